This is an optimization exercise on Yosys and OpenROAD, whose aim is small area, a short achievable clock period and few clock cycles per item, not a production implementation.
In this exercise RTL edits were held to simulation tests only and were not proved equivalent to the original.
Order is by start time. A run may have started before the one above it ended, and the first run may already hold edits.
Some runs may be left out. An edit can pass the tests and still lose a function that they never use.
Power and IR drop assume default switching activity.

### design/flow/design.v
module fckr_div (
    input  wire        clk,
    input  wire        rst,
    input  wire        start,
    input  wire [63:0] dividend,
    input  wire [63:0] divisor,
    output reg         done,
    output reg  [63:0] quo,
    output reg  [63:0] rem
);
    reg        busy;
    reg [6:0]  count;
    reg [63:0] dvsr;
    wire [64:0] rem_sh = {rem, quo[63]};
    wire [64:0] diff   = rem_sh - {1'b0, dvsr};
    wire        fits   = ~diff[64];
    always @(posedge clk) begin
        if (rst) begin
            busy  <= 1'b0;
            done  <= 1'b0;
            count <= 7'd0;
            dvsr  <= 64'd0;
            quo   <= 64'd0;
            rem   <= 64'd0;
        end else begin
            done <= 1'b0;
            if (start) begin
                busy  <= 1'b1;
                count <= 7'd64;
                dvsr  <= divisor;
                quo   <= dividend;
                rem   <= 64'd0;
            end else if (busy) begin
                rem   <= fits ? diff[63:0] : rem_sh[63:0];
                quo   <= {quo[62:0], fits};
                count <= count - 7'd1;
                if (count == 7'd1) begin
                    busy <= 1'b0;
                    done <= 1'b1;
                end
            end
        end
    end
endmodule
module fckr_chooser (
    input  wire        clk,
    input  wire        rst,
    input  wire        start,
    input  wire [1:0]  op,
    input  wire [63:0] n,
    output wire        ready,
    output reg         done,
    output reg  [63:0] a,
    output reg  [63:0] b,
    output reg  [6:0]  fcnt,
    output reg         fq_valid,
    output reg  [63:0] fq_data
);
    localparam [63:0] SIDE_MIN  = 64'd20;
    localparam [63:0] RATIO_MAX = 64'd10;
    localparam [1:0] OP_FACTOR = 2'd1;
    localparam [1:0] OP_SQ     = 2'd2;
    localparam [1:0] OP_NICE   = 2'd3;
    localparam [2:0] S_IDLE   = 3'd0;
    localparam [2:0] S_F_TWO  = 3'd1;   
    localparam [2:0] S_F_DIV  = 3'd2;   
    localparam [2:0] S_SQRT   = 3'd3;   
    localparam [2:0] S_SQ_DIV = 3'd4;   
    reg [2:0]  state;
    reg        nice_cmd;
    reg [63:0] m;         
    reg [63:0] d;         
    reg [6:0]  cnt;       
    reg [63:0] sq_x;
    reg [63:0] sq_res;
    reg [4:0]  sq_k;
    reg         div_start;
    wire        div_done;
    wire [63:0] div_q;
    wire [63:0] div_r;
    fckr_div u_div (
        .clk     (clk),
        .rst     (rst),
        .start   (div_start),
        .dividend(m),
        .divisor (d),
        .done    (div_done),
        .quo     (div_q),
        .rem     (div_r)
    );
    assign ready = (state == S_IDLE);
    wire [63:0] n_neg  = 64'd0 - n;
    wire        n_le0  = n[63] || (n == 64'd0);
    wire [63:0] sq_bit = 64'd1 << {sq_k, 1'b0};
    wire [63:0] sq_try = sq_res + sq_bit;
    wire        sq_ge  = (sq_x >= sq_try);
    wire [67:0] ratio_lim = RATIO_MAX[3:0] * d;
    wire        is_nice   = (d >= SIDE_MIN) && ({4'd0, div_q} <= ratio_lim);
    always @(posedge clk) begin
        if (rst) begin
            state     <= S_IDLE;
            nice_cmd  <= 1'b0;
            m         <= 64'd0;
            d         <= 64'd0;
            cnt       <= 7'd0;
            sq_x      <= 64'd0;
            sq_res    <= 64'd0;
            sq_k      <= 5'd0;
            div_start <= 1'b0;
            done      <= 1'b0;
            a         <= 64'd0;
            b         <= 64'd0;
            fcnt      <= 7'd0;
            fq_valid  <= 1'b0;
            fq_data   <= 64'd0;
        end else begin
            done      <= 1'b0;
            fq_valid  <= 1'b0;
            div_start <= 1'b0;
            case (state)
            S_IDLE: begin
                if (start) begin
                    nice_cmd <= (op == OP_NICE);
                    cnt      <= 7'd0;
                    if (op == OP_FACTOR) begin
                        if (n == 64'd0 || n == 64'd1 || n == {64{1'b1}}) begin
                            fcnt <= 7'd0;
                            done <= 1'b1;
                        end else begin
                            if (n[63]) begin
                                fq_valid <= 1'b1;
                                fq_data  <= {64{1'b1}};
                                cnt      <= 7'd1;
                                m        <= n_neg;
                            end else begin
                                m        <= n;
                            end
                            state <= S_F_TWO;
                        end
                    end else if (op == OP_SQ || op == OP_NICE) begin
                        if (op == OP_SQ && n_le0) begin
                            a    <= 64'd0;
                            b    <= 64'd0;
                            done <= 1'b1;
                        end else begin
                            m      <= n_le0 ? 64'd1 : n;
                            sq_x   <= n_le0 ? 64'd1 : n;
                            sq_res <= 64'd0;
                            sq_k   <= 5'd31;
                            state  <= S_SQRT;
                        end
                    end else begin
                        done <= 1'b1;
                    end
                end
            end
            S_F_TWO: begin
                if (m == 64'd1) begin
                    fcnt  <= cnt;
                    done  <= 1'b1;
                    state <= S_IDLE;
                end else if (!m[0]) begin
                    fq_valid <= 1'b1;
                    fq_data  <= 64'd2;
                    cnt      <= cnt + 7'd1;
                    m        <= {1'b0, m[63:1]};
                end else begin
                    d         <= 64'd3;
                    div_start <= 1'b1;
                    state     <= S_F_DIV;
                end
            end
            S_F_DIV: begin
                if (div_done) begin
                    if (div_r == 64'd0) begin
                        fq_valid <= 1'b1;
                        fq_data  <= d;
                        if (div_q == 64'd1) begin
                            fcnt  <= cnt + 7'd1;
                            done  <= 1'b1;
                            state <= S_IDLE;
                        end else begin
                            cnt       <= cnt + 7'd1;
                            m         <= div_q;
                            div_start <= 1'b1;
                        end
                    end else if (div_q < d) begin
                        fq_valid <= 1'b1;
                        fq_data  <= m;
                        fcnt     <= cnt + 7'd1;
                        done     <= 1'b1;
                        state    <= S_IDLE;
                    end else begin
                        d         <= d + 64'd2;
                        div_start <= 1'b1;
                    end
                end
            end
            S_SQRT: begin
                if (sq_ge) begin
                    sq_x   <= sq_x - sq_try;
                    sq_res <= (sq_res >> 1) + sq_bit;
                end else begin
                    sq_res <= sq_res >> 1;
                end
                sq_k <= sq_k - 5'd1;
                if (sq_k == 5'd0) begin
                    d         <= sq_ge ? ((sq_res >> 1) + sq_bit) : (sq_res >> 1);
                    div_start <= 1'b1;
                    state     <= S_SQ_DIV;
                end
            end
            S_SQ_DIV: begin
                if (div_done) begin
                    if (div_r == 64'd0) begin
                        if (!nice_cmd || is_nice) begin
                            a     <= d;
                            b     <= div_q;
                            done  <= 1'b1;
                            state <= S_IDLE;
                        end else begin
                            m      <= m + 64'd1;
                            sq_x   <= m + 64'd1;
                            sq_res <= 64'd0;
                            sq_k   <= 5'd31;
                            state  <= S_SQRT;
                        end
                    end else begin
                        d         <= d - 64'd1;
                        div_start <= 1'b1;
                    end
                end
            end
            default: state <= S_IDLE;
            endcase
        end
    end
endmodule
### design/flow/run.sh
#!/bin/bash
# synth_recipe.tcl (not shown) runs the flow's synth.tcl, then flattens the netlist and writes it again
# the make line also repeats each setting of config.mk as NAME=value (left out here)
make -C /OpenROAD-flow-scripts/flow DESIGN_CONFIG=/design/flow/config.mk WORK_HOME=/design/flow/orfs CLKGATE_MAP_FILE= SYNTH_SCRIPT=/design/flow/synth_recipe.tcl finish
### design/flow/config.mk
export PLATFORM = sky130hd
export DESIGN_NAME = fckr_chooser
export DESIGN_NICKNAME = fckr_chooser
export VERILOG_FILES = /design/flow/design.v
export SDC_FILE = /design/flow/constraint.sdc
export NUM_CORES = 4
export LEC_CHECK = 0
export CAP_MARGIN = 20
export CORE_MARGIN = 2
export CORE_UTILIZATION = 40
export PLACE_DENSITY = 0.6
export SLEW_MARGIN = 20
### design/flow/constraint.sdc
create_clock -name core_clock -period 10.0 [get_ports {clk}]
set_input_delay 2.0000 -clock core_clock [delete_from_list [all_inputs] [get_ports {clk}]]
set_output_delay 2.0000 -clock core_clock [all_outputs]
set_load 0.01 [all_outputs]
==> flow_metrics.env, run 1 <==
export IMPL_status="no timing/DRC/antenna violations"
export IMPL_grt_pass1_vias=54200
export IMPL_worstReg2RegStart="sq_k[2]"
export IMPL_setup_viol=0
export IMPL_synth_area_sq_um=54500
export IMPL_cts_root_buf="clkbuf_16"
export IMPL_clockBufferDepth=3
export IMPL_drt_iter0_markers=7768
export IMPL_total_power_uw=20700
export IMPL_min_path_type="reg -> reg"
export IMPL_drive_gt1_frac=0.0619
export IMPL_synth_seq_cells=675
export IMPL_min_period_ns=8.29
export IMPL_crit_path_start="sq_k[2]"
export IMPL_h_tree_depth=3
export IMPL_dp_cells=8845
export IMPL_end_kind="flip-flop"
export IMPL_track_usage=0.366
export IMPL_fin_nets=7686
export IMPL_drt_first_pass_iters=7
export IMPL_crit_type="reg -> reg"
export IMPL_cp_start_kind="flip-flop"
export IMPL_core_area_sq_um=135000
export IMPL_fillers=13600
export IMPL_drc=0
export IMPL_postCtsSetupRepairBufs=0
export IMPL_rows=135
export IMPL_globalplace_congestion=1.02
export IMPL_post_place_ws_ns=1.95
export IMPL_slew_headroom=0.227
export IMPL_finalInstanceArea_sq_um=61800
export IMPL_fmax_mhz=121
export IMPL_p_leak_uw=0.0238
export IMPL_yosysSeqAreaShare=0.248
export IMPL_cap_viol_max_count=0
export IMPL_insertion_delay_ns=0.72
export IMPL_holdCritStartpoint="sq_x[62]"
export IMPL_multi_input_area_sq_um=38200
export IMPL_final_common_cell="nor2_1"
export IMPL_io_pins=271
export IMPL_fin_tns_setup_ns=0
export IMPL_cts_resized=0
export IMPL_grt_pass1_wl_mm=382
export IMPL_grt_max_degree=145
export IMPL_routed_wl_mm=268
export IMPL_viasPerCell=6.57
export IMPL_switching_share=0.524
export IMPL_yosysUniqueCellTypes=106
export IMPL_switching_power_uw=10900
export IMPL_ys_flop_type="dfxtp_1"
export IMPL_dieArea_sq_um=139000
export IMPL_tightest_slew_ns=1.14
export IMPL_avgSynthCellArea_sq_um=7.59
export IMPL_die_x_um=373
export IMPL_worstPathMaxFanout=61
export IMPL_rsz0062_at_grt="no"
export IMPL_holdBufCountCts=0
export IMPL_clock_sinks=675
export IMPL_finalNonFillerCells=9010
export IMPL_syn_inst=7185
export IMPL_vias=59200
export IMPL_cts_tree="built"
export IMPL_numPortBuffers=270
export IMPL_synth_edff_count=0
export IMPL_hold_viol_final=0
export IMPL_numCtsBuffers=85
export IMPL_vdd_ir_drop_max_mv=0.791
export IMPL_wl_per_cell_um=29.7
export IMPL_hpwl_mm=201
export IMPL_die_h_um=373
export IMPL_p_seq_frac=0.198
export IMPL_layout_common_cells="nor2_1, dfxtp_1, a21oi_1"
export IMPL_synthArstFlopShare=0
export IMPL_pwr_share_comb=0.638
export IMPL_layout_setup_ws_ns=1.71
export IMPL_start_util=0.403
export IMPL_yosys_warnings=2
export IMPL_seq_area_sq_um=13500
export IMPL_slew_viol_final=0
export IMPL_detail_route_antenna_nets=0
export IMPL_finalClockSkew_ns=0.0257
export IMPL_cp_data_required_time_ns=10.59
export IMPL_areaGrowthSynthToFinish_pct=13.4
export IMPL_power_density_nw_per_um2=335
export IMPL_fin_crit_sh=0.829
export IMPL_antenna_found_initial=11
export IMPL_cp_arrival_ns=8.89
export IMPL_overflow=0
export IMPL_place_area_sq_um=58800
export IMPL_clk_pin_slew_worst_paths_ns=0.06
export IMPL_pwr_share_clk=0.163
export IMPL_internal_power_uw=9860
-- worst max-delay path, cell delays in order, from the launching register on --
cell,delay (ns)
dfxtp_1,0.44
nor3_1,0.41
and2_1,0.23
ha_1,0.28
a31oi_1,0.26
o21bai_1,0.14
a31oi_1,0.36
o21bai_1,0.20
a221oi_1,0.66
o21ai_1,0.30
a31oi_1,0.44
o21bai_1,0.18
a31oi_1,0.28
o21bai_1,0.13
a31oi_1,0.22
xor2_1,0.18
ha_1,0.31
a21o_1,0.22
a21o_1,0.17
a21o_1,0.19
a21o_1,0.17
a211oi_1,0.23
o21ai_0,0.21
a311oi_4,0.74
nand2_2,0.09
buf_4,0.35
nand2_1,0.36
mux2_2,0.38
-- Yosys cell counts, types with 14 or more instances --
cell type	count	area share
or4_1	14	0.0019
ha_1	463	0.11
o31ai_1	53	0.0073
nor3_1	134	0.012
nand2b_1	36	0.0041
a21o_1	136	0.019
nor2b_1	50	0.0057
a41oi_1	15	0.0024
dfxtp_1	675	0.25
o21bai_1	51	0.0070
xor2_1	163	0.026
o221ai_1	25	0.0040
and3_1	59	0.0068
a31o_2	32	0.0051
a221o_1	40	0.0073
a22oi_1	20	0.0028
or2_2	23	0.0026
or3_1	49	0.0056
buf_2	80	0.0073
a21oi_1	663	0.061
buf_1	33	0.0023
and2_1	42	0.0048
nand3_1	205	0.019
o22ai_1	41	0.0047
o21ai_0	491	0.045
o41ai_1	16	0.0026
o211ai_1	53	0.0073
a211oi_1	159	0.022
clkbuf_1	439	0.030
nor3b_1	16	0.0022
nand4_1	158	0.018
mux2i_1	268	0.049
nor2_1	733	0.050
inv_1	222	0.015
nand2_1	568	0.039
and4_1	17	0.0027
a22o_1	136	0.022
xnor2_1	185	0.030
nor4_1	116	0.013
a221oi_1	99	0.016
o21a_1	39	0.0054
a31oi_1	142	0.016
-- per-stage QoR --
stage / util / hold WS (ns)
after floorplan: - / 0.439
after global placement: 0.434 / 0.447
after detailed placement: 0.434 / 0.466
after CTS: 0.457 / 0.474
after global routing: 0.457 / 0.487
final: 0.457 / 0.472
-- per-layer routing --
metal	GRT usage	vias to the layer above	routed length (um)
li1	-	26600	-
met4	0.213	10	18000
met1	0.482	28500	110000
met5	0	-	142
met3	0.0910	764	29000
met2	0.541	3366	111000
-- layout make-up --
cell class,count,area share
inverters,222,0.0135
repair buffers,433,0.0646
clock buffers,120,0.0405
multi-input cells,5734,0.618
flip-flops and latches,675,0.219
clock inverters,37,0.00848
well taps,1781,0.0361
diodes,8,0.000324
-- registers in the layout, summed over array words and instances (netlist names), 64 cells and up --
register / cells
a: 64
b: 64
d: 64
fq_data: 64
m: 64
sq_res: 64
sq_x: 64
u_div.dvsr: 64
u_div.quo: 64
u_div.rem: 64
-- worst paths after layout --
check                  end  slack (ns)  cells past startpoint
hold / removal    sq_x[62]        0.47                      2
setup / recovery  sq_x[34]        1.71                     27
hold reg to reg   sq_x[62]        0.47                      2
setup reg to reg  sq_x[34]        1.71                     27
-- power groups by stage --
| stage | sequential (uW) | combinational, uW | clock [uW] |
|---|---|---|---|
| 2_1_floorplan | 3590 | 9230 | 0 |
| 3_3_place_gp | 4110 | 12700 | 0 |
| 3_5_place_dp | 4110 | 12800 | 0 |
| 4_1_cts | 4060 | 12900 | 3410 |
| 5_1_grt | 4130 | 14200 | 3510 |
| 6_report | 4110 | 13200 | 3380 |
-- cell families after synthesis --
| kind of cell | synth area share |
|---|---|
| flops | 0.248 |
| simple gates | 0.196 |
| buf+inv | 0.0555 |
| mux | 0.0504 |
| xor+xnor | 0.0565 |
| compound gates | 0.286 |
| fa+ha+maj | 0.107 |
Testbench counts, summed over its fixed seeds: cycles 13,314,607, items 240.
==> run 2: changes to the inputs <==
==> design/flow/design.v (replaced) <==
module fckr_div (
    input  wire        isq,      
    input  wire [32:0] rem,
    input  wire [1:0]  nxt,      
    input  wire [31:0] dv,       
    output wire        ge,
    output wire [34:0] sh,       
    output wire [34:0] diff      
);
    assign sh = isq ? {rem[32:0], nxt} : {2'b00, rem[31:0], nxt[1]};
    wire [34:0] trial = isq ? {1'b0, dv, 2'b01} : {3'b000, dv};
    wire [35:0] d36   = {1'b0, sh} - {1'b0, trial};
    assign ge   = ~d36[35];
    assign diff = d36[34:0];
endmodule
module fckr_chooser (
    input  wire        clk,
    input  wire        rst,
    input  wire        start,
    input  wire [1:0]  op,
    input  wire [63:0] n,
    output wire        ready,
    output reg         done,
    output wire [63:0] a,
    output wire [63:0] b,
    output reg  [6:0]  fcnt,
    output reg         fq_valid,
    output wire [63:0] fq_data
);
    localparam integer W = 22;           
    localparam [3:0] S_IDLE  = 4'd0;
    localparam [3:0] S_DISP  = 4'd1;
    localparam [3:0] S_ISQ   = 4'd2;
    localparam [3:0] S_INIT1 = 4'd3;
    localparam [3:0] S_INIT2 = 4'd4;
    localparam [3:0] S_LANE  = 4'd5;
    localparam [3:0] S_DIVST = 4'd6;
    localparam [3:0] S_DIV   = 4'd7;
    localparam [3:0] S_DCHK  = 4'd8;
    localparam [3:0] S_F2    = 4'd9;
    localparam [3:0] S_F2B   = 4'd10;
    localparam [3:0] S_FCHK  = 4'd11;
    reg [3:0]  st;
    reg        idle;
    reg [1:0]  opr;
    reg        neg;
    reg        skip;
    reg        lfirst;
    reg [6:0]  cnt;
    reg [63:0] N;
    reg [63:0] Q;
    reg [32:0] R;
    reg [31:0] D;
    reg [W-1:0] E;
    reg [W-1:0] G;
    reg [31:0] best_d;
    reg [36:0] best_b;
    reg [31:0] best_g;
    assign ready   = idle;
    assign a       = {32'd0, D};
    assign b       = Q;
    assign fq_data = Q;
    wire is_fac  = (opr == 2'd1);
    wire is_nice = (opr == 2'd3);
    wire        st_ge;
    wire [34:0] st_sh;
    wire [34:0] st_diff;
    fckr_div u_step (
        .isq (st == S_ISQ),
        .rem (R),
        .nxt (Q[63:62]),
        .dv  (D),
        .ge  (st_ge),
        .sh  (st_sh),
        .diff(st_diff)
    );
    wire top0 = (Q[63:56] == 8'd0);
    reg  [31:0] dk;
    always @(*) begin
        case (st)
            S_INIT2: dk = 32'd1;
            S_FCHK:  dk = 32'd2;
            default: dk = 32'hFFFF_FFFF;
        endcase
    end
    wire [31:0] Dadd = D + dk;
    wire [W-1:0] Rw = R[W-1:0];
    wire [W-1:0] Dw = D[W-1:0];
    wire [W-1:0] t    = Rw + E;
    wire [W-1:0] t_m  = Rw + E + ~Dw + 2;                      
    wire [W-1:0] t_p  = Rw + E + Dw - 1;                       
    wire [W-1:0] t_m2 = Rw + E + ~{Dw[W-2:0], 1'b0} + 3;       
    wire lo   = t[W-1];
    wire hi   = ~t_m[W-1];
    wire r_up = hi & ~t_m2[W-1];
    wire r_dn = lo & t_p[W-1];
    wire [W-1:0] X     = E + {G[W-2:0], 1'b0};
    wire [W-1:0] E_lo  = X + Dw - 3;
    wire [W-1:0] E_hi  = X + ~Dw + 4;
    wire [W-1:0] E_rup = E + ~Dw + 2;
    wire [W-1:0] E_rdn = E + Dw - 1;
    wire [W-1:0] Y     = Q[W-1:0] + G;
    wire [W-1:0] Q_lo  = Y - 1;
    wire [W-1:0] Q_hi  = Y + 1;
    wire [W-1:0] G_lo  = G - 1;
    wire [W-1:0] G_hi  = G + 1;
    wire [W-1:0] Qn    = lo ? Q_lo : (hi ? Q_hi : Y);
    wire [W-1:0] Rn    = lo ? t_p  : (hi ? t_m  : t);
    wire [W-1:0] En    = lo ? E_lo : (hi ? E_hi : X);
    wire [W-1:0] Gn    = lo ? G_lo : (hi ? G_hi : G);
    wire q_ovf = (Qn[W-1:W-3] != 3'd0);
    wire        rz    = (R[31:0] == 32'd0);
    wire [37:0] lhs   = {1'b0, Q[36:0]} + {37'd0, ~rz};
    wire [37:0] rhs   = {3'b0, D, 3'b0} + {5'b0, D, 1'b0};
    wire        valid = (Q[63:37] == 27'd0) && (lhs <= rhs) && (D >= 32'd20);
    wire [31:0] gap   = rz ? 32'd0 : (D - R[31:0]);
    wire        better = (gap < best_g);
    wire        q_lt_d = (Q[63:32] == 32'd0) && (Q[31:0] < D);
    wire        q_one  = (Q == 64'd1);
    wire        n_one  = (N == 64'd1);
    wire        n_le0   = N[63] || (N == 64'd0);
    wire        n_le400 = N[63] || (N[63:9] == 55'd0 && N[8:0] <= 9'd400);
    wire        n_triv  = (N == 64'd0) || (N == 64'd1) || (N == {64{1'b1}});
    wire [31:0] root_n = {D[30:0], st_ge};
    wire        root_small = (root_n[31:W-4] == 0);
    always @(posedge clk) begin
        done     <= 1'b0;
        fq_valid <= 1'b0;
        if (rst) begin
            st   <= S_IDLE;
            idle <= 1'b1;
        end else begin
            case (st)
            S_IDLE: begin
                if (start) begin
                    N    <= n;
                    opr  <= op;
                    idle <= 1'b0;
                    st   <= S_DISP;
                end
            end
            S_DISP: begin
                Q      <= N;
                R      <= 33'd0;
                D      <= 32'd0;
                E      <= {{(W-1){1'b0}}, 1'b1};
                cnt    <= 7'd32;
                skip   <= 1'b1;
                best_g <= 32'hFFFF_FFFF;
                fcnt   <= 7'd0;
                neg    <= N[63];
                if (opr == 2'd1) begin
                    if (n_triv) begin
                        done <= 1'b1;
                        idle <= 1'b1;
                        st   <= S_IDLE;
                    end else begin
                        if (N[63]) begin
                            fq_valid <= 1'b1;
                            Q        <= {64{1'b1}};
                            fcnt     <= 7'd1;
                        end
                        st <= S_F2;
                    end
                end else if (opr == 2'd2 && n_le0) begin
                    Q    <= 64'd0;
                    D    <= 32'd0;
                    done <= 1'b1;
                    idle <= 1'b1;
                    st   <= S_IDLE;
                end else if (opr == 2'd3 && n_le400) begin
                    Q    <= 64'd20;
                    D    <= 32'd20;
                    done <= 1'b1;
                    idle <= 1'b1;
                    st   <= S_IDLE;
                end else if (opr == 2'd0) begin
                    done <= 1'b1;
                    idle <= 1'b1;
                    st   <= S_IDLE;
                end else begin
                    st <= S_ISQ;
                end
            end
            S_ISQ: begin
                if (skip && top0) begin
                    Q   <= {Q[55:0], 8'd0};
                    cnt <= cnt - 7'd4;
                end else begin
                    skip <= 1'b0;
                    R    <= st_ge ? st_diff[32:0] : st_sh[32:0];
                    D    <= root_n;
                    Q    <= {Q[61:0], 2'b00};
                    cnt  <= cnt - 7'd1;
                    if (cnt == 7'd1)
                        st <= root_small ? S_INIT1 : S_DIVST;
                end
            end
            S_INIT1: begin
                Q  <= {32'd0, Dadd};
                R  <= {{(33-W){1'b0}}, t};
                st <= S_INIT2;
            end
            S_INIT2: begin
                D      <= Dadd;
                G      <= {{(W-1){1'b0}}, 1'b1};
                E      <= {W{1'b1}};
                lfirst <= 1'b1;
                cnt    <= 7'd0;
                st     <= S_LANE;
            end
            S_LANE: begin
                if (!lfirst && !is_nice && rz) begin
                    done <= 1'b1;
                    idle <= 1'b1;
                    st   <= S_IDLE;
                end else if (!lfirst && is_nice && !valid) begin
                    D    <= best_d;
                    Q    <= {27'd0, best_b};
                    done <= 1'b1;
                    idle <= 1'b1;
                    st   <= S_IDLE;
                end else if (!lfirst && is_nice && rz) begin
                    done <= 1'b1;
                    idle <= 1'b1;
                    st   <= S_IDLE;
                end else begin
                    if (!lfirst && is_nice && better) begin
                        best_d <= D;
                        best_b <= lhs[36:0];
                        best_g <= gap;
                    end
                    if (r_up || r_dn) begin
                        G   <= r_up ? G_hi : G_lo;
                        E   <= r_up ? E_rup : E_rdn;
                        cnt <= cnt + 7'd1;
                        if (cnt == 7'd15) begin
                            D  <= Dadd;
                            st <= S_DIVST;
                        end
                    end else if (q_ovf) begin
                        D  <= Dadd;
                        st <= S_DIVST;
                    end else begin
                        lfirst <= 1'b0;
                        cnt    <= 7'd0;
                        Q      <= {{(64-W){1'b0}}, Qn};
                        R      <= {{(33-W){1'b0}}, Rn};
                        E      <= En;
                        G      <= Gn;
                        D      <= Dadd;
                    end
                end
            end
            S_DIVST: begin
                Q    <= N;
                R    <= 33'd0;
                cnt  <= 7'd64;
                skip <= 1'b1;
                st   <= S_DIV;
            end
            S_DIV: begin
                if (skip && top0) begin
                    Q   <= {Q[55:0], 8'd0};
                    cnt <= cnt - 7'd8;
                end else begin
                    skip <= 1'b0;
                    R    <= st_ge ? {1'b0, st_diff[31:0]} : {1'b0, st_sh[31:0]};
                    Q    <= {Q[62:0], st_ge};
                    cnt  <= cnt - 7'd1;
                    if (cnt == 7'd1)
                        st <= is_fac ? S_FCHK : S_DCHK;
                end
            end
            S_DCHK: begin
                if (!is_nice && rz) begin
                    done <= 1'b1;
                    idle <= 1'b1;
                    st   <= S_IDLE;
                end else if (is_nice && !valid) begin
                    D    <= best_d;
                    Q    <= {27'd0, best_b};
                    done <= 1'b1;
                    idle <= 1'b1;
                    st   <= S_IDLE;
                end else if (is_nice && rz) begin
                    done <= 1'b1;
                    idle <= 1'b1;
                    st   <= S_IDLE;
                end else begin
                    if (is_nice && better) begin
                        best_d <= D;
                        best_b <= lhs[36:0];
                        best_g <= gap;
                    end
                    D  <= Dadd;
                    st <= S_DIVST;
                end
            end
            S_F2: begin
                if (!N[0]) begin
                    fq_valid <= 1'b1;
                    Q        <= 64'd2;
                    fcnt     <= fcnt + 7'd1;
                    N        <= {N[63], N[63:1]};
                end else begin
                    if (neg)
                        N <= {~N[63:1], 1'b1};
                    D  <= 32'd3;
                    st <= S_F2B;
                end
            end
            S_F2B: begin
                if (n_one) begin
                    done <= 1'b1;
                    idle <= 1'b1;
                    st   <= S_IDLE;
                end else begin
                    st <= S_DIVST;
                end
            end
            S_FCHK: begin
                if (rz) begin
                    fq_valid <= 1'b1;
                    Q        <= {32'd0, D};
                    N        <= Q;
                    fcnt     <= fcnt + 7'd1;
                    if (q_one) begin
                        done <= 1'b1;
                        idle <= 1'b1;
                        st   <= S_IDLE;
                    end else begin
                        st <= S_DIVST;
                    end
                end else if (q_lt_d) begin
                    fq_valid <= 1'b1;
                    Q        <= N;
                    fcnt     <= fcnt + 7'd1;
                    done     <= 1'b1;
                    idle     <= 1'b1;
                    st       <= S_IDLE;
                end else begin
                    D  <= Dadd;
                    st <= S_DIVST;
                end
            end
            default: begin
                st   <= S_IDLE;
                idle <= 1'b1;
            end
            endcase
        end
    end
endmodule
==> flow_metrics.env, run 2 <==
export IMPL_synth_area_sq_um=42800
export IMPL_layout_setup_ws_ns=1.83
export IMPL_status="no timing/DRC/antenna violations"
export IMPL_yosysMostFrequentCell="ha_1"
export IMPL_cts_root_buf="clkbuf_16"
export IMPL_yosysSeqAreaShare=0.254
export IMPL_areaGrowthSynthToFinish_pct=11.9
export IMPL_post_place_ws_ns=1.81
export IMPL_grt_max_degree=95
export IMPL_crit_path_max_incr_delay_ns=0.70
export IMPL_routed_wl_mm=167
export IMPL_final_common_cell="ha_1"
export IMPL_synth_edff_count=357
export IMPL_holdCritStartpoint="best_b[5]"
export IMPL_dieArea_sq_um=110000
export IMPL_core_area_sq_um=106000
export IMPL_cpMaxStageDelayCell="a2111oi_0"
export IMPL_globalplace_congestion=0.981
export IMPL_numCtsBuffers=47
export IMPL_worstReg2RegStart="R[0]"
export IMPL_crit_type="reg -> reg"
export IMPL_clk_pin_slew_worst_paths_ns=0.07
export IMPL_numPortBuffers=238
export IMPL_end_kind="flip-flop"
export IMPL_synth_seq_cells=364
export IMPL_yosys_warnings=1
export IMPL_overflow=0
export IMPL_holdBufCountCts=0
export IMPL_ys_flop_type="edfxtp_1"
export IMPL_ys_top_cells_by_area="edfxtp_1, ha_1, o21ai_0, a21oi_1, xnor2_1"
export IMPL_synth_top_area_share=0.251
export IMPL_wl_per_cell_um=24.9
export IMPL_cp_start_kind="flip-flop"
export IMPL_drt_first_pass_iters=7
export IMPL_track_usage=0.295
export IMPL_clockBufferDepth=3
export IMPL_die_h_um=331
export IMPL_avgSynthCellArea_sq_um=8.26
export IMPL_grt_pass1_wl_mm=245
export IMPL_top_regs="N: 64 flops, Q: 64 flops, best_b: 37 flops"
export IMPL_drive_gt1_frac=0.0502
export IMPL_rsz0062_at_grt="no"
export IMPL_start_util=0.405
export IMPL_antenna_found_initial=7
export IMPL_fin_crit_sh=0.817
export IMPL_slew_headroom=0.259
export IMPL_fin_nets=5925
export IMPL_tightest_slew_ns=1.11
export IMPL_postCtsSetupRepairBufs=0
export IMPL_detail_route_antenna_nets=0
export IMPL_insertion_delay_ns=0.67
export IMPL_h_tree_depth=2
export IMPL_finalClockSkew_ns=0.0568
export IMPL_yosysTopAreaCell="edfxtp_1"
export IMPL_layout_common_cells="ha_1, o21ai_0, nand2_1"
export IMPL_min_path_type="reg -> reg"
export IMPL_die_x_um=331
export IMPL_fillers=10400
export IMPL_setup_viol=0
export IMPL_cts_tree="built"
export IMPL_rows=119
export IMPL_crit_path_start="R[0]"
export IMPL_cts_resized=0
export IMPL_syn_inst=5179
export IMPL_fin_tns_setup_ns=0
export IMPL_cap_viol_max_count=0
export IMPL_drt_iter0_markers=4622
export IMPL_drc=0
export IMPL_min_period_ns=8.17
export IMPL_worstPathMaxFanout=64
export IMPL_viasPerCell=6.14
export IMPL_fmax_mhz=122
export IMPL_cp_data_required_time_ns=10.31
export IMPL_yosysUniqueCellTypes=104
export IMPL_slew_viol_final=0
export IMPL_io_pins=271
export IMPL_synth_common_cells="ha_1, o21ai_0, nand2_1, a21oi_1, nor2_1"
export IMPL_hold_viol_final=0
export IMPL_grt_pass1_vias=38100
export IMPL_hpwl_mm=126
export IMPL_cp_arrival_ns=8.48
export IMPL_vias=41100
export IMPL_synthArstFlopShare=0
export IMPL_clock_sinks=364
-- run 2: layer usage --
metal,global-route usage,up-vias,wire length (um)
met2,0.450,1915,71700
met4,0.128,8,8040
li1,-,19200,-
met1,0.412,19700,72000
met5,0,-,51
met3,0.0457,295,14700
-- run 2: layout make-up --
cell class,count,area [sq um],area share
Sequential cell,364,10900,0.227
Clock inverter,29,328,0.00685
Tap cell,1391,1740,0.0364
Timing Repair Buffer,336,3160,0.0661
Inverter,349,1310,0.0274
Multi-Input combinational cell,4163,29200,0.611
Antenna cell,1,2.50,0.0000523
Clock buffer,57,1210,0.0254
-- run 2: cells by family (layout without fill, tap and decap cells) --
group / Yosys count / after routing / synth area share
AO/OA/AOI/OAI: 1638 / 1638 / 0.247
flip-flops: 364 / 364 / 0.254
XOR/XNOR: 362 / 362 / 0.0759
multiplexers: 60 / 60 / 0.0144
buffers and inverters: 683 / 771 / 0.0688
adder cells (fa/ha/maj): 595 / 595 / 0.176
other: 1 / 33 / 0.0000877
AND/OR/NAND/NOR: 1476 / 1476 / 0.164
-- run 2: worst paths after layout --
path                            endpoint  slack [ns]  cells after the start
worst max-delay path               Q[22]        1.83                     28
worst min-delay path                Q[5]        0.52                      1
worst max register to register     Q[22]        1.83                     28
worst min register to register      Q[5]        0.52                      1
-- run 2: stage by stage --
step	util	std cells	hold slack (ns)	instance area (sq um)
6_report	0.453	6690	0.518	47900
3_5_place_dp	0.438	6602	0.506	46300
5_1_grt	0.453	6689	0.540	47900
3_3_place_gp	0.438	6601	0.506	46300
4_1_cts	0.453	6688	0.503	47800
2_1_floorplan	-	5210	0.494	42900
-- run 2: critical path, delay by kind of cell, from the launching register on --
family | cells | cell delay, ns
fa+ha+maj | 4 | 1.17
compound gates | 13 | 3.41
simple gates | 5 | 1.05
buf+inv | 3 | 0.55
xor+xnor | 3 | 1.13
flops | 1 | 0.46
Testbench counts for the RTL of run 2, summed over its fixed seeds: cycles 73,056, items 240.
Power of run 2 is left out: the tool's default activity adds up to more than one toggle a clock period on the data nets, which glitch-free logic cannot reach.
==> run 3: changes to the inputs <==
--- a/design/flow/config.mk
+++ b/design/flow/config.mk
@@ -5,8 +5,10 @@
 export SDC_FILE = /design/flow/constraint.sdc
 export NUM_CORES = 4
 export LEC_CHECK = 0
+export ABC_CLOCK_PERIOD_IN_PS = 4000
 export CAP_MARGIN = 20
 export CORE_MARGIN = 2
 export CORE_UTILIZATION = 40
 export PLACE_DENSITY = 0.6
+export SETUP_SLACK_MARGIN = 5
 export SLEW_MARGIN = 20
==> flow_metrics.env, run 3 <==
export IMPL_h_tree_depth=2
export IMPL_synth_common_cells="ha_1, o21ai_0, nand2_1, a21oi_1, nor2_1"
export IMPL_diodes=0
export IMPL_final_common_cell="ha_1"
export IMPL_track_usage=0.315
export IMPL_synth_edff_count=357
export IMPL_areaGrowthSynthToFinish_pct=27.2
export IMPL_ys_top_cells_by_area="edfxtp_1, ha_1, o21ai_0, a21oi_1, xnor2_1"
export IMPL_syn_inst=5179
export IMPL_fin_nets=6233
export IMPL_yosysSeqAreaShare=0.254
export IMPL_synthArstFlopShare=0
export IMPL_fin_tns_setup_ns=0
export IMPL_overflow=0
export IMPL_finalClockSkew_ns=0.0774
export IMPL_layout_common_cells="ha_1, nand2_1, nor2_1"
export IMPL_status="no timing/DRC/antenna violations"
export IMPL_yosysMostFrequentCell="ha_1"
export IMPL_dieArea_sq_um=110000
export IMPL_drive_gt1_frac=0.159
export IMPL_synth_top_area_share=0.251
export IMPL_routed_wl_mm=183
export IMPL_avgSynthCellArea_sq_um=8.26
export IMPL_fmax_mhz=148
export IMPL_setup_viol=0
export IMPL_yosysUniqueCellTypes=104
export IMPL_cts_root_buf="clkbuf_16"
export IMPL_wl_per_cell_um=26.1
export IMPL_crit_type="reg -> reg"
export IMPL_yosysTopAreaCell="edfxtp_1"
export IMPL_numPortBuffers=238
export IMPL_clk_pin_slew_worst_paths_ns=0.06
export IMPL_core_area_sq_um=106000
export IMPL_ys_flop_type="edfxtp_1"
export IMPL_synth_area_sq_um=42800
export IMPL_cap_viol_max_count=0
export IMPL_holdBufCountCts=0
export IMPL_vias=43700
export IMPL_clock_sinks=364
export IMPL_final_util=0.514
export IMPL_cp_arrival_ns=7.06
export IMPL_slew_headroom=0.230
export IMPL_detail_route_antenna_nets=0
export IMPL_fin_crit_sh=0.673
export IMPL_viasPerCell=6.24
export IMPL_hold_viol_final=0
export IMPL_start_util=0.405
export IMPL_die_h_um=331
export IMPL_rsz0062_at_grt="yes"
export IMPL_insertion_delay_ns=0.68
export IMPL_fillers=9838
export IMPL_rows=119
export IMPL_grt_pass1_vias=40300
export IMPL_drt_first_pass_iters=10
export IMPL_min_period_ns=6.73
export IMPL_hpwl_mm=127
export IMPL_crit_top_cell="buf_12"
export IMPL_crit_path_max_incr_delay_ns=0.55
export IMPL_antenna_found_initial=3
export IMPL_slew_viol_final=0
export IMPL_tightest_slew_ns=1.14
export IMPL_top_regs="N: 64 flops, Q: 64 flops, best_b: 37 flops"
export IMPL_drt_iter0_markers=5297
export IMPL_clockBufferDepth=3
export IMPL_min_path_type="reg -> reg"
export IMPL_synth_seq_cells=364
export IMPL_globalplace_congestion=0.991
export IMPL_die_x_um=331
export IMPL_end_kind="flip-flop"
export IMPL_worstPathMaxFanout=8
export IMPL_io_pins=271
export IMPL_cp_start_kind="flip-flop"
export IMPL_numCtsBuffers=49
export IMPL_cts_tree="built"
export IMPL_grt_pass1_wl_mm=261
export IMPL_grt_max_degree=84
export IMPL_yosys_warnings=1
export IMPL_drc=0
export IMPL_cp_data_required_time_ns=10.33
export IMPL_cpMaxStageDelayCell="a2111oi_4"
-- run 3: cell counts after synthesis --
Identical to the previous run, type by type.
-- run 3: per-layer routing --
metal | wire length [um] | GRT usage | vias up
met5 | 34 | 0 | -
met4 | 9220 | 0.136 | 6
met3 | 20800 | 0.0645 | 432
met2 | 78200 | 0.476 | 2562
met1 | 74700 | 0.435 | 20800
li1 | - | - | 19800
-- run 3: final cells by class --
type / count / area [sq um] / area share
multi-input combinational: 4170 / 31900 / 0.586
timing repair buffer: 635 / 6920 / 0.127
clock buffer: 61 / 1280 / 0.0236
sequential: 364 / 10900 / 0.200
inverter: 349 / 1330 / 0.0244
tap: 1391 / 1740 / 0.0320
clock inverter: 31 / 388 / 0.00713
-- run 3: cells by family after synthesis --
| group | after synthesis | synth area share |
|---|---|---|
| mux | 60 | 0.0144 |
| other cells | 1 | 0.0000877 |
| compound gates | 1638 | 0.247 |
| buf+inv | 683 | 0.0688 |
| simple gates | 1476 | 0.164 |
| fa+ha+maj | 595 | 0.176 |
| flops | 364 | 0.254 |
| xor+xnor | 362 | 0.0759 |
-- run 3: critical path, delay by kind of cell, from the launching register on --
| family | cells | cell delay (ns) |
|---|---|---|
| DFF | 1 | 0.44 |
| xor gates and xnor gates | 3 | 0.70 |
| AOI/OAI and AO/OA | 11 | 2.55 |
| and+or+nand+nor | 6 | 0.88 |
| buffers and inverters | 7 | 0.88 |
| adders and majority gates | 4 | 0.90 |
-- run 3: repair_timing --
| item | in CTS | in global routing |
|---|---|---|
| endpoints found under the setup margin | 440 | 439 |
| cloned | 28 | 16 |
| resized for setup | 383 | 260 |
| pin swaps | 114 | 127 |
| setup buffers | 173 | 102 |
-- run 3: path summary, 6_finish.rpt --
| kind | startpoint | to | slack [ns] | cells after the start |
|---|---|---|---|---|
| setup reg to reg | E[0] | R[22] | 3.27 | 31 |
| hold / removal | best_b[5] | Q[5] | 0.54 | 1 |
| setup / recovery | E[0] | R[22] | 3.27 | 31 |
| hold reg to reg | best_b[5] | Q[5] | 0.54 | 1 |
-- run 3: through the flow --
stage,cells,setup WS [ns],instance area [sq um],hold slack (ns)
after CTS,6883,3.45,51900,0.539
after global routing,7001,3.05,54400,0.556
after global placement,6588,1.87,46400,0.504
after floorplan,5210,2.91,43200,0.494
after detailed placement,6590,1.82,46400,0.510
final,7001,3.27,54400,0.543
Power of run 3 is left out for the same reason.
==> run 4: changes to the inputs <==
==> design/flow/config.mk (replaced) <==
export PLATFORM = sky130hd
export DESIGN_NAME = fckr_chooser
export DESIGN_NICKNAME = fckr_chooser
export VERILOG_FILES = /design/flow/design.v
export SDC_FILE = /design/flow/constraint.sdc
export NUM_CORES = 4
export LEC_CHECK = 0
export ABC_CLOCK_PERIOD_IN_PS = 6000
export CAP_MARGIN = 20
export CORE_MARGIN = 2
export CORE_UTILIZATION = 40
export PLACE_DENSITY = 0.6
export SETUP_SLACK_MARGIN = 3.5
export SLEW_MARGIN = 20
==> flow_metrics.env, run 4 <==
export IMPL_wl_per_cell_um=25.5
export IMPL_dp_cells=6600
export IMPL_holdBufCountCts=0
export IMPL_synth_seq_cells=364
export IMPL_ys_flop_type="edfxtp_1"
export IMPL_rsz0062_at_grt="yes"
export IMPL_numCtsBuffers=48
export IMPL_drc=0
export IMPL_slew_viol_final=0
export IMPL_fin_nets=6065
export IMPL_h_tree_depth=2
export IMPL_globalplace_congestion=0.983
export IMPL_insertion_delay_ns=0.68
export IMPL_min_period_ns=6.61
export IMPL_viasPerCell=6.18
export IMPL_rows=119
export IMPL_synth_comb_area_leader="compound AO/OA/AOI/OAI gates"
export IMPL_syn_inst=5179
export IMPL_clockBufferDepth=3
export IMPL_io_pins=271
export IMPL_die_h_um=331
export IMPL_cp_arrival_ns=6.95
export IMPL_numPortBuffers=238
export IMPL_yosysMostFrequentCell="ha_1"
export IMPL_synth_compound_area_frac=0.247
export IMPL_clk_pin_slew_worst_paths_ns=0.07
export IMPL_synth_edff_count=357
export IMPL_drt_first_pass_iters=7
export IMPL_cp_data_required_time_ns=10.35
export IMPL_yosysTopAreaCell="edfxtp_1"
export IMPL_final_common_cell="ha_1"
export IMPL_yosysSeqAreaShare=0.254
export IMPL_cp_start_kind="flip-flop"
export IMPL_drt_iter0_markers=4733
export IMPL_cap_viol_max_count=0
export IMPL_fin_tns_setup_ns=0
export IMPL_grt_pass1_vias=39000
export IMPL_avgSynthCellArea_sq_um=8.26
export IMPL_fin_crit_sh=0.661
export IMPL_cts_tree="built"
export IMPL_drive_gt1_frac=0.0987
export IMPL_synth_area_sq_um=42800
export IMPL_top_regs="N: 64 flops, Q: 64 flops, best_b: 37 flops"
export IMPL_areaGrowthSynthToFinish_pct=18.3
export IMPL_synthArstFlopShare=0
export IMPL_worstPathMaxFanout=8
export IMPL_dieArea_sq_um=110000
export IMPL_crit_path_max_incr_delay_ns=0.44
export IMPL_end_kind="flip-flop"
export IMPL_tightest_slew_ns=1.10
export IMPL_overflow=0
export IMPL_synth_simple_gate_area_share=0.164
export IMPL_start_util=0.405
export IMPL_slew_headroom=0.266
export IMPL_die_x_um=331
export IMPL_synth_xor_area_share=0.0759
export IMPL_finalNonFillerCells=6835
export IMPL_cts_root_buf="clkbuf_16"
export IMPL_antenna_found_initial=5
export IMPL_layout_common_cells="ha_1, nand2_1, o21ai_0"
export IMPL_synthAdderAreaFrac=0.176
export IMPL_routed_wl_mm=174
export IMPL_yosys_warnings=1
export IMPL_cpMaxStageDelayCell="edfxtp_1"
export IMPL_clock_sinks=364
export IMPL_crit_type="reg -> reg"
export IMPL_status="no timing/DRC/antenna violations"
export IMPL_track_usage=0.304
export IMPL_core_area_sq_um=106000
export IMPL_synth_top_area_share=0.251
export IMPL_grt_pass1_wl_mm=252
export IMPL_crit_top_cell="ha_4"
export IMPL_setup_viol=0
export IMPL_finalClockSkew_ns=0.0562
export IMPL_detail_route_antenna_nets=0
export IMPL_hold_viol_final=0
export IMPL_fmax_mhz=151
export IMPL_r2r_slack_ns=3.39
export IMPL_synth_common_cells="ha_1, o21ai_0, nand2_1, a21oi_1, nor2_1"
export IMPL_hpwl_mm=127
export IMPL_ys_top_cells_by_area="edfxtp_1, ha_1, o21ai_0, a21oi_1, xnor2_1"
export IMPL_yosysUniqueCellTypes=104
export IMPL_vias=42200
export IMPL_grt_max_degree=143
export IMPL_muxShareOfSynthArea=0.0144
export IMPL_min_path_type="reg -> reg"
==> run 4: area by class of cell <==
type                    instances  area, sq um
flip-flops and latches        364        10900
diodes                          5         12.5
fillers                     10300        55100
repair buffers                471         4680
inverters                     349         1310
clock buffers                  62         1270
well taps                    1391         1740
multi-input cells            4167        30300
clock inverters                26          345
==> run 4: kinds of logic after synthesis <==
group | after synthesis
simple gates | 1476
fa+ha+maj | 595
flops | 364
xor+xnor | 362
other cells | 1
mux | 60
buf+inv | 683
compound gates | 1638
==> run 4: routing by layer <==
layer	vias up	wire (um)	GRT usage
met4	4	7980	0.128
met3	370	17300	0.0589
li1	19500	-	-
met5	-	27	0.00217
met2	2240	74300	0.458
met1	20200	74500	0.425
==> run 4: final timing paths <==
check	endpoint	from	cells after the start
hold reg to reg	D[10]	best_d[10]	1
hold / removal	D[10]	best_d[10]	1
setup / recovery	Q[4]	E[0]	30
setup reg to reg	Q[4]	E[0]	30
==> run 4: worst max-delay path: cells and delay by family (launching register included) <==
kind / cells / cell delay, ns
compound gates: 12 / 2.41
fa+ha+maj: 4 / 0.97
simple gates: 6 / 0.96
buf+inv: 5 / 0.80
xor+xnor: 3 / 0.72
flops: 1 / 0.44
==> run 4: per-stage QoR <==
step / util / setup slack (ns) / hold slack [ns] / cell area (sq um)
4_1_cts: 0.466 / 3.50 / 0.531 / 49300
2_1_floorplan: - / 2.91 / 0.494 / 43100
5_1_grt: 0.478 / 3.17 / 0.551 / 50600
3_5_place_dp: 0.440 / 1.83 / 0.510 / 46500
6_report: 0.478 / 3.39 / 0.529 / 50600
3_3_place_gp: 0.439 / 1.97 / 0.502 / 46500
==> run 4: timing repair <==
item,4_1_cts,5_1_grt
gates cloned,10,9
pin swaps,31,26
setup endpoints to repair,413,394
endpoints found under the hold margin,0,0
setup buffers,65,58
gates resized for setup,87,117
Power of run 4 is left out for the same reason.
==> run 5: changes to the inputs <==
--- a/design/flow/design.v
+++ b/design/flow/design.v
@@ -13,6 +13,28 @@
     assign ge   = ~d36[35];
     assign diff = d36[34:0];
 endmodule
+module fckr_div16 #(parameter integer K = 12) (
+    input  wire [K-1:0] rem,
+    input  wire [3:0]   nxt,
+    input  wire [K-1:0] dv,
+    output wire [3:0]   qb,
+    output wire [K-1:0] rout
+);
+    wire [K-1:0] r0 = rem;
+    wire [K:0]   s1 = {r0, nxt[3]};
+    wire [K+1:0] d1 = {1'b0, s1} - {2'b00, dv};
+    wire [K-1:0] r1 = d1[K+1] ? s1[K-1:0] : d1[K-1:0];
+    wire [K:0]   s2 = {r1, nxt[2]};
+    wire [K+1:0] d2 = {1'b0, s2} - {2'b00, dv};
+    wire [K-1:0] r2 = d2[K+1] ? s2[K-1:0] : d2[K-1:0];
+    wire [K:0]   s3 = {r2, nxt[1]};
+    wire [K+1:0] d3 = {1'b0, s3} - {2'b00, dv};
+    wire [K-1:0] r3 = d3[K+1] ? s3[K-1:0] : d3[K-1:0];
+    wire [K:0]   s4 = {r3, nxt[0]};
+    wire [K+1:0] d4 = {1'b0, s4} - {2'b00, dv};
+    assign rout = d4[K+1] ? s4[K-1:0] : d4[K-1:0];
+    assign qb   = {~d1[K+1], ~d2[K+1], ~d3[K+1], ~d4[K+1]};
+endmodule
 module fckr_chooser (
     input  wire        clk,
     input  wire        rst,
@@ -47,6 +69,10 @@
     reg        skip;
     reg        lfirst;
     reg [6:0]  cnt;
+    reg [6:0]  cnt0;      
+    reg        aligned;   
+    reg        fin;       
+    reg [1:0]  fph;       
     reg [63:0] N;
     reg [63:0] Q;
     reg [32:0] R;
@@ -75,11 +101,22 @@
         .diff(st_diff)
     );
     wire top0 = (Q[63:56] == 8'd0);
+    localparam integer K = 12;           
+    wire       narrow = (D[31:K] == 0);
+    wire [3:0]   n16_q;
+    wire [K-1:0] n16_r;
+    fckr_div16 #(.K(K)) u_div16 (
+        .rem (R[K-1:0]),
+        .nxt (Q[63:60]),
+        .dv  (D[K-1:0]),
+        .qb  (n16_q),
+        .rout(n16_r)
+    );
     reg  [31:0] dk;
     always @(*) begin
         case (st)
             S_INIT2: dk = 32'd1;
-            S_FCHK:  dk = 32'd2;
+            S_FCHK:  dk = (fph == 2'd2) ? 32'd4 : 32'd2;
             default: dk = 32'hFFFF_FFFF;
         endcase
     end
@@ -149,6 +186,9 @@
                 best_g <= 32'hFFFF_FFFF;
                 fcnt   <= 7'd0;
                 neg    <= N[63];
+                aligned <= 1'b0;
+                fin    <= 1'b0;
+                fph    <= 2'd0;
                 if (opr == 2'd1) begin
                     if (n_triv) begin
                         done <= 1'b1;
@@ -255,21 +295,34 @@
             S_DIVST: begin
                 Q    <= N;
                 R    <= 33'd0;
-                cnt  <= 7'd64;
-                skip <= 1'b1;
+                cnt  <= aligned ? cnt0 : 7'd64;
+                skip <= ~aligned;
                 st   <= S_DIV;
             end
             S_DIV: begin
                 if (skip && top0) begin
                     Q   <= {Q[55:0], 8'd0};
+                    N   <= {N[55:0], 8'd0};
                     cnt <= cnt - 7'd8;
                 end else begin
+                    if (skip) begin
+                        aligned <= 1'b1;
+                        cnt0    <= cnt;
+                    end
                     skip <= 1'b0;
-                    R    <= st_ge ? {1'b0, st_diff[31:0]} : {1'b0, st_sh[31:0]};
-                    Q    <= {Q[62:0], st_ge};
-                    cnt  <= cnt - 7'd1;
-                    if (cnt == 7'd1)
-                        st <= is_fac ? S_FCHK : S_DCHK;
+                    if (narrow) begin
+                        R   <= {{(33-K){1'b0}}, n16_r};
+                        Q   <= {Q[59:0], n16_q};
+                        cnt <= cnt - 7'd4;
+                        if (cnt == 7'd4)
+                            st <= is_fac ? S_FCHK : S_DCHK;
+                    end else begin
+                        R   <= st_ge ? {1'b0, st_diff[31:0]} : {1'b0, st_sh[31:0]};
+                        Q   <= {Q[62:0], st_ge};
+                        cnt <= cnt - 7'd1;
+                        if (cnt == 7'd1)
+                            st <= is_fac ? S_FCHK : S_DCHK;
+                    end
                 end
             end
             S_DCHK: begin
@@ -320,10 +373,17 @@
                 end
             end
             S_FCHK: begin
-                if (rz) begin
+                if (fin) begin
+                    fq_valid <= 1'b1;
+                    fcnt     <= fcnt + 7'd1;
+                    done     <= 1'b1;
+                    idle     <= 1'b1;
+                    st       <= S_IDLE;
+                end else if (rz) begin
                     fq_valid <= 1'b1;
                     Q        <= {32'd0, D};
                     N        <= Q;
+                    aligned  <= 1'b0;
                     fcnt     <= fcnt + 7'd1;
                     if (q_one) begin
                         done <= 1'b1;
@@ -333,15 +393,13 @@
                         st <= S_DIVST;
                     end
                 end else if (q_lt_d) begin
-                    fq_valid <= 1'b1;
-                    Q        <= N;
-                    fcnt     <= fcnt + 7'd1;
-                    done     <= 1'b1;
-                    idle     <= 1'b1;
-                    st       <= S_IDLE;
+                    D   <= 32'd1;
+                    fin <= 1'b1;
+                    st  <= S_DIVST;
                 end else begin
-                    D  <= Dadd;
-                    st <= S_DIVST;
+                    D   <= Dadd;
+                    fph <= (fph == 2'd3) ? 2'd2 : fph + 2'd1;
+                    st  <= S_DIVST;
                 end
             end
             default: begin
==> flow_metrics.env, run 5 <==
export IMPL_status="no timing/DRC/antenna violations"
export IMPL_crit_path_max_incr_delay_ns=0.48
export IMPL_setup_viol=0
export IMPL_worstReg2RegStart="D[1]"
export IMPL_hold_depth=1
export IMPL_vias=48100
export IMPL_synth_edff_count=368
export IMPL_synth_top_area_share=0.233
export IMPL_crit_top_cell="a21oi_2"
export IMPL_drc=0
export IMPL_cts_tree="built"
export IMPL_final_common_cell="ha_1"
export IMPL_holdCritStartpoint="cnt0[0]"
export IMPL_path_buf_inv=6
export IMPL_h_tree_depth=2
export IMPL_cpMaxStageDelayCell="a221o_2"
export IMPL_holdPathEnd="cnt[0]"
export IMPL_hpwl_mm=146
export IMPL_track_usage=0.315
export IMPL_finalClockSkew_ns=0.0345
export IMPL_r2r_slack_ns=1.17
export IMPL_synth_area_sq_um=47400
export IMPL_holdBufCountCts=0
export IMPL_grtUsageMet1=0.421
export IMPL_fin_tns_setup_ns=0
export IMPL_clock_sinks=375
export IMPL_detail_route_antenna_nets=0
export IMPL_busiest_layer="met2"
export IMPL_final_util=0.486
export IMPL_start_util=0.403
export IMPL_yosysSeqAreaShare=0.236
export IMPL_avgSynthCellArea_sq_um=8.26
export IMPL_path_delay_family="compound AO/OA/AOI/OAI gates"
export IMPL_layout_common_cells="ha_1, nand2_1, nor2_1"
export IMPL_tightest_slew_ns=1.25
export IMPL_met2_usage=0.476
export IMPL_clockBufferDepth=3
export IMPL_dieArea_sq_um=121000
export IMPL_areaGrowthSynthToFinish_pct=20.7
export IMPL_fin_crit_sh=0.883
export IMPL_dp_cells=7330
export IMPL_cts_root_buf="clkbuf_16"
export IMPL_worstPathMaxFanout=8
export IMPL_fillers=11100
export IMPL_min_path_type="reg -> reg"
export IMPL_drt_iter0_markers=6032
export IMPL_wl_per_cell_um=27.0
export IMPL_ys_top_cells_by_area="edfxtp_1, ha_1, xnor2_1, a21oi_1, o21ai_0"
export IMPL_drt_first_pass_iters=10
export IMPL_cap_viol_max_count=0
export IMPL_synth_seq_cells=375
export IMPL_die_h_um=348
export IMPL_grt_util_met3=0.0628
export IMPL_grt_pass1_wl_mm=290
export IMPL_cp_start_kind="flip-flop"
export IMPL_crit_type="reg -> reg"
export IMPL_viasPerCell=6.31
export IMPL_yosysTopAreaCell="edfxtp_1"
export IMPL_grt_max_degree=105
export IMPL_synthArstFlopShare=0
export IMPL_worstRegToRegCells=44
export IMPL_yosysUniqueCellTypes=122
export IMPL_numCtsBuffers=49
export IMPL_globalplace_congestion=0.975
export IMPL_routed_wl_mm=205
export IMPL_cp_arrival_ns=9.30
export IMPL_grt_pass1_vias=44400
export IMPL_min_period_ns=8.83
export IMPL_yosys_warnings=1
export IMPL_slew_viol_final=0
export IMPL_numPortBuffers=238
export IMPL_synth_common_cells="ha_1, nand2_1, nor2_1, a21oi_1, o21ai_0"
export IMPL_antenna_found_initial=2
export IMPL_cp_data_required_time_ns=10.47
export IMPL_fin_nets=6759
export IMPL_yosysMostFrequentCell="ha_1"
export IMPL_rows=126
export IMPL_finalNonFillerCells=7614
export IMPL_regToRegEndpoint="R[1]"
export IMPL_hold_viol_final=0
export IMPL_top_regs="N: 64 flops, Q: 64 flops, best_b: 37 flops"
export IMPL_io_pins=271
export IMPL_drive_gt1_frac=0.133
export IMPL_core_area_sq_um=118000
export IMPL_end_kind="flip-flop"
export IMPL_overflow=0
export IMPL_clk_pin_slew_worst_paths_ns=0.06
export IMPL_die_x_um=348
export IMPL_syn_inst=5741
export IMPL_fmax_mhz=113
export IMPL_rsz0062_at_grt="yes"
export IMPL_ys_flop_type="edfxtp_1"
export IMPL_slew_headroom=0.161
export IMPL_insertion_delay_ns=0.67
## run 5: changes by cell type in the layout (fill, tap and decap cells not counted), sizes merged, moves of 34 or more
cell    before  now
nand2      424  534
mux2i       49  125
nor2       413  466
ha         582  632
mux2        11   45
inv        346  402
a211oi      76   41
a222oi      17  111
buf        224  320
## run 5: cell families after synthesis
logic type,after synthesis,synth area share
xor gates and xnor gates,379,0.0709
AOI/OAI and AO/OA,1724,0.245
muxes,170,0.0371
buffers and inverters,763,0.0694
other,1,0.0000791
and+or+nand+nor,1680,0.167
adders and majority gates,649,0.174
DFF,375,0.236
## run 5: worst max-delay path by stage
stage | startpoint | endpoint | slack, ns | depth (start not counted)
final | D[1] | R[1] | 1.17 | 44
after CTS | D[1] | R[10] | 1.05 | 45
after detailed placement | D[1] | R[10] | 0.24 | 47
after global routing | D[1] | R[1] | 0.79 | 46
after global placement | D[1] | R[10] | 0.37 | 47
after floorplan | D[1] | R[10] | 0.71 | 49
## run 5: final cells by class
cell class	instances	area (sq um)	share of cell area
Antenna cell	3	7.51	0.000131
Clock buffer	60	1270	0.0221
Tap cell	1536	1920	0.0336
Multi-Input combinational cell	4638	35200	0.614
Clock inverter	25	295	0.00516
Sequential cell	375	11200	0.195
Timing Repair Buffer	574	5870	0.102
Inverter	403	1530	0.0267
## run 5: metal layers
| layer | vias to the layer above | share of wire |
|---|---|---|
| li1 | 21800 | - |
| met1 | 22900 | 0.41 |
| met2 | 2767 | 0.42 |
| met3 | 610 | 0.11 |
| met4 | 2 | 0.068 |
| met5 | - | 0.000063 |
## run 5: timing repair
item                       4_1_cts  5_1_grt
pin swaps                       47      105
cloned                           8       25
hold endpoints to repair         0        0
setup endpoints to repair      419      409
gates resized for setup        146      279
setup buffers                   66       97
## run 5: stage by stage
step	setup slack (ns)	instance area (sq um)	hold WS (ns)
floorplan	0.710	48000	0.495
global placement	0.368	51800	0.506
detailed placement	0.235	51800	0.529
CTS	1.05	54800	0.533
global route	0.791	57300	0.534
finish	1.17	57300	0.525
Testbench counts for the RTL of run 5, summed over its fixed seeds: cycles 42,708, items 240.
Power of run 5 is left out for the same reason.
==> run 6: changes to the inputs <==
--- a/design/flow/design.v
+++ b/design/flow/design.v
@@ -13,27 +13,31 @@
     assign ge   = ~d36[35];
     assign diff = d36[34:0];
 endmodule
-module fckr_div16 #(parameter integer K = 12) (
+module fckr_div4 #(parameter integer K = 12) (
     input  wire [K-1:0] rem,
-    input  wire [3:0]   nxt,
+    input  wire [1:0]   nxt,
     input  wire [K-1:0] dv,
-    output wire [3:0]   qb,
+    output wire [1:0]   qb,
     output wire [K-1:0] rout
 );
-    wire [K-1:0] r0 = rem;
-    wire [K:0]   s1 = {r0, nxt[3]};
+    wire [K:0]   s1 = {rem, nxt[1]};
     wire [K+1:0] d1 = {1'b0, s1} - {2'b00, dv};
     wire [K-1:0] r1 = d1[K+1] ? s1[K-1:0] : d1[K-1:0];
-    wire [K:0]   s2 = {r1, nxt[2]};
+    wire [K:0]   s2 = {r1, nxt[0]};
     wire [K+1:0] d2 = {1'b0, s2} - {2'b00, dv};
-    wire [K-1:0] r2 = d2[K+1] ? s2[K-1:0] : d2[K-1:0];
-    wire [K:0]   s3 = {r2, nxt[1]};
-    wire [K+1:0] d3 = {1'b0, s3} - {2'b00, dv};
-    wire [K-1:0] r3 = d3[K+1] ? s3[K-1:0] : d3[K-1:0];
-    wire [K:0]   s4 = {r3, nxt[0]};
-    wire [K+1:0] d4 = {1'b0, s4} - {2'b00, dv};
-    assign rout = d4[K+1] ? s4[K-1:0] : d4[K-1:0];
-    assign qb   = {~d1[K+1], ~d2[K+1], ~d3[K+1], ~d4[K+1]};
+    assign rout = d2[K+1] ? s2[K-1:0] : d2[K-1:0];
+    assign qb   = {~d1[K+1], ~d2[K+1]};
+endmodule
+module fckr_add3 #(parameter integer W = 22) (
+    input  wire [W-1:0] a,
+    input  wire [W-1:0] b,
+    input  wire [W-1:0] c,
+    input  wire         cin,
+    output wire [W-1:0] y
+);
+    wire [W-1:0] s  = a ^ b ^ c;
+    wire [W-1:0] cy = (a & b) | (a & c) | (b & c);
+    assign y = s + {cy[W-2:0], cin};
 endmodule
 module fckr_chooser (
     input  wire        clk,
@@ -49,7 +53,7 @@
     output reg         fq_valid,
     output wire [63:0] fq_data
 );
-    localparam integer W = 22;           
+    localparam integer W = 20;           
     localparam [3:0] S_IDLE  = 4'd0;
     localparam [3:0] S_DISP  = 4'd1;
     localparam [3:0] S_ISQ   = 4'd2;
@@ -62,6 +66,7 @@
     localparam [3:0] S_F2    = 4'd9;
     localparam [3:0] S_F2B   = 4'd10;
     localparam [3:0] S_FCHK  = 4'd11;
+    localparam [3:0] S_FIX   = 4'd12;
     reg [3:0]  st;
     reg        idle;
     reg [1:0]  opr;
@@ -73,6 +78,9 @@
     reg        aligned;   
     reg        fin;       
     reg [1:0]  fph;       
+    reg        tw2;       
+    reg        stail;     
+    reg [1:0]  tph;       
     reg [63:0] N;
     reg [63:0] Q;
     reg [32:0] R;
@@ -81,7 +89,11 @@
     reg [W-1:0] G;
     reg [31:0] best_d;
     reg [36:0] best_b;
-    reg [31:0] best_g;
+    reg [31:0] BGM;
+    reg [W-1:0] DN;
+    reg [W-1:0] DL;
+    reg        vreg;      
+    reg        vflag;     
     assign ready   = idle;
     assign a       = {32'd0, D};
     assign b       = Q;
@@ -103,55 +115,62 @@
     wire top0 = (Q[63:56] == 8'd0);
     localparam integer K = 12;           
     wire       narrow = (D[31:K] == 0);
-    wire [3:0]   n16_q;
-    wire [K-1:0] n16_r;
-    fckr_div16 #(.K(K)) u_div16 (
+    wire [1:0]   n4_q;
+    wire [K-1:0] n4_r;
+    fckr_div4 #(.K(K)) u_div4 (
         .rem (R[K-1:0]),
-        .nxt (Q[63:60]),
+        .nxt (Q[63:62]),
         .dv  (D[K-1:0]),
-        .qb  (n16_q),
-        .rout(n16_r)
+        .qb  (n4_q),
+        .rout(n4_r)
     );
     reg  [31:0] dk;
     always @(*) begin
         case (st)
             S_INIT2: dk = 32'd1;
-            S_FCHK:  dk = (fph == 2'd2) ? 32'd4 : 32'd2;
+            S_FCHK:  dk = tw2 ? 32'd1 : (fph == 2'd2) ? 32'd4 : 32'd2;
             default: dk = 32'hFFFF_FFFF;
         endcase
     end
     wire [31:0] Dadd = D + dk;
     wire [W-1:0] Rw = R[W-1:0];
-    wire [W-1:0] Dw = D[W-1:0];
-    wire [W-1:0] t    = Rw + E;
-    wire [W-1:0] t_m  = Rw + E + ~Dw + 2;                      
-    wire [W-1:0] t_p  = Rw + E + Dw - 1;                       
-    wire [W-1:0] t_m2 = Rw + E + ~{Dw[W-2:0], 1'b0} + 3;       
-    wire lo   = t[W-1];
-    wire hi   = ~t_m[W-1];
-    wire r_up = hi & ~t_m2[W-1];
-    wire r_dn = lo & t_p[W-1];
-    wire [W-1:0] X     = E + {G[W-2:0], 1'b0};
-    wire [W-1:0] E_lo  = X + Dw - 3;
-    wire [W-1:0] E_hi  = X + ~Dw + 4;
-    wire [W-1:0] E_rup = E + ~Dw + 2;
-    wire [W-1:0] E_rdn = E + Dw - 1;
-    wire [W-1:0] Y     = Q[W-1:0] + G;
-    wire [W-1:0] Q_lo  = Y - 1;
-    wire [W-1:0] Q_hi  = Y + 1;
-    wire [W-1:0] G_lo  = G - 1;
-    wire [W-1:0] G_hi  = G + 1;
-    wire [W-1:0] Qn    = lo ? Q_lo : (hi ? Q_hi : Y);
-    wire [W-1:0] Rn    = lo ? t_p  : (hi ? t_m  : t);
-    wire [W-1:0] En    = lo ? E_lo : (hi ? E_hi : X);
-    wire [W-1:0] Gn    = lo ? G_lo : (hi ? G_hi : G);
-    wire q_ovf = (Qn[W-1:W-3] != 3'd0);
-    wire        rz    = (R[31:0] == 32'd0);
-    wire [37:0] lhs   = {1'b0, Q[36:0]} + {37'd0, ~rz};
-    wire [37:0] rhs   = {3'b0, D, 3'b0} + {5'b0, D, 1'b0};
-    wire        valid = (Q[63:37] == 27'd0) && (lhs <= rhs) && (D >= 32'd20);
-    wire [31:0] gap   = rz ? 32'd0 : (D - R[31:0]);
-    wire        better = (gap < best_g);
+    wire [W-1:0] t = Rw + E;                                    
+    wire [W-1:0] t_m, t_p, t_m2;
+    fckr_add3 #(W) u_tm  (.a(Rw), .b(E), .c(~DN),                   .cin(1'b1), .y(t_m));
+    fckr_add3 #(W) u_tp  (.a(Rw), .b(E), .c(DN),                    .cin(1'b0), .y(t_p));
+    fckr_add3 #(W) u_tm2 (.a(Rw), .b(E), .c(~{DN[W-2:0], 1'b0}),    .cin(1'b1), .y(t_m2));
+    wire lo   = t[W-1];                  
+    wire hi   = ~t_m[W-1];               
+    wire r_up = hi & ~t_m2[W-1];         
+    wire r_dn = lo & t_p[W-1];           
+    wire [W-1:0] G_lo = G - 1'b1;
+    wire [W-1:0] G_hi = G + 1'b1;
+    wire [W-1:0] X = E + {G[W-2:0], 1'b0};
+    wire [W-1:0] E_lo, E_hi;
+    fckr_add3 #(W) u_elo (.a(E), .b({G_lo[W-2:0], 1'b0}), .c(DN),  .cin(1'b0), .y(E_lo));
+    fckr_add3 #(W) u_ehi (.a(E), .b({G_hi[W-2:0], 1'b0}), .c(~DN), .cin(1'b1), .y(E_hi));
+    wire [W-1:0] E_rup = E + ~DN + 1'b1;
+    wire [W-1:0] E_rdn = E + DN;
+    wire [W-1:0] Qn   = Q[W-1:0] + DL;
+    wire [W-1:0] Rn   = lo ? t_p  : (hi ? t_m  : t);
+    wire [W-1:0] En   = lo ? E_lo : (hi ? E_hi : X);
+    wire [W-1:0] Gn   = lo ? G_lo : (hi ? G_hi : G);
+    wire q_ovf = (Q[W-1:W-4] != 4'd0) || (G[W-1:W-4] != 4'd0) || (DL[W-1:W-4] != 4'd0);
+    wire        rz     = (R[31:0] == 32'd0);
+    wire [36:0] rhs    = {2'b0, D, 3'b0} + {4'b0, D, 1'b0};      
+    wire        q_fit  = (Q[63:37] == 27'd0);
+    wire        d_ge20 = (D >= 32'd20);
+    wire [36:0] bb      = Q[36:0] + {{(37-W){1'b0}}, DL} + {36'd0, ~rz};    
+    wire        valid_x = q_fit && (bb <= rhs) && d_ge20;
+    wire        g_small = (G[W-1:4] == 0) && (G[3:0] <= 4'd8);
+    wire        vknown  = vflag || g_small || !d_ge20;
+    wire        valid   = vflag ? vreg : (g_small && d_ge20);
+    wire [33:0] bsum;
+    fckr_add3 #(34) u_bet (.a({2'b0, D}), .b(~{1'b0, R}), .c(~{2'b0, BGM}), .cin(1'b1), .y(bsum));
+    wire        better = bsum[33];
+    wire [31:0] gapm1  = D + ~R[31:0];                           
+    wire        q_lt_b = (Q[63:32] == 32'd0) && (Q[31:0] < BGM);
+    wire        dl_big = ({1'b0, DL} >= {1'b0, D[W-1:0]} + 3'd3);
     wire        q_lt_d = (Q[63:32] == 32'd0) && (Q[31:0] < D);
     wire        q_one  = (Q == 64'd1);
     wire        n_one  = (N == 64'd1);
@@ -183,12 +202,15 @@
                 E      <= {{(W-1){1'b0}}, 1'b1};
                 cnt    <= 7'd32;
                 skip   <= 1'b1;
-                best_g <= 32'hFFFF_FFFF;
+                BGM    <= 32'hFFFF_FFFF;
                 fcnt   <= 7'd0;
                 neg    <= N[63];
                 aligned <= 1'b0;
                 fin    <= 1'b0;
                 fph    <= 2'd0;
+                tw2    <= 1'b0;
+                stail  <= 1'b0;
+                tph    <= 2'd0;
                 if (opr == 2'd1) begin
                     if (n_triv) begin
                         done <= 1'b1;
@@ -234,6 +256,7 @@
                     cnt  <= cnt - 7'd1;
                     if (cnt == 7'd1)
                         st <= root_small ? S_INIT1 : S_DIVST;
+                    vflag <= 1'b0;
                 end
             end
             S_INIT1: begin
@@ -242,18 +265,22 @@
                 st <= S_INIT2;
             end
             S_INIT2: begin
+                DL     <= {W{1'b0}};
                 D      <= Dadd;
+                DN     <= D[W-1:0];
                 G      <= {{(W-1){1'b0}}, 1'b1};
                 E      <= {W{1'b1}};
                 lfirst <= 1'b1;
                 cnt    <= 7'd0;
+                vflag  <= 1'b0;
                 st     <= S_LANE;
             end
             S_LANE: begin
-                if (!lfirst && !is_nice && rz) begin
-                    done <= 1'b1;
-                    idle <= 1'b1;
-                    st   <= S_IDLE;
+                if (!lfirst && is_nice && !vknown) begin
+                    vreg  <= valid_x;
+                    vflag <= 1'b1;
+                end else if (!lfirst && !is_nice && rz) begin
+                    st   <= S_FIX;
                 end else if (!lfirst && is_nice && !valid) begin
                     D    <= best_d;
                     Q    <= {27'd0, best_b};
@@ -261,38 +288,55 @@
                     idle <= 1'b1;
                     st   <= S_IDLE;
                 end else if (!lfirst && is_nice && rz) begin
-                    done <= 1'b1;
-                    idle <= 1'b1;
-                    st   <= S_IDLE;
+                    st   <= S_FIX;
                 end else begin
                     if (!lfirst && is_nice && better) begin
                         best_d <= D;
-                        best_b <= lhs[36:0];
-                        best_g <= gap;
+                        best_b <= bb;
+                        BGM    <= gapm1;
                     end
                     if (r_up || r_dn) begin
                         G   <= r_up ? G_hi : G_lo;
                         E   <= r_up ? E_rup : E_rdn;
                         cnt <= cnt + 7'd1;
-                        if (cnt == 7'd15) begin
-                            D  <= Dadd;
+                        if (cnt >= 7'd4 && !is_nice && dl_big) begin
+                            BGM     <= bb[31:0];         
+                            best_b  <= N[36:0];
+                            D       <= 32'd2;
+                            tw2     <= 1'b1;
+                            fph     <= 2'd0;
+                            stail   <= 1'b1;
+                            aligned <= 1'b0;
+                            st      <= S_DIVST;
+                        end else if (cnt == 7'd15) begin
+                            D  <= {{(32-W){1'b0}}, DN};
                             st <= S_DIVST;
                         end
                     end else if (q_ovf) begin
-                        D  <= Dadd;
+                        D  <= {{(32-W){1'b0}}, DN};
                         st <= S_DIVST;
                     end else begin
                         lfirst <= 1'b0;
+                        vflag  <= 1'b0;
                         cnt    <= 7'd0;
                         Q      <= {{(64-W){1'b0}}, Qn};
+                        DL     <= Gn;
                         R      <= {{(33-W){1'b0}}, Rn};
                         E      <= En;
                         G      <= Gn;
-                        D      <= Dadd;
+                        D      <= {{(32-W){1'b0}}, DN};
+                        DN     <= DN - 1'b1;
                     end
                 end
             end
+            S_FIX: begin
+                Q    <= {27'd0, bb};
+                done <= 1'b1;
+                idle <= 1'b1;
+                st   <= S_IDLE;
+            end
             S_DIVST: begin
+                DL   <= {W{1'b0}};
                 Q    <= N;
                 R    <= 33'd0;
                 cnt  <= aligned ? cnt0 : 7'd64;
@@ -311,22 +355,25 @@
                     end
                     skip <= 1'b0;
                     if (narrow) begin
-                        R   <= {{(33-K){1'b0}}, n16_r};
-                        Q   <= {Q[59:0], n16_q};
-                        cnt <= cnt - 7'd4;
-                        if (cnt == 7'd4)
-                            st <= is_fac ? S_FCHK : S_DCHK;
+                        R   <= {{(33-K){1'b0}}, n4_r};
+                        Q   <= {Q[61:0], n4_q};
+                        cnt <= cnt - 7'd2;
+                        if (cnt == 7'd2)
+                            st <= (is_fac || stail) ? S_FCHK : S_DCHK;
                     end else begin
                         R   <= st_ge ? {1'b0, st_diff[31:0]} : {1'b0, st_sh[31:0]};
                         Q   <= {Q[62:0], st_ge};
                         cnt <= cnt - 7'd1;
                         if (cnt == 7'd1)
-                            st <= is_fac ? S_FCHK : S_DCHK;
+                            st <= (is_fac || stail) ? S_FCHK : S_DCHK;
                     end
                 end
             end
             S_DCHK: begin
-                if (!is_nice && rz) begin
+                if (is_nice && !vflag) begin
+                    vreg  <= valid_x;
+                    vflag <= 1'b1;
+                end else if (!is_nice && rz) begin
                     done <= 1'b1;
                     idle <= 1'b1;
                     st   <= S_IDLE;
@@ -343,11 +390,15 @@
                 end else begin
                     if (is_nice && better) begin
                         best_d <= D;
-                        best_b <= lhs[36:0];
-                        best_g <= gap;
+                        best_b <= bb;
+                        BGM    <= gapm1;
                     end
-                    D  <= Dadd;
-                    st <= S_DIVST;
+                    D     <= Dadd;
+                    vflag <= 1'b0;
+                    Q     <= N;
+                    R     <= 33'd0;
+                    cnt   <= cnt0;
+                    st    <= S_DIV;
                 end
             end
             S_F2: begin
@@ -373,7 +424,41 @@
                 end
             end
             S_FCHK: begin
-                if (fin) begin
+                if (stail) begin
+                    if (tph == 2'd2) begin
+                        D    <= Q[31:0];
+                        Q    <= {32'd0, D};
+                        done <= 1'b1;
+                        idle <= 1'b1;
+                        st   <= S_IDLE;
+                    end else if (tph == 2'd1) begin
+                        D       <= Q[31:0];
+                        N       <= {27'd0, best_b};
+                        aligned <= 1'b0;
+                        tph     <= 2'd2;
+                        st      <= S_DIVST;
+                    end else if (rz) begin
+                        N       <= Q;
+                        aligned <= 1'b0;
+                        st      <= S_DIVST;
+                    end else if (q_lt_b) begin
+                        D   <= 32'd1;
+                        tph <= 2'd1;
+                        Q   <= N;
+                        R   <= 33'd0;
+                        cnt <= cnt0;
+                        st  <= S_DIV;
+                    end else begin
+                        D   <= Dadd;
+                        tw2 <= 1'b0;
+                        if (!tw2)
+                            fph <= (fph == 2'd3) ? 2'd2 : fph + 2'd1;
+                        Q   <= N;
+                        R   <= 33'd0;
+                        cnt <= cnt0;
+                        st  <= S_DIV;
+                    end
+                end else if (fin) begin
                     fq_valid <= 1'b1;
                     fcnt     <= fcnt + 7'd1;
                     done     <= 1'b1;
@@ -395,11 +480,17 @@
                 end else if (q_lt_d) begin
                     D   <= 32'd1;
                     fin <= 1'b1;
-                    st  <= S_DIVST;
+                    Q   <= N;
+                    R   <= 33'd0;
+                    cnt <= cnt0;
+                    st  <= S_DIV;
                 end else begin
                     D   <= Dadd;
                     fph <= (fph == 2'd3) ? 2'd2 : fph + 2'd1;
-                    st  <= S_DIVST;
+                    Q   <= N;
+                    R   <= 33'd0;
+                    cnt <= cnt0;
+                    st  <= S_DIV;
                 end
             end
             default: begin
==> design/flow/config.mk (replaced) <==
export PLATFORM = sky130hd
export DESIGN_NAME = fckr_chooser
export DESIGN_NICKNAME = fckr_chooser
export VERILOG_FILES = /design/flow/design.v
export SDC_FILE = /design/flow/constraint.sdc
export NUM_CORES = 4
export LEC_CHECK = 0
export ABC_CLOCK_PERIOD_IN_PS = 5000
export CAP_MARGIN = 20
export CORE_MARGIN = 2
export CORE_UTILIZATION = 40
export PLACE_DENSITY = 0.6
export SETUP_SLACK_MARGIN = 4.5
export SLEW_MARGIN = 20
==> flow_metrics.env, run 6 <==
export IMPL_start_util=0.403
export IMPL_crit_type="reg -> reg"
export IMPL_antenna_found_initial=8
export IMPL_yosysMostFrequentCell="nand2_1"
export IMPL_syn_inst=6593
export IMPL_grt_pass1_wl_mm=373
export IMPL_hold_depth=2
export IMPL_die_x_um=368
export IMPL_rsz0062_at_grt="yes"
export IMPL_insertion_delay_ns=0.70
export IMPL_drive_gt1_frac=0.0887
export IMPL_cts_tree="built"
export IMPL_slew_viol_final=0
export IMPL_track_usage=0.371
export IMPL_globalplace_congestion=1.01
export IMPL_numCtsBuffers=57
export IMPL_met2_usage=0.572
export IMPL_cts_root_buf="clkbuf_16"
export IMPL_routed_wl_mm=263
export IMPL_grt_pass1_vias=53500
export IMPL_layout_common_cells="nand2_1, a21oi_1, o21ai_0"
export IMPL_tightest_slew_ns=1.37
export IMPL_synth_edff_count=410
export IMPL_synthArstFlopShare=0
export IMPL_synth_top_area_share=0.232
export IMPL_hold_viol_final=0
export IMPL_detail_route_antenna_nets=0
export IMPL_core_area_sq_um=132000
export IMPL_grtUsageMet1=0.478
export IMPL_min_path_type="reg -> reg"
export IMPL_yosysSeqAreaShare=0.235
export IMPL_busiest_layer="met2"
export IMPL_avgSynthCellArea_sq_um=8.05
export IMPL_clock_sinks=417
export IMPL_synth_area_sq_um=53100
export IMPL_die_h_um=368
export IMPL_clk_pin_slew_worst_paths_ns=0.06
export IMPL_min_period_ns=5.92
export IMPL_rows=133
export IMPL_fin_crit_sh=0.592
export IMPL_holdBufCountCts=0
export IMPL_yosys_warnings=1
export IMPL_dp_cells=8289
export IMPL_dieArea_sq_um=136000
export IMPL_drt_iter0_markers=8428
export IMPL_worstRegToRegCells=23
export IMPL_overflow=0
export IMPL_areaGrowthSynthToFinish_pct=14.5
export IMPL_numPortBuffers=238
export IMPL_cap_viol_max_count=0
export IMPL_fin_nets=7433
export IMPL_grt_max_degree=81
export IMPL_vias=56600
export IMPL_hpwl_mm=189
export IMPL_fmax_mhz=169
export IMPL_io_pins=271
export IMPL_slew_headroom=0.0834
export IMPL_synth_common_cells="nand2_1, a21oi_1, o21ai_0, nor2_1, ha_1"
export IMPL_finalClockSkew_ns=0.0367
export IMPL_final_common_cell="nand2_1"
export IMPL_yosysTopAreaCell="edfxtp_1"
export IMPL_viasPerCell=6.64
export IMPL_drt_first_pass_iters=8
export IMPL_cp_data_required_time_ns=10.45
export IMPL_cp_start_kind="flip-flop"
export IMPL_drc=0
export IMPL_ys_top_cells_by_area="edfxtp_1, ha_1, a21oi_1, fa_1, o21ai_0"
export IMPL_end_kind="flip-flop"
export IMPL_yosysUniqueCellTypes=105
export IMPL_top_regs="N: 64 flops, Q: 64 flops, best_b: 37 flops"
export IMPL_setup_viol=0
export IMPL_finalNonFillerCells=8524
export IMPL_grt_util_met3=0.0838
export IMPL_synth_seq_cells=417
export IMPL_wl_per_cell_um=30.8
export IMPL_status="no timing/DRC/antenna violations"
export IMPL_clockBufferDepth=3
export IMPL_ys_flop_type="edfxtp_1"
export IMPL_h_tree_depth=2
export IMPL_cp_arrival_ns=6.37
export IMPL_fin_tns_setup_ns=0
export IMPL_worstPathMaxFanout=4
[run 6: routing by layer]
metal,vias up,share of wire
li1,24500,-
met1,27300,0.38
met2,4027,0.43
met3,861,0.12
met4,6,0.069
met5,-,0.00018
[run 6: cell families after synthesis]
group / count (synthesis) / share of synthesized area
compound gates: 2221 / 0.273
simple gates: 1942 / 0.167
buf+inv: 894 / 0.0719
fa+ha+maj: 647 / 0.172
flops: 417 / 0.235
xor+xnor: 407 / 0.0679
mux: 64 / 0.0125
other cells: 1 / 0.0000707
[run 6: area by class of cell]
cell class | count | area (sq um)
repair inverters | 3 | 48.8
fillers | 12900 | 70900
well taps | 1755 | 2200
repair buffers | 525 | 4780
inverters | 397 | 1550
clock buffers | 63 | 1470
clock inverters | 43 | 455
multi-input cells | 5318 | 37800
flip-flops and latches | 417 | 12500
diodes | 3 | 7.51
[run 6: path summary, 6_finish.rpt]
path | slack [ns] | start | endpoint
setup / recovery | 4.08 | R[2] | vreg
hold / removal | 0.50 | idle | idle
setup reg to reg | 4.08 | R[2] | vreg
hold reg to reg | 0.50 | idle | idle
[run 6: per-stage QoR]
step           hold WS, ns  worst slack [ns]   util  cell area, sq um
3_5_place_dp         0.503              2.46  0.434             57200
4_1_cts              0.516              4.14  0.457             60200
6_report             0.503              4.08  0.462             60700
3_3_place_gp         0.495              2.45  0.434             57100
2_1_floorplan        0.424              4.08      -             53300
5_1_grt              0.543              3.93  0.461             60700
[run 6: critical path, cell delays in order (launching register included)]
cell and delay, ns:
edfxtp_1 0.43, nor4_4 0.35, nand2_2 0.15, or4_4 0.69, clkinv_16 0.10, fa_2 0.22
fa_2 0.20, nor2b_1 0.05, o31a_1 0.30, o211ai_1 0.20, buf_4 0.16, nand3_2 0.10
a31oi_4 0.24, buf_4 0.18, xnor2_1 0.13, ha_1 0.38, nand4_1 0.23, a2111oi_4 0.49
o31a_1 0.25, nor3_2 0.06, maj3_2 0.29, o211ai_1 0.15, a21oi_1 0.06, a211o_1 0.25
[run 6: what timing repair did]
item                       4_1_cts  5_1_grt
pin swaps                       32       11
resized for setup               85       46
setup buffers                   65       49
cloned                          10        2
setup endpoints to repair      387      306
Testbench counts for the RTL of run 6, summed over its fixed seeds: cycles 45,808, items 240.
Power of run 6 is not shown: the default activity estimate is doubtful for this run.
==> run 7: changes to the inputs <==
--- a/design/flow/design.v
+++ b/design/flow/design.v
@@ -39,6 +39,22 @@
     wire [W-1:0] cy = (a & b) | (a & c) | (b & c);
     assign y = s + {cy[W-2:0], cin};
 endmodule
+module fckr_add4 #(parameter integer W = 40) (
+    input  wire [W-1:0] a,
+    input  wire [W-1:0] b,
+    input  wire [W-1:0] c,
+    input  wire [W-1:0] d,
+    input  wire         ci0,
+    input  wire         ci1,
+    output wire [W-1:0] y
+);
+    wire [W-1:0] s1 = a ^ b ^ c;
+    wire [W-1:0] c1 = (a & b) | (a & c) | (b & c);
+    wire [W-1:0] k1 = {c1[W-2:0], ci0};
+    wire [W-1:0] s2 = s1 ^ k1 ^ d;
+    wire [W-1:0] c2 = (s1 & k1) | (s1 & d) | (k1 & d);
+    assign y = s2 + {c2[W-2:0], ci1};
+endmodule
 module fckr_chooser (
     input  wire        clk,
     input  wire        rst,
@@ -54,6 +70,7 @@
     output wire [63:0] fq_data
 );
     localparam integer W = 20;           
+    localparam integer K = 12;           
     localparam [3:0] S_IDLE  = 4'd0;
     localparam [3:0] S_DISP  = 4'd1;
     localparam [3:0] S_ISQ   = 4'd2;
@@ -77,10 +94,10 @@
     reg [6:0]  cnt0;      
     reg        aligned;   
     reg        fin;       
-    reg [1:0]  fph;       
-    reg        tw2;       
-    reg        stail;     
-    reg [1:0]  tph;       
+    reg [K-1:0] D2;
+    reg [K-1:0] R2;
+    reg        pfirst;    
+    reg        solo2;     
     reg [63:0] N;
     reg [63:0] Q;
     reg [32:0] R;
@@ -92,6 +109,7 @@
     reg [31:0] BGM;
     reg [W-1:0] DN;
     reg [W-1:0] DL;
+    reg        isq;       
     reg        vreg;      
     reg        vflag;     
     assign ready   = idle;
@@ -104,7 +122,7 @@
     wire [34:0] st_sh;
     wire [34:0] st_diff;
     fckr_div u_step (
-        .isq (st == S_ISQ),
+        .isq (isq),
         .rem (R),
         .nxt (Q[63:62]),
         .dv  (D),
@@ -113,7 +131,6 @@
         .diff(st_diff)
     );
     wire top0 = (Q[63:56] == 8'd0);
-    localparam integer K = 12;           
     wire       narrow = (D[31:K] == 0);
     wire [1:0]   n4_q;
     wire [K-1:0] n4_r;
@@ -124,11 +141,24 @@
         .qb  (n4_q),
         .rout(n4_r)
     );
+    wire [1:0]   n4b_q;
+    wire [K-1:0] n4b_r;
+    fckr_div4 #(.K(K)) u_div4b (
+        .rem (R2),
+        .nxt (Q[63:62]),
+        .dv  (D2),
+        .qb  (n4b_q),
+        .rout(n4b_r)
+    );
+    wire       dual_ok = (D[31:K-1] == 0);
+    wire       r2z     = (R2 == 0);
+    wire [K-1:0] D2n   = D2 + 3'd6;
     reg  [31:0] dk;
     always @(*) begin
         case (st)
             S_INIT2: dk = 32'd1;
-            S_FCHK:  dk = tw2 ? 32'd1 : (fph == 2'd2) ? 32'd4 : 32'd2;
+            S_FCHK:  dk = !dual_ok ? 32'd2 : !pfirst ? 32'd6 : 32'd4;
+            S_DCHK:  dk = (dual_ok && !is_nice && !r2z) ? 32'hFFFF_FFFE : 32'hFFFF_FFFF;
             default: dk = 32'hFFFF_FFFF;
         endcase
     end
@@ -157,11 +187,20 @@
     wire [W-1:0] Gn   = lo ? G_lo : (hi ? G_hi : G);
     wire q_ovf = (Q[W-1:W-4] != 4'd0) || (G[W-1:W-4] != 4'd0) || (DL[W-1:W-4] != 4'd0);
     wire        rz     = (R[31:0] == 32'd0);
-    wire [36:0] rhs    = {2'b0, D, 3'b0} + {4'b0, D, 1'b0};      
     wire        q_fit  = (Q[63:37] == 27'd0);
     wire        d_ge20 = (D >= 32'd20);
     wire [36:0] bb      = Q[36:0] + {{(37-W){1'b0}}, DL} + {36'd0, ~rz};    
-    wire        valid_x = q_fit && (bb <= rhs) && d_ge20;
+    wire [39:0] vsum;
+    fckr_add4 #(40) u_val (
+        .a  ({3'd0, Q[36:0]}),
+        .b  ({{(40-W){1'b0}}, DL}),
+        .c  (~{5'd0, D, 3'd0}),
+        .d  (~{7'd0, D, 1'b0}),
+        .ci0(~rz),
+        .ci1(1'b1),
+        .y  (vsum)
+    );
+    wire        valid_x = q_fit && vsum[39] && d_ge20;
     wire        g_small = (G[W-1:4] == 0) && (G[3:0] <= 4'd8);
     wire        vknown  = vflag || g_small || !d_ge20;
     wire        valid   = vflag ? vreg : (g_small && d_ge20);
@@ -169,8 +208,7 @@
     fckr_add3 #(34) u_bet (.a({2'b0, D}), .b(~{1'b0, R}), .c(~{2'b0, BGM}), .cin(1'b1), .y(bsum));
     wire        better = bsum[33];
     wire [31:0] gapm1  = D + ~R[31:0];                           
-    wire        q_lt_b = (Q[63:32] == 32'd0) && (Q[31:0] < BGM);
-    wire        dl_big = ({1'b0, DL} >= {1'b0, D[W-1:0]} + 3'd3);
+    wire        q_lt_d2 = (Q[63:K] == 0) && (Q[K-1:0] < D2);
     wire        q_lt_d = (Q[63:32] == 32'd0) && (Q[31:0] < D);
     wire        q_one  = (Q == 64'd1);
     wire        n_one  = (N == 64'd1);
@@ -184,6 +222,7 @@
         fq_valid <= 1'b0;
         if (rst) begin
             st   <= S_IDLE;
+            isq  <= 1'b0;
             idle <= 1'b1;
         end else begin
             case (st)
@@ -207,10 +246,8 @@
                 neg    <= N[63];
                 aligned <= 1'b0;
                 fin    <= 1'b0;
-                fph    <= 2'd0;
-                tw2    <= 1'b0;
-                stail  <= 1'b0;
-                tph    <= 2'd0;
+                pfirst <= 1'b1;
+                solo2  <= 1'b0;
                 if (opr == 2'd1) begin
                     if (n_triv) begin
                         done <= 1'b1;
@@ -241,7 +278,8 @@
                     idle <= 1'b1;
                     st   <= S_IDLE;
                 end else begin
-                    st <= S_ISQ;
+                    st  <= S_ISQ;
+                    isq <= 1'b1;
                 end
             end
             S_ISQ: begin
@@ -254,8 +292,10 @@
                     D    <= root_n;
                     Q    <= {Q[61:0], 2'b00};
                     cnt  <= cnt - 7'd1;
-                    if (cnt == 7'd1)
-                        st <= root_small ? S_INIT1 : S_DIVST;
+                    if (cnt == 7'd1) begin
+                        st  <= root_small ? S_INIT1 : S_DIVST;
+                        isq <= 1'b0;
+                    end
                     vflag <= 1'b0;
                 end
             end
@@ -299,32 +339,25 @@
                         G   <= r_up ? G_hi : G_lo;
                         E   <= r_up ? E_rup : E_rdn;
                         cnt <= cnt + 7'd1;
-                        if (cnt >= 7'd4 && !is_nice && dl_big) begin
-                            BGM     <= bb[31:0];         
-                            best_b  <= N[36:0];
-                            D       <= 32'd2;
-                            tw2     <= 1'b1;
-                            fph     <= 2'd0;
-                            stail   <= 1'b1;
-                            aligned <= 1'b0;
-                            st      <= S_DIVST;
-                        end else if (cnt == 7'd15) begin
+                        if (cnt == 7'd15) begin
                             D  <= {{(32-W){1'b0}}, DN};
+                            D2 <= DN[K-1:0] - 1'b1;
                             st <= S_DIVST;
                         end
                     end else if (q_ovf) begin
                         D  <= {{(32-W){1'b0}}, DN};
+                        D2 <= DN[K-1:0] - 1'b1;
                         st <= S_DIVST;
                     end else begin
                         lfirst <= 1'b0;
                         vflag  <= 1'b0;
                         cnt    <= 7'd0;
-                        Q      <= {{(64-W){1'b0}}, Qn};
+                        Q[W-1:0] <= Qn;
                         DL     <= Gn;
-                        R      <= {{(33-W){1'b0}}, Rn};
+                        R[W-1:0] <= Rn;
                         E      <= En;
                         G      <= Gn;
-                        D      <= {{(32-W){1'b0}}, DN};
+                        D[W-1:0] <= DN;
                         DN     <= DN - 1'b1;
                     end
                 end
@@ -339,6 +372,7 @@
                 DL   <= {W{1'b0}};
                 Q    <= N;
                 R    <= 33'd0;
+                R2   <= 0;
                 cnt  <= aligned ? cnt0 : 7'd64;
                 skip <= ~aligned;
                 st   <= S_DIV;
@@ -355,17 +389,18 @@
                     end
                     skip <= 1'b0;
                     if (narrow) begin
-                        R   <= {{(33-K){1'b0}}, n4_r};
-                        Q   <= {Q[61:0], n4_q};
+                        R   <= {{(33-K){1'b0}}, solo2 ? n4b_r : n4_r};
+                        R2  <= n4b_r;
+                        Q   <= {Q[61:0], solo2 ? n4b_q : n4_q};
                         cnt <= cnt - 7'd2;
                         if (cnt == 7'd2)
-                            st <= (is_fac || stail) ? S_FCHK : S_DCHK;
+                            st <= is_fac ? S_FCHK : S_DCHK;
                     end else begin
                         R   <= st_ge ? {1'b0, st_diff[31:0]} : {1'b0, st_sh[31:0]};
                         Q   <= {Q[62:0], st_ge};
                         cnt <= cnt - 7'd1;
                         if (cnt == 7'd1)
-                            st <= (is_fac || stail) ? S_FCHK : S_DCHK;
+                            st <= is_fac ? S_FCHK : S_DCHK;
                     end
                 end
             end
@@ -394,9 +429,11 @@
                         BGM    <= gapm1;
                     end
                     D     <= Dadd;
+                    D2    <= Dadd[K-1:0] - 1'b1;
                     vflag <= 1'b0;
                     Q     <= N;
                     R     <= 33'd0;
+                    R2    <= 0;
                     cnt   <= cnt0;
                     st    <= S_DIV;
                 end
@@ -411,6 +448,7 @@
                     if (neg)
                         N <= {~N[63:1], 1'b1};
                     D  <= 32'd3;
+                    D2 <= 5;
                     st <= S_F2B;
                 end
             end
@@ -424,41 +462,7 @@
                 end
             end
             S_FCHK: begin
-                if (stail) begin
-                    if (tph == 2'd2) begin
-                        D    <= Q[31:0];
-                        Q    <= {32'd0, D};
-                        done <= 1'b1;
-                        idle <= 1'b1;
-                        st   <= S_IDLE;
-                    end else if (tph == 2'd1) begin
-                        D       <= Q[31:0];
-                        N       <= {27'd0, best_b};
-                        aligned <= 1'b0;
-                        tph     <= 2'd2;
-                        st      <= S_DIVST;
-                    end else if (rz) begin
-                        N       <= Q;
-                        aligned <= 1'b0;
-                        st      <= S_DIVST;
-                    end else if (q_lt_b) begin
-                        D   <= 32'd1;
-                        tph <= 2'd1;
-                        Q   <= N;
-                        R   <= 33'd0;
-                        cnt <= cnt0;
-                        st  <= S_DIV;
-                    end else begin
-                        D   <= Dadd;
-                        tw2 <= 1'b0;
-                        if (!tw2)
-                            fph <= (fph == 2'd3) ? 2'd2 : fph + 2'd1;
-                        Q   <= N;
-                        R   <= 33'd0;
-                        cnt <= cnt0;
-                        st  <= S_DIV;
-                    end
-                end else if (fin) begin
+                if (fin) begin
                     fq_valid <= 1'b1;
                     fcnt     <= fcnt + 7'd1;
                     done     <= 1'b1;
@@ -466,9 +470,10 @@
                     st       <= S_IDLE;
                 end else if (rz) begin
                     fq_valid <= 1'b1;
-                    Q        <= {32'd0, D};
+                    Q        <= solo2 ? {{(64-K){1'b0}}, D2} : {32'd0, D};
                     N        <= Q;
                     aligned  <= 1'b0;
+                    solo2    <= 1'b0;
                     fcnt     <= fcnt + 7'd1;
                     if (q_one) begin
                         done <= 1'b1;
@@ -477,7 +482,7 @@
                     end else begin
                         st <= S_DIVST;
                     end
-                end else if (q_lt_d) begin
+                end else if (q_lt_d || (dual_ok && !r2z && q_lt_d2)) begin
                     D   <= 32'd1;
                     fin <= 1'b1;
                     Q   <= N;
@@ -485,10 +490,16 @@
                     cnt <= cnt0;
                     st  <= S_DIV;
                 end else begin
-                    D   <= Dadd;
-                    fph <= (fph == 2'd3) ? 2'd2 : fph + 2'd1;
+                    if (dual_ok && r2z) begin
+                        solo2 <= 1'b1;
+                    end else begin
+                        D      <= Dadd;
+                        D2     <= D2n;
+                        pfirst <= 1'b0;
+                    end
                     Q   <= N;
                     R   <= 33'd0;
+                    R2  <= 0;
                     cnt <= cnt0;
                     st  <= S_DIV;
                 end
==> flow_metrics.env, run 7 <==
export IMPL_crit_type="reg -> reg"
export IMPL_numCtsBuffers=56
export IMPL_h_tree_depth=2
export IMPL_yosysSeqAreaShare=0.255
export IMPL_ys_top_cells_by_area="edfxtp_1, ha_1, fa_1, o21ai_0, a21oi_1"
export IMPL_track_usage=0.325
export IMPL_yosysUniqueCellTypes=108
export IMPL_synth_edff_count=430
export IMPL_place_area_sq_um=55100
export IMPL_io_pins=271
export IMPL_clockBufferDepth=3
export IMPL_globalplace_congestion=0.992
export IMPL_routed_wl_mm=220
export IMPL_setup_viol=0
export IMPL_fin_crit_sh=0.547
export IMPL_insertion_delay_ns=0.73
export IMPL_cp_start_kind="flip-flop"
export IMPL_synth_common_cells="nand2_1, nor2_1, o21ai_0, ha_1, inv_1"
export IMPL_avgSynthCellArea_sq_um=8.51
export IMPL_numPortBuffers=238
export IMPL_finalInstanceArea_sq_um=57800
export IMPL_cp_cell_sequence="inv_1, fa_1, ha_1, o21a_1, o31a_1, o21ai_2, o21a_1, o211ai_4, buf_4, nand2_1, nand2_1, a21oi_1, nor2_1"
export IMPL_finalClockSkew_ns=0.0605
export IMPL_top_regs="N: 64 flops, Q: 64 flops, best_b: 37 flops"
export IMPL_yosys_warnings=1
export IMPL_worstReg2RegStart="E[2]"
export IMPL_clk_pin_slew_worst_paths_ns=0.06
export IMPL_rsz0062_at_grt="no"
export IMPL_drt_iter0_markers=6392
export IMPL_synth_area_sq_um=51200
export IMPL_synth_top_area_share=0.252
export IMPL_areaGrowthSynthToFinish_pct=12.9
export IMPL_fmax_mhz=183
export IMPL_min_period_ns=5.47
export IMPL_worstRegToRegCells=13
export IMPL_regToRegEndpoint="DL[14]"
export IMPL_ys_flop_type="edfxtp_1"
export IMPL_detail_route_antenna_nets=0
export IMPL_end_kind="flip-flop"
export IMPL_cp_data_required_time_ns=10.38
export IMPL_cts_root_buf="clkbuf_16"
export IMPL_hold_depth=1
export IMPL_clock_sinks=438
export IMPL_synthArstFlopShare=0
export IMPL_holdCritStartpoint="cnt0[0]"
export IMPL_core_area_sq_um=127000
export IMPL_grt_pass1_wl_mm=319
export IMPL_slew_viol_final=0
export IMPL_fin_nets=6894
export IMPL_grt_max_degree=74
export IMPL_slew_headroom=0.182
export IMPL_crit_path_max_incr_delay_ns=0.71
export IMPL_cts_tree="built"
export IMPL_cap_viol_max_count=0
export IMPL_yosysTopAreaCell="edfxtp_1"
export IMPL_holdBufCountCts=0
export IMPL_drt_first_pass_iters=6
export IMPL_synth_seq_cells=438
export IMPL_holdPathEnd="cnt[0]"
export IMPL_layout_common_cells="nand2_1, nor2_1, ha_1"
export IMPL_yosysMostFrequentCell="nand2_1"
export IMPL_viasPerCell=6.34
export IMPL_die_h_um=362
export IMPL_path_delay_family="compound AO/OA/AOI/OAI gates"
export IMPL_rows=131
export IMPL_drc=0
export IMPL_hold_viol_final=0
export IMPL_dieArea_sq_um=131000
export IMPL_die_x_um=362
export IMPL_syn_inst=6015
export IMPL_r2r_slack_ns=4.53
export IMPL_grt_pass1_vias=46800
export IMPL_vias=49900
export IMPL_min_path_type="reg -> reg"
export IMPL_final_common_cell="nand2_1"
export IMPL_drive_gt1_frac=0.0691
export IMPL_start_util=0.402
export IMPL_worstPathMaxFanout=12
export IMPL_cpMaxStageDelayCell="edfxtp_1"
export IMPL_wl_per_cell_um=28.0
export IMPL_tightest_slew_ns=1.22
export IMPL_fin_tns_setup_ns=0
export IMPL_hpwl_mm=166
export IMPL_status="no timing/DRC/antenna violations"
export IMPL_path_buf_inv=2
export IMPL_antenna_found_initial=15
export IMPL_cp_arrival_ns=5.85
export IMPL_overflow=0
run 7: changes by cell type in the layout (fill, tap and decap cells not counted), moves of 31 or more:
cell,previous run,this run
buf_4,262,171
mux2i_1,44,99
fa_1,138,191
nand2_1,699,546
a21oi_1,564,428
inv_1,382,450
o221ai_1,64,14
a221oi_1,42,95
o22ai_1,75,44
a21o_1,174,117
o21ai_0,551,482
o211ai_1,95,48
run 7: cells by family (layout without fill, tap and decap cells):
logic type	Yosys count	after routing	synth area share
AO/OA/AOI/OAI	1815	1817	0.231
XOR/XNOR	386	386	0.0671
adder cells (fa/ha/maj)	675	675	0.193
buffers and inverters	840	985	0.0706
flip-flops	438	438	0.255
multiplexers	124	124	0.0247
other	1	39	0.0000733
AND/OR/NAND/NOR	1736	1738	0.158
run 7: routing by layer:
metal  up-vias  share of wire  track usage
met1     24100           0.41        0.447
li1      22200              -            -
met2      2997           0.43        0.491
met3       526           0.11       0.0676
met5         -        0.00028            0
met4         8          0.051        0.140
run 7: worst max-delay path by stage:
stage                     start  endpoint  slack [ns]  depth (start not counted)
after floorplan            D[1]      R[8]        4.53                         21
after global placement     D[1]      R[8]        3.46                         19
after detailed placement  DN[1]     D[27]        3.34                         16
after CTS                   isq      R[2]        4.50                         13
after global routing      D2[1]      R[8]        4.49                         20
final                      E[2]    DL[14]        4.53                         13
run 7: cell type report:
cell class              count  area, sq um
diodes                      7         17.5
clock buffers              64         1430
clock inverters            39          432
fillers                 12500        69400
inverters                 460         1740
multi-input cells        4772        35200
flip-flops and latches    438        13100
well taps                1662         2080
repair buffers            422         3870
run 7: what timing repair did:
action	in CTS	in global routing
resized for setup	40	37
setup buffers	31	26
endpoints found under the setup margin	279	252
pin swaps	9	4
endpoints found under the hold margin	0	0
gates cloned	3	2
run 7: per-stage QoR:
step	cells	hold WS [ns]	utilization	setup slack (ns)
floorplan	6046	0.424	-	4.53
global placement	7691	0.509	0.433	3.46
detailed placement	7692	0.503	0.433	3.34
CTS	7829	0.532	0.451	4.50
global route	7859	0.564	0.454	4.49
finish	7864	0.533	0.454	4.53
Testbench counts for the RTL of run 7, summed over its fixed seeds: cycles 42,665, items 240.
Power of run 7 is not shown: the default activity estimate is doubtful for this run.
==> run 8: changes to the inputs <==
--- a/design/flow/config.mk
+++ b/design/flow/config.mk
@@ -10,5 +10,5 @@
 export CORE_MARGIN = 2
 export CORE_UTILIZATION = 40
 export PLACE_DENSITY = 0.6
-export SETUP_SLACK_MARGIN = 4.5
+export SETUP_SLACK_MARGIN = 5
 export SLEW_MARGIN = 20
==> flow_metrics.env, run 8 <==
export IMPL_fillers=12300
export IMPL_finalNonFillerCells=8002
export IMPL_clockBufferDepth=3
export IMPL_ys_top_cells_by_area="edfxtp_1, ha_1, fa_1, o21ai_0, a21oi_1"
export IMPL_vias=50300
export IMPL_areaGrowthSynthToFinish_pct=17.3
export IMPL_synth_seq_cells=438
export IMPL_cp_arrival_ns=5.52
export IMPL_cts_root_buf="clkbuf_16"
export IMPL_dp_cells=7681
export IMPL_syn_inst=6015
export IMPL_fin_nets=7031
export IMPL_cp_data_required_time_ns=10.46
export IMPL_drt_first_pass_iters=9
export IMPL_synthArstFlopShare=0
export IMPL_top_regs="N: 64 flops, Q: 64 flops, best_b: 37 flops"
export IMPL_cpMaxStageDelayCell="edfxtp_1"
export IMPL_worstPathMaxFanout=6
export IMPL_finalClockSkew_ns=0.0518
export IMPL_cap_viol_max_count=0
export IMPL_antenna_found_initial=17
export IMPL_path_buf_inv=1
export IMPL_status="no timing/DRC/antenna violations"
export IMPL_path_delay_family="compound AO/OA/AOI/OAI gates"
export IMPL_drc=0
export IMPL_fin_tns_setup_ns=0
export IMPL_slew_headroom=0.158
export IMPL_insertion_delay_ns=0.73
export IMPL_finalInstanceArea_sq_um=60000
export IMPL_setup_viol=0
export IMPL_wl_per_cell_um=28.1
export IMPL_drive_gt1_frac=0.111
export IMPL_hold_ws_ns=0.509
export IMPL_ys_flop_type="edfxtp_1"
export IMPL_fmax_mhz=197
export IMPL_rows=131
export IMPL_overflow=0
export IMPL_track_usage=0.331
export IMPL_synth_top_area_share=0.252
export IMPL_detail_route_antenna_nets=0
export IMPL_drt_iter0_markers=6271
export IMPL_die_h_um=362
export IMPL_yosysTopAreaCell="edfxtp_1"
export IMPL_h_tree_depth=2
export IMPL_viasPerCell=6.29
export IMPL_synth_edff_count=430
export IMPL_cp_start_kind="flip-flop"
export IMPL_cp_cell_sequence="ha_1, nor2b_4, o31a_1, o311ai_2, a21oi_2, o21ai_2, nand2_4, mux2i_4, ha_4, o21a_1, o31a_1, o21ai_2, a21oi_2, a31o_2, o221ai_4, nand2_4, buf_12, mux2i_4, o22ai_1, or3_1"
export IMPL_grt_pass1_wl_mm=324
export IMPL_place_area_sq_um=55100
export IMPL_clk_pin_slew_worst_paths_ns=0.06
export IMPL_io_pins=271
export IMPL_globalplace_congestion=0.991
export IMPL_yosysMostFrequentCell="nand2_1"
export IMPL_die_x_um=362
export IMPL_crit_path_max_incr_delay_ns=0.48
export IMPL_crit_type="reg -> reg"
export IMPL_start_util=0.402
export IMPL_final_common_cell="nand2_1"
export IMPL_hpwl_mm=168
export IMPL_grt_pass1_vias=47400
export IMPL_hold_viol_final=0
export IMPL_clock_sinks=438
export IMPL_layout_common_cells="nand2_1, nor2_1, o21ai_0"
export IMPL_numCtsBuffers=60
export IMPL_cts_tree="built"
export IMPL_yosysSeqAreaShare=0.255
export IMPL_min_period_ns=5.07
export IMPL_core_area_sq_um=127000
export IMPL_routed_wl_mm=225
export IMPL_synth_area_sq_um=51200
export IMPL_yosys_warnings=1
export IMPL_slew_viol_final=0
export IMPL_min_path_type="reg -> reg"
export IMPL_synth_common_cells="nand2_1, nor2_1, o21ai_0, ha_1, inv_1"
export IMPL_rsz0062_at_grt="yes"
export IMPL_grt_max_degree=83
export IMPL_dieArea_sq_um=131000
export IMPL_holdBufCountCts=0
export IMPL_avgSynthCellArea_sq_um=8.51
export IMPL_fin_crit_sh=0.507
export IMPL_numPortBuffers=238
export IMPL_tightest_slew_ns=1.26
export IMPL_end_kind="flip-flop"
export IMPL_yosysUniqueCellTypes=108
[run 8: cell counts after synthesis]
No cell type changed its count.
[run 8: worst paths after layout]
path | startpoint | endpoint | cells past startpoint | slack (ns)
max | R2[0] | R[3] | 20 | 4.93
min | idle | idle | 2 | 0.51
max reg2reg | R2[0] | R[3] | 20 | 4.93
min reg2reg | idle | idle | 2 | 0.51
[run 8: final cells by class]
type                            count  area [sq um]  share of cell area
Tap cell                         1662          2080              0.0347
Multi-Input combinational cell   4772         35900               0.598
Inverter                          460          1810              0.0301
Timing Repair Buffer              555          5050              0.0842
Antenna cell                        5          12.5            0.000208
Clock buffer                       71          1570              0.0262
Clock inverter                     39           519             0.00865
Sequential cell                   438         13100               0.218
[run 8: logic make-up (layout without fill, tap and decap cells)]
kind of cell,Yosys count,in the layout,synth area share
adders and majority gates,675,675,0.193
other,1,37,0.0000733
xor gates and xnor gates,386,386,0.0671
buffers and inverters,840,1125,0.0706
muxes,124,124,0.0247
DFF,438,438,0.255
AOI/OAI and AO/OA,1815,1816,0.231
and+or+nand+nor,1736,1739,0.158
[run 8: through the flow]
step,worst slack (ns),utilization
floorplan,4.82,-
global placement,3.45,0.433
detailed placement,3.34,0.433
CTS,4.98,0.461
global route,4.71,0.472
finish,4.93,0.472
[run 8: worst reg2reg max path, delay by kind of cell (launching register included)]
family | cells | cell delay (ns)
AND/OR/NAND/NOR | 4 | 0.83
adder cells (fa/ha/maj) | 2 | 0.57
flip-flops | 1 | 0.48
buffers and inverters | 1 | 0.21
multiplexers | 2 | 0.54
AO/OA/AOI/OAI | 11 | 2.20
[run 8: routing by layer]
layer | up-vias | global-route usage | part of all wire
met5 | - | 0 | 0.00016
met4 | 6 | 0.157 | 0.054
met3 | 546 | 0.0700 | 0.11
met2 | 2934 | 0.498 | 0.43
met1 | 24400 | 0.452 | 0.41
li1 | 22400 | - | -
[run 8: what timing repair did]
action	4_1_cts	5_1_grt
gates resized for setup	125	136
pin swaps	27	36
setup buffers	105	94
cloned	6	0
endpoints found under the setup margin	498	377
Power of run 8 is not shown: the default activity estimate is doubtful for this run.
==> run 9: changes to the inputs <==
--- a/design/flow/design.v
+++ b/design/flow/design.v
@@ -69,7 +69,7 @@
     output reg         fq_valid,
     output wire [63:0] fq_data
 );
-    localparam integer W = 20;           
+    localparam integer W = 19;           
     localparam integer K = 12;           
     localparam [3:0] S_IDLE  = 4'd0;
     localparam [3:0] S_DISP  = 4'd1;
@@ -339,7 +339,7 @@
                         G   <= r_up ? G_hi : G_lo;
                         E   <= r_up ? E_rup : E_rdn;
                         cnt <= cnt + 7'd1;
-                        if (cnt == 7'd15) begin
+                        if (cnt == 7'd4) begin
                             D  <= {{(32-W){1'b0}}, DN};
                             D2 <= DN[K-1:0] - 1'b1;
                             st <= S_DIVST;
@@ -382,6 +382,10 @@
                     Q   <= {Q[55:0], 8'd0};
                     N   <= {N[55:0], 8'd0};
                     cnt <= cnt - 7'd8;
+                end else if (skip && Q[63:62] == 2'b00) begin
+                    Q   <= {Q[61:0], 2'b00};
+                    N   <= {N[61:0], 2'b00};
+                    cnt <= cnt - 7'd2;
                 end else begin
                     if (skip) begin
                         aligned <= 1'b1;
==> flow_metrics.env, run 9 <==
export IMPL_core_area_sq_um=125000
export IMPL_fmax_mhz=177
export IMPL_yosysMostFrequentCell="nor2_1"
export IMPL_grt_pass1_wl_mm=325
export IMPL_synth_area_sq_um=50500
export IMPL_cp_cell_sequence="inv_4, ha_4, nor2b_4, o31a_1, o41a_1, o41a_1, a221o_4, mux2_4, ha_4, or4_4, nor3_4, nor3b_2, o31a_1, o21a_1, nor3_4, buf_12, buf_4, nor2_4, a21oi_4, o21ai_1, or4_1"
export IMPL_vias=50600
export IMPL_clockBufferDepth=3
export IMPL_numPortBuffers=238
export IMPL_end_kind="flip-flop"
export IMPL_numCtsBuffers=56
export IMPL_clock_sinks=434
export IMPL_antenna_found_initial=6
export IMPL_routed_wl_mm=224
export IMPL_start_util=0.402
export IMPL_status="no timing/DRC/antenna violations"
export IMPL_yosysTopAreaCell="edfxtp_1"
export IMPL_yosysUniqueCellTypes=89
export IMPL_insertion_delay_ns=0.73
export IMPL_cts_tree="built"
export IMPL_finalNonFillerCells=7977
export IMPL_globalplace_congestion=0.996
export IMPL_dp_cells=7661
export IMPL_synth_edff_count=426
export IMPL_cp_arrival_ns=6.06
export IMPL_synth_common_cells="nor2_1, a21oi_1, o21ai_0, nand2_1, ha_1"
export IMPL_rows=130
export IMPL_yosys_warnings=1
export IMPL_cp_start_kind="flip-flop"
export IMPL_layout_common_cells="nor2_1, nand2_1, o21ai_0"
export IMPL_hold_viol_final=0
export IMPL_slew_headroom=0.164
export IMPL_crit_type="reg -> reg"
export IMPL_areaGrowthSynthToFinish_pct=18.1
export IMPL_drt_iter0_markers=6278
export IMPL_drc=0
export IMPL_drt_first_pass_iters=7
export IMPL_cpMaxStageDelayCell="or4_4"
export IMPL_ys_flop_type="edfxtp_1"
export IMPL_grt_max_degree=97
export IMPL_overflow=0
export IMPL_final_common_cell="nor2_1"
export IMPL_detail_route_antenna_nets=0
export IMPL_grt_pass1_vias=47800
export IMPL_ys_top_cells_by_area="edfxtp_1, ha_1, fa_1, a21oi_1, o21ai_0"
export IMPL_setup_viol=0
export IMPL_yosysSeqAreaShare=0.257
export IMPL_viasPerCell=6.34
export IMPL_cts_root_buf="clkbuf_16"
export IMPL_synth_top_area_share=0.253
export IMPL_synth_seq_cells=434
export IMPL_wl_per_cell_um=28.0
export IMPL_track_usage=0.332
export IMPL_worstPathMaxFanout=6
export IMPL_avgSynthCellArea_sq_um=8.42
export IMPL_cap_viol_max_count=0
export IMPL_clk_pin_slew_worst_paths_ns=0.06
export IMPL_holdBufCountCts=0
export IMPL_fin_crit_sh=0.566
export IMPL_drive_gt1_frac=0.116
export IMPL_multi_input_area_sq_um=35600
export IMPL_syn_inst=5996
export IMPL_cp_data_required_time_ns=10.39
export IMPL_top_regs="N: 64 flops, Q: 64 flops, best_b: 37 flops"
export IMPL_finalClockSkew_ns=0.0772
export IMPL_fillers=12100
export IMPL_die_x_um=359
export IMPL_dieArea_sq_um=129000
export IMPL_rsz0062_at_grt="yes"
export IMPL_synthArstFlopShare=0
export IMPL_min_period_ns=5.66
export IMPL_fin_tns_setup_ns=0
export IMPL_io_pins=271
export IMPL_die_h_um=359
export IMPL_crit_path_max_incr_delay_ns=0.56
export IMPL_slew_viol_final=0
export IMPL_seq_area_sq_um=13000
export IMPL_h_tree_depth=2
export IMPL_fin_nets=7011
export IMPL_min_path_type="reg -> reg"
export IMPL_tightest_slew_ns=1.25
export IMPL_hpwl_mm=164
-- run 9: repair_timing --
item,in CTS,in global routing
resized for setup,191,147
pin swaps,39,50
cloned,3,3
endpoints found under the setup margin,438,389
setup buffers,103,101
-- run 9: path summary, 6_finish.rpt --
path	from	endpoint	slack, ns	cells past startpoint
setup / recovery	D2[1]	R[6]	4.34	21
setup reg to reg	D2[1]	R[6]	4.34	21
hold reg to reg	cnt[6]	cnt0[6]	0.51	0
hold / removal	cnt[6]	cnt0[6]	0.51	0
-- run 9: cell families (layout without fill, tap and decap cells) --
logic type      count (synthesis)  in the layout  share of synthesized area
compound gates               1851           1852                      0.231
xor+xnor                      377            377                     0.0656
fa+ha+maj                     663            663                      0.192
buf+inv                       868           1161                     0.0720
flops                         434            434                      0.257
mux                           155            155                     0.0312
other cells                     1             35                  0.0000743
simple gates                 1647           1650                      0.151
-- run 9: layout make-up --
class,count,area share
sequential,434,0.217
antenna,3,0.000126
tap,1650,0.0346
multi-input combinational,4729,0.597
inverter,478,0.0314
timing repair buffer,580,0.0886
clock inverter,26,0.00460
clock buffer,77,0.0260
-- run 9: metrics by stage --
step | utilization | instance area, sq um | hold slack [ns] | setup WS [ns]
2_1_floorplan | - | 50800 | 0.424 | 4.70
3_3_place_gp | 0.435 | 54500 | 0.489 | 3.34
3_5_place_dp | 0.435 | 54600 | 0.494 | 3.32
4_1_cts | 0.464 | 58100 | 0.506 | 4.38
5_1_grt | 0.475 | 59600 | 0.528 | 4.17
6_report | 0.475 | 59600 | 0.513 | 4.34
-- run 9: critical path: cells and delay by family, from the launching register on --
family                     cells  cell delay [ns]
muxes                          1             0.34
AOI/OAI and AO/OA              8             2.25
DFF                            1             0.43
buffers and inverters          3             0.35
and+or+nand+nor                7             1.62
adders and majority gates      2             0.35
-- run 9: metal layers --
layer	vias up	GRT usage	part of all wire
met5	-	0	0.00019
met2	3197	0.503	0.43
met3	585	0.0777	0.12
li1	22300	-	-
met4	6	0.149	0.054
met1	24500	0.450	0.40
Testbench counts for the RTL of run 9, summed over its fixed seeds: cycles 41,230, items 240.
Power of run 9 is not shown: the default activity estimate is doubtful for this run.
==> run 10: changes to the inputs <==
--- a/design/flow/design.v
+++ b/design/flow/design.v
@@ -69,7 +69,7 @@
     output reg         fq_valid,
     output wire [63:0] fq_data
 );
-    localparam integer W = 19;           
+    localparam integer W = 20;           
     localparam integer K = 12;           
     localparam [3:0] S_IDLE  = 4'd0;
     localparam [3:0] S_DISP  = 4'd1;
==> flow_metrics.env, run 10 <==
export IMPL_status="no timing/DRC/antenna violations"
export IMPL_hpwl_mm=170
export IMPL_cp_cell_sequence="buf_6, or3_4, or3_4, or4_4, or3_4, or3_4, or3_4, xor2_2, fa_1, inv_1, ha_4, nand2_1, o21ai_2, xnor2_1, nor2_1, a221oi_2, o221ai_1"
export IMPL_dp_cells=7665
export IMPL_dieArea_sq_um=130000
export IMPL_cp_arrival_ns=5.61
export IMPL_grt_pass1_wl_mm=331
export IMPL_drive_gt1_frac=0.123
export IMPL_syn_inst=6002
export IMPL_grt_max_degree=89
export IMPL_insertion_delay_ns=0.71
export IMPL_layout_setup_ws_ns=4.73
export IMPL_detail_route_antenna_nets=0
export IMPL_synth_top_area_share=0.255
export IMPL_antenna_found_initial=9
export IMPL_rsz0062_at_grt="yes"
export IMPL_fin_tns_setup_ns=0
export IMPL_crit_type="reg -> reg"
export IMPL_overflow=0
export IMPL_yosysSeqAreaShare=0.258
export IMPL_cts_root_buf="clkbuf_16"
export IMPL_top_regs="N: 64 flops, Q: 64 flops, best_b: 37 flops"
export IMPL_worstReg2RegStart="G[0]"
export IMPL_cap_viol_max_count=0
export IMPL_end_kind="flip-flop"
export IMPL_min_period_ns=5.27
export IMPL_core_area_sq_um=126000
export IMPL_finalNonFillerCells=8020
export IMPL_die_h_um=360
export IMPL_numPortBuffers=238
export IMPL_tightest_slew_ns=1.38
export IMPL_clk_pin_slew_worst_paths_ns=0.06
export IMPL_synth_area_sq_um=50700
export IMPL_cp_start_kind="flip-flop"
export IMPL_cpMaxStageDelayCell="or4_4"
export IMPL_synth_seq_cells=438
export IMPL_post_place_ws_ns=2.87
export IMPL_track_usage=0.340
export IMPL_io_pins=271
export IMPL_h_tree_depth=2
export IMPL_clock_sinks=438
export IMPL_routed_wl_mm=231
export IMPL_fillers=12100
export IMPL_yosysMostFrequentCell="o21ai_0"
export IMPL_min_path_type="reg -> reg"
export IMPL_setup_viol=0
export IMPL_synth_edff_count=430
export IMPL_fmax_mhz=190
export IMPL_worstRegToRegCells=17
export IMPL_vias=51200
export IMPL_avgSynthCellArea_sq_um=8.45
export IMPL_drt_iter0_markers=7576
export IMPL_areaGrowthSynthToFinish_pct=18.7
export IMPL_grt_pass1_vias=48000
export IMPL_cts_tree="built"
export IMPL_slew_viol_final=0
export IMPL_die_x_um=360
export IMPL_fin_nets=7067
export IMPL_finalClockSkew_ns=0.0746
export IMPL_final_util=0.479
export IMPL_yosys_warnings=1
export IMPL_drt_first_pass_iters=10
export IMPL_fin_crit_sh=0.527
export IMPL_layout_common_cells="nor2_1, o21ai_0, a21oi_1"
export IMPL_ys_flop_type="edfxtp_1"
export IMPL_synth_common_cells="o21ai_0, nor2_1, a21oi_1, ha_1, nand2_1"
export IMPL_wl_per_cell_um=28.8
export IMPL_worstPathMaxFanout=5
export IMPL_crit_path_max_incr_delay_ns=0.54
export IMPL_rows=130
export IMPL_drc=0
export IMPL_regToRegEndpoint="E[19]"
export IMPL_viasPerCell=6.39
export IMPL_clockBufferDepth=3
export IMPL_ys_top_cells_by_area="edfxtp_1, ha_1, fa_1, o21ai_0, a21oi_1"
export IMPL_crit_path_start="G[0]"
export IMPL_cp_data_required_time_ns=10.34
export IMPL_holdBufCountCts=0
export IMPL_start_util=0.403
export IMPL_hold_viol_final=0
export IMPL_crit_top_cell="or3_4"
export IMPL_critPathCapture="E[19]"
export IMPL_synthArstFlopShare=0
export IMPL_globalplace_congestion=1.01
export IMPL_r2r_slack_ns=4.73
export IMPL_yosysTopAreaCell="edfxtp_1"
export IMPL_yosysUniqueCellTypes=91
export IMPL_numCtsBuffers=56
export IMPL_slew_headroom=0.0760
run 10: changes by cell type after synthesis, moves of 14 or more:
cell and delta:
o21ai_0 +36, a22oi_1 -45, mux2i_1 -26, a211oi_1 +14, xor2_1 +22, nand2_1 -21
o21ai_1 -15, inv_1 -14, a221oi_1 +44
run 10: timing repair:
item,in CTS,in global routing
resized for setup,200,159
setup buffers,139,102
gates cloned,5,3
endpoints found under the setup margin,560,395
pin swaps,42,58
run 10: per-layer routing:
metal / vias up / share of wire / track usage
met5: - / 0.00039 / 0
met2: 3397 / 0.42 / 0.498
li1: 22500 / - / -
met4: 12 / 0.048 / 0.141
met3: 547 / 0.13 / 0.0863
met1: 24800 / 0.40 / 0.473
run 10: logic make-up (layout without fill, tap and decap cells):
kind of cell	after synthesis	count (layout)	synth area share
AO/OA/AOI/OAI	1886	1888	0.235
AND/OR/NAND/NOR	1627	1627	0.149
buffers and inverters	860	1190	0.0711
multiplexers	124	124	0.0248
adder cells (fa/ha/maj)	676	676	0.195
XOR/XNOR	390	390	0.0673
other	1	37	0.0000739
flip-flops	438	438	0.258
run 10: final cells by class:
| class | count | area [sq um] | share of cell area |
|---|---|---|---|
| sequential | 438 | 13100 | 0.217 |
| antenna | 5 | 12.5 | 0.000208 |
| inverter | 464 | 1900 | 0.0315 |
| clock buffer | 71 | 1460 | 0.0242 |
| clock inverter | 30 | 246 | 0.00409 |
| timing repair buffer | 625 | 5730 | 0.0952 |
| multi-input combinational | 4737 | 35700 | 0.593 |
| tap | 1650 | 2060 | 0.0343 |
run 10: through the flow:
stage	instance area (sq um)	hold WS, ns
after floorplan	51000	0.424
after global placement	54800	0.500
after detailed placement	54800	0.503
after CTS	58600	0.526
after global routing	60200	0.544
final	60200	0.503
run 10: worst min path at each step:
stage / start / to / slack [ns] / depth (start not counted)
final: idle / idle / 0.50 / 1
after global routing: idle / idle / 0.54 / 1
after CTS: idle / idle / 0.53 / 1
after detailed placement: idle / idle / 0.50 / 1
after global placement: idle / idle / 0.50 / 1
after floorplan: cnt[6] / cnt0[6] / 0.42 / 0
run 10: worst max-delay path, delay by kind of cell, from the launching register on:
kind	cells	cell delay (ns)
fa+ha+maj	2	0.78
xor+xnor	2	0.31
compound gates	3	0.54
buf+inv	2	0.22
simple gates	8	2.69
flops	1	0.42
Testbench counts for the RTL of run 10, summed over its fixed seeds: cycles 41,230, items 240.
Power of run 10 is not shown: the default activity estimate is doubtful for this run.

port drivers added, routing unchanged:
The flow's constraints put no driver on any port. The routed layouts listed below were extracted and timed again, unchanged, in two steps. Step 1 sets driving cells, clkbuf_16 on the clock port and buf_2 on the other inputs (assumed; they add their load-dependent delay and slew). Step 2, shift: input delay + t, output delay - t, t = (earliest + latest rising clock arrival at the registers) / 2. This alone moves slack from input paths to output paths. a / b / c = ideal ports / drivers / drivers and shift; a / b = the first two.
run | shift t [ns] | setup WS [ns] | worst hold slack (ns) | worst slew at a driven data input, ns | cell pins on the clock port's net
run 1 | 0.780 | 1.706 / 1.706 / 1.706 | 0.472 / 0.472 / 0.472 | 0.07 | 1
run 2 | 0.716 | 1.831 / 1.831 / 1.831 | 0.518 / 0.518 / 0.518 | 0.06 | 1
run 3 | 0.721 | 3.266 / 3.266 / 3.266 | 0.543 / 0.543 / 0.543 | 0.08 | 1
run 4 | 0.730 | 3.392 / 3.392 / 3.392 | 0.529 / 0.529 / 0.529 | 0.07 | 1
run 5 | 0.733 | 1.168 / 1.168 / 1.168 | 0.525 / 0.525 / 0.525 | 0.05 | 1
run 6 | 0.768 | 4.078 / 4.078 / 4.078 | 0.503 / 0.503 / 0.503 | 0.12 | 1
run 7 | 0.778 | 4.531 / 4.531 / 4.531 | 0.533 / 0.533 / 0.533 | 0.09 | 1
run 8 | 0.781 | 4.932 / 4.932 / 4.932 | 0.509 / 0.509 / 0.509 | 0.08 | 1
run 9 | 0.768 | 4.337 / 4.337 / 4.337 | 0.513 / 0.513 / 0.513 | 0.07 | 1
run 10 | 0.754 | 4.727 / 4.727 / 4.727 | 0.503 / 0.503 / 0.503 | 0.08 | 1
After both steps setup and hold are still met in every run listed.
